Source: an optimization exercise on an open RTL-to-GDS flow (aim: small area). Production flows keep margins and buffers that such runs may drop. RTL that was checked went through simulation tests only; none was proved equivalent to the original. Order is by start time. A run may have started before the one above it ended, and the first run may already hold edits. Some runs may be left out. An edit can pass the tests and still lose a function that they never use. Function not checked in runs 3 to 9: the RTL went through the layout flow alone.

## design.v

```verilog
module jnr10_core (
    input  wire        clk,
    input  wire        rst,           
    output reg         mem_req,
    output reg         mem_we,
    output reg  [15:0] mem_addr,
    output reg  [7:0]  mem_wdata,
    input  wire        mem_ready,
    input  wire [7:0]  mem_rdata,
    output wire        halted,
    output wire        faulted,
    output wire [1:0]  fault_kind,    
    output wire [15:0] fault_info,
    input  wire [3:0]  dbg_sel,       
    output reg  [15:0] dbg_data
);
    localparam OP_NOP   = 5'h00, OP_HALT = 5'h01, OP_MOV  = 5'h02, OP_LOAD = 5'h03,
               OP_STORE = 5'h04, OP_ADD  = 5'h05, OP_SUB  = 5'h06, OP_AND  = 5'h07,
               OP_OR    = 5'h08, OP_XOR  = 5'h09, OP_CMP  = 5'h0A, OP_SHL  = 5'h0B,
               OP_SHR   = 5'h0C, OP_JMP  = 5'h0D, OP_JZ   = 5'h0E, OP_JNZ  = 5'h0F,
               OP_JC    = 5'h10, OP_JNC  = 5'h11, OP_JN   = 5'h12, OP_CALL = 5'h13,
               OP_RET   = 5'h14, OP_PUSH = 5'h15, OP_POP  = 5'h16, OP_IN   = 5'h17,
               OP_OUT   = 5'h18;
    localparam FK_ADDR = 2'd1, FK_INV = 2'd2, FK_STACK = 2'd3;
    localparam S_F0    = 5'd0,    
               S_F1    = 5'd1,    
               S_DEC   = 5'd2,    
               S_X0    = 5'd3,    
               S_X1    = 5'd4,    
               S_EXE   = 5'd5,    
               S_P0    = 5'd6,    
               S_P1    = 5'd7,    
               S_ACHK  = 5'd8,    
               S_RD0   = 5'd9,    
               S_RD1   = 5'd10,   
               S_WR0   = 5'd11,   
               S_WR1   = 5'd12,   
               S_RETIRE= 5'd13,   
               S_HALT  = 5'd14,
               S_FAULT = 5'd15;
    reg [15:0] regs [0:7];
    reg [15:0] sp;
    reg [15:0] pc;
    reg [3:0]  flags;            
    reg [4:0]  state;
    reg [15:0] ir;
    reg [15:0] wrd;              
    reg [15:0] ea;               
    reg [15:0] mdr;              
    reg [15:0] npc;              
    reg [1:0]  fkind;
    reg [15:0] finfo;
    wire [4:0] op   = ir[15:11];
    wire [2:0] mode = ir[10:8];
    wire [2:0] rd   = ir[7:5];
    wire [2:0] rs   = ir[4:2];
    reg legal;
    reg two_words;
    always @(*) begin
        legal = 1'b0;
        two_words = 1'b0;
        case (op)
            OP_NOP, OP_HALT, OP_RET, OP_PUSH, OP_POP:
                legal = (mode == 3'd0);
            OP_MOV, OP_ADD, OP_SUB, OP_AND, OP_OR, OP_XOR, OP_CMP, OP_SHL, OP_SHR: begin
                legal = (mode == 3'd0) || (mode == 3'd1);
                two_words = (mode == 3'd1);
            end
            OP_LOAD, OP_STORE: begin
                legal = (mode == 3'd2) || (mode == 3'd3) || (mode == 3'd4);
                two_words = 1'b1;
            end
            OP_JMP, OP_JZ, OP_JNZ, OP_JC, OP_JNC, OP_JN, OP_CALL: begin
                legal = (mode == 3'd5);
                two_words = 1'b1;
            end
            OP_IN, OP_OUT: begin
                legal = (mode == 3'd2) || (mode == 3'd3);
                two_words = 1'b1;
            end
            default: ;
        endcase
    end
    wire [15:0] a_val = regs[rd];
    wire [15:0] b_val = (mode == 3'd1) ? wrd : regs[rs];
    reg  [15:0] alu_r;
    reg         alu_c, alu_v;
    reg  [16:0] sum;
    reg  [16:0] shl_t, shr_t;
    always @(*) begin
        alu_r = 16'h0000;
        alu_c = 1'b0;
        alu_v = 1'b0;
        sum   = 17'd0;
        shl_t = 17'd0;
        shr_t = 17'd0;
        case (op)
            OP_ADD: begin
                sum   = {1'b0, a_val} + {1'b0, b_val};
                alu_r = sum[15:0];
                alu_c = sum[16];
                alu_v = (a_val[15] == b_val[15]) && (alu_r[15] != a_val[15]);
            end
            OP_SUB, OP_CMP: begin
                sum   = {1'b0, a_val} - {1'b0, b_val};
                alu_r = sum[15:0];
                alu_c = (a_val < b_val);
                alu_v = (a_val[15] != b_val[15]) && (alu_r[15] != a_val[15]);
            end
            OP_AND: alu_r = a_val & b_val;
            OP_OR:  alu_r = a_val | b_val;
            OP_XOR: alu_r = a_val ^ b_val;
            OP_SHL: begin
                if (b_val <= 16'd16)
                    shl_t = {1'b0, a_val} << b_val[4:0];
                alu_r = shl_t[15:0];
                alu_c = shl_t[16];
            end
            OP_SHR: begin
                if (b_val <= 16'd16)
                    shr_t = {a_val, 1'b0} >> b_val[4:0];
                alu_r = shr_t[16:1];
                alu_c = shr_t[0];
            end
            default: ;
        endcase
    end
    wire alu_z = (alu_r == 16'h0000);
    wire alu_n = alu_r[15];
    reg cond;
    always @(*) begin
        case (op)
            OP_JZ:   cond = flags[0];
            OP_JNZ:  cond = !flags[0];
            OP_JC:   cond = flags[2];
            OP_JNC:  cond = !flags[2];
            OP_JN:   cond = flags[1];
            default: cond = 1'b1;     
        endcase
    end
    wire [15:0] target  = npc + wrd;
    wire [15:0] sp_dec  = sp - 16'd2;
    wire [15:0] sp_inc  = sp + 16'd2;
    wire        is_io   = (ea[15:8] == 8'hF0);
    always @(*) begin
        mem_req   = 1'b0;
        mem_we    = 1'b0;
        mem_addr  = 16'h0000;
        mem_wdata = 8'h00;
        case (state)
            S_F0:  begin mem_req = (pc != 16'hFFFF); mem_addr = pc; end
            S_F1:  begin mem_req = 1'b1; mem_addr = pc + 16'd1;     end
            S_X0:  begin mem_req = 1'b1; mem_addr = pc + 16'd2;     end
            S_X1:  begin mem_req = 1'b1; mem_addr = pc + 16'd3;     end
            S_P0:  begin mem_req = 1'b1; mem_addr = wrd;            end
            S_P1:  begin mem_req = 1'b1; mem_addr = wrd + 16'd1;    end
            S_RD0: begin mem_req = 1'b1; mem_addr = ea;             end
            S_RD1: begin mem_req = 1'b1; mem_addr = ea + 16'd1;     end
            S_WR0: begin mem_req = 1'b1; mem_we = 1'b1; mem_addr = ea;         mem_wdata = mdr[7:0];  end
            S_WR1: begin mem_req = 1'b1; mem_we = 1'b1; mem_addr = ea + 16'd1; mem_wdata = mdr[15:8]; end
            default: ;
        endcase
    end
    assign halted     = (state == S_HALT);
    assign faulted    = (state == S_FAULT);
    assign fault_kind = fkind;
    assign fault_info = finfo;
    always @(*) begin
        case (dbg_sel)
            4'd0, 4'd1, 4'd2, 4'd3, 4'd4, 4'd5, 4'd6, 4'd7:
                     dbg_data = regs[dbg_sel[2:0]];
            4'd8:    dbg_data = sp;
            4'd9:    dbg_data = pc;
            4'd10:   dbg_data = {12'h000, flags};
            default: dbg_data = 16'h0000;
        endcase
    end
    integer i;
    always @(posedge clk) begin
        if (rst) begin
            for (i = 0; i < 8; i = i + 1)
                regs[i] <= 16'h0000;
            sp    <= 16'h7FFF;
            pc    <= 16'h8000;
            flags <= 4'h0;
            state <= S_F0;
            ir    <= 16'h0000;
            wrd   <= 16'h0000;
            ea    <= 16'h0000;
            mdr   <= 16'h0000;
            npc   <= 16'h0000;
            fkind <= 2'd0;
            finfo <= 16'h0000;
        end else begin
            case (state)
                S_F0: begin
                    if (pc == 16'hFFFF) begin
                        fkind <= FK_ADDR;
                        finfo <= 16'hFFFF;
                        state <= S_FAULT;
                    end else if (mem_ready) begin
                        ir[7:0] <= mem_rdata;
                        state   <= S_F1;
                    end
                end
                S_F1: if (mem_ready) begin
                    ir[15:8] <= mem_rdata;
                    state    <= S_DEC;
                end
                S_DEC: begin
                    if (!legal) begin
                        fkind <= FK_INV;
                        finfo <= ir;
                        state <= S_FAULT;
                    end else if (two_words) begin
                        if (pc + 16'd2 == 16'hFFFF) begin
                            fkind <= FK_ADDR;
                            finfo <= 16'hFFFF;
                            state <= S_FAULT;
                        end else begin
                            npc   <= pc + 16'd4;
                            state <= S_X0;
                        end
                    end else begin
                        npc   <= pc + 16'd2;
                        state <= S_EXE;
                    end
                end
                S_X0: if (mem_ready) begin
                    wrd[7:0] <= mem_rdata;
                    state    <= S_X1;
                end
                S_X1: if (mem_ready) begin
                    wrd[15:8] <= mem_rdata;
                    state     <= S_EXE;
                end
                S_EXE: begin
                    state <= S_RETIRE;
                    case (op)
                        OP_HALT: begin
                            pc    <= npc;
                            state <= S_HALT;
                        end
                        OP_MOV:
                            regs[rd] <= (mode == 3'd1) ? wrd : regs[rs];
                        OP_ADD, OP_SUB, OP_AND, OP_OR, OP_XOR, OP_SHL, OP_SHR: begin
                            regs[rd] <= alu_r;
                            flags    <= {alu_v, alu_c, alu_n, alu_z};
                        end
                        OP_CMP:
                            flags    <= {alu_v, alu_c, alu_n, alu_z};
                        OP_JMP, OP_JZ, OP_JNZ, OP_JC, OP_JNC, OP_JN:
                            if (cond) npc <= target;
                        OP_CALL, OP_PUSH: begin
                            if (sp < 16'h1002) begin
                                fkind <= FK_STACK;
                                finfo <= sp;
                                state <= S_FAULT;
                            end else begin
                                ea    <= sp_dec;
                                mdr   <= (op == OP_CALL) ? npc : regs[rd];
                                state <= S_WR0;
                            end
                        end
                        OP_RET, OP_POP: begin
                            if (sp > 16'h7FFD) begin
                                fkind <= FK_STACK;
                                finfo <= sp;
                                state <= S_FAULT;
                            end else begin
                                ea    <= sp;
                                state <= S_RD0;
                            end
                        end
                        OP_LOAD, OP_STORE, OP_IN, OP_OUT: begin
                            case (mode)
                                3'd2: begin
                                    ea    <= wrd;
                                    state <= S_ACHK;
                                end
                                3'd3: begin
                                    if (wrd == 16'hFFFF) begin
                                        fkind <= FK_ADDR;
                                        finfo <= 16'hFFFF;
                                        state <= S_FAULT;
                                    end else
                                        state <= S_P0;
                                end
                                default: begin
                                    ea    <= regs[rs] + wrd;
                                    state <= S_ACHK;
                                end
                            endcase
                        end
                        default: ;   
                    endcase
                end
                S_P0: if (mem_ready) begin
                    ea[7:0] <= mem_rdata;
                    state   <= S_P1;
                end
                S_P1: if (mem_ready) begin
                    ea[15:8] <= mem_rdata;
                    state    <= S_ACHK;
                end
                S_ACHK: begin
                    if (op == OP_IN || op == OP_OUT) begin
                        if (!is_io) begin
                            fkind <= FK_ADDR;
                            finfo <= ea;
                            state <= S_FAULT;
                        end else if (op == OP_IN)
                            state <= S_RD0;
                        else begin
                            mdr   <= regs[rd];
                            state <= S_WR0;
                        end
                    end else if (ea == 16'hFFFF) begin
                        fkind <= FK_ADDR;
                        finfo <= 16'hFFFF;
                        state <= S_FAULT;
                    end else if (op == OP_LOAD)
                        state <= S_RD0;
                    else begin
                        mdr   <= regs[rd];
                        state <= S_WR0;
                    end
                end
                S_RD0: if (mem_ready) begin
                    mdr[7:0] <= mem_rdata;
                    if (op == OP_IN) begin
                        regs[rd] <= {8'h00, mem_rdata};
                        state    <= S_RETIRE;
                    end else
                        state <= S_RD1;
                end
                S_RD1: if (mem_ready) begin
                    mdr[15:8] <= mem_rdata;
                    case (op)
                        OP_RET: begin
                            npc <= {mem_rdata, mdr[7:0]};
                            sp  <= sp_inc;
                        end
                        OP_POP: begin
                            regs[rd] <= {mem_rdata, mdr[7:0]};
                            sp       <= sp_inc;
                        end
                        default:     
                            regs[rd] <= {mem_rdata, mdr[7:0]};
                    endcase
                    state <= S_RETIRE;
                end
                S_WR0: if (mem_ready) begin
                    if (op == OP_OUT)
                        state <= S_RETIRE;
                    else
                        state <= S_WR1;
                end
                S_WR1: if (mem_ready) begin
                    if (op == OP_CALL) begin
                        sp  <= ea;
                        npc <= target;
                    end else if (op == OP_PUSH)
                        sp  <= ea;
                    state <= S_RETIRE;
                end
                S_RETIRE: begin
                    pc    <= npc;
                    state <= S_F0;
                end
                default: ;   
            endcase
        end
    end
endmodule
```

## run.sh

```bash
#!/bin/bash
# synth_recipe.tcl (not shown) runs the flow's synth.tcl, then flattens the netlist and writes it again
# the make line also repeats each setting of config.mk as NAME=value (left out here)
make -C /OpenROAD-flow-scripts/flow DESIGN_CONFIG=/design/flow/config.mk WORK_HOME=/design/flow/orfs CLKGATE_MAP_FILE= SYNTH_SCRIPT=/design/flow/synth_recipe.tcl finish
```

## config.mk

```make
export PLATFORM = sky130hd
export DESIGN_NAME = jnr10_core
export DESIGN_NICKNAME = jnr10_core
export VERILOG_FILES = /design/flow/design.v
export SDC_FILE = /design/flow/constraint.sdc
export NUM_CORES = 4
export LEC_CHECK = 0
export CAP_MARGIN = 20
export CORE_MARGIN = 2
export CORE_UTILIZATION = 40
export PLACE_DENSITY = 0.6
export SLEW_MARGIN = 20
```

## constraint.sdc

```tcl
create_clock -name core_clock -period 10.0 [get_ports {clk}]
set_input_delay 2.0000 -clock core_clock [delete_from_list [all_inputs] [get_ports {clk}]]
set_output_delay 2.0000 -clock core_clock [all_outputs]
set_load 0.01 [all_outputs]
```

==> flow_summary.yaml, run 1 <==
global_route:
  grt_usage: 0.346
  grt_max_degree: 62
  grt_pass1_wl_mm: 157
  grt_antenna_before_repair: 2
  grt_overflow_total: 0
  grt_pass1_vias: 22813
synthesis:
  synthXorXnorAreaFrac: 0.0345
  synth.distinct_cells: 94
  synth_edf_count: 128
  yosys.area_share.adder: 0.0526
  synthTopCellsByArea: "edfxtp_1 (16%), dfxtp_1 (12%), nor2_1 (6.7%), mux4_2 (6.4%), mux2i_1 (5.2%)"
  syn_avg_cell_area_um2: 8.39
  synth_compound_area_frac: 0.253
  syn_inst: 2817
  synth_comb_area_leader: "compound AO/OA/AOI/OAI gates"
  yosys.area.top_type: "edfxtp_1"
  synth_top_cell_area_share: 0.163
  yosysSeqAreaShare: 0.285
  muxShareOfSynthArea: 0.144
  synth-simple-area-share: 0.179
  ys_ff_latch: 272
  synth_nets: 2929
  synth_warnings: 1
  synthArstFlopShare: 0
  syn_area_mm2: 0.0236
  ys.flop_type: "dfxtp_1"
power_and_ir_drop:
  power_frac_seq: 0.253
  total_leakage_power_nw: 9.46
  p_int_mw: 3.18
  total_power_mw: 6.17
  cellPowerDensity_mw_per_mm2: 235
  peakVddDrop_mv: 0.205
  clockPowerShare: 0.194
  p_sw_frac: 0.485
  switching_power_mw: 2.99
  comb_power_share: 0.553
hold_path:
  min_to: "fkind[0]"
  worstHoldStart: "fkind[0]"
  hp-class: "flop to flop"
  holdPathStages: 2
sta:
  fin_crit_sh: 0.684
  slew_headroom: 0.243
  fmax_mhz: 146
  finalClockSkew_ns: 0.0408
  maxSlewViolCount: 0
  setup_viol: 0
  rsz0062_at_grt: "no"
  timing.hold.ws_ns: 0.491
  worst_slew_pin_slew_ns: 1.13
  final.setup.tns_ns: 0
  period_minus_slack_ns: 6.84
  finalHoldViolCount: 0
clock_network:
  htreeDepth: 2
  cts_tree: "done"
  clk_path_buf_depth: 3
  cts_setup_buffers: 0
  clock-sinks: 272
  cts_resized: 0
  cts_hold_buf: 0
  clk_pin_slew_ns: 0.05
  clk_latency_ns: 0.58
  cts_root_buf: "clkbuf_16"
  cts_buffers: 34
cells_and_area:
  syn2layout_area_growth_pct: 11.0
  fin_util: 0.447
  drive_gt1_frac: 0.110
  nets: 2908
  instances_no_fill: 3595
place:
  gp_congestion: 0.999
  hpwlAfterDp_mm: 77.0
  port_buffers: 76
  dp_cells: 3532
critical_path:
  max_stage_delay_ns: 0.80
  crit_fanout: 21
  crit_chain: "and4b_1 > a21oi_1 > buf_4 > nand2_1 > nand2_1 > and2_1 > nand2_1 > a21oi_1 > nand3_1 > nor4bb_1 > xor2_1 > o2111ai_1 > clkdlybuf4s50_1"
  endpoint_kind: "primary output"
  crit_slowest_cell: "dfxtp_1"
  critical_path_class: "flop to primary output"
  reg2reg_depth: 18
  path_buf_inv: 2
  required_ns: 8.00
  critPathLaunchType: "flop"
  crit_family: "simple AND/OR/NAND/NOR gates"
  timing.rr.end: "regs[6][14]"
  cp_common_cell: "nand2_1"
  path_depth: 13
  reg2reg_slack_ns: 3.55
  arrival_ns: 4.84
detailed_routing:
  ant_nets: 0
  first_pass_iters: 8
  wire_per_inst_um: 29.9
  routed_via_density: 6.85
  routed_wl_mm: 108
  drt_drc_violations_left: 0
  drt_iter0_markers: 3737
  num_vias: 24624
floorplan:
  coreArea_mm2: 0.0587
  initial_core_util: 0.403
  die_h_um: 247
  rows: 89
  num_io_pins: 77
  die_area_mm2: 0.0611
  die_w_um: 247
flow_run:
  maxCapViolCount: 0
status:
  status: "complete, no violations"
[sequential cells by signal (all words and copies together), names as in the netlist, named ones only]
signal,count
ea,16
finfo,16
fkind,2
flags,4
ir,16
mdr,16
npc,16
pc,16
regs,128
sp,16
state,4
wrd,16
[cells by family after synthesis]
family                     Yosys count
muxes                              243
DFF                                272
and+or+nand+nor                    950
xor gates and xnor gates            93
buffers and inverters              304
AOI/OAI and AO/OA                  858
adders and majority gates           97
[cells in the mapped netlist, drive strengths merged, types with 20 or more instances]
cell / number
a211oi: 69
a21oi: 187
a221oi: 41
a222oi: 35
a22o: 24
a22oi: 53
a311oi: 25
a31oi: 28
and2: 23
buf: 62
clkbuf: 173
dfxtp: 144
edfxtp: 128
ha: 93
inv: 67
mux2: 46
mux2i: 130
mux4: 67
nand2: 223
nand2b: 33
nand3: 62
nand4: 20
nor2: 425
nor2b: 23
nor3: 58
o211ai: 28
o21a: 28
o21ai: 134
o221ai: 26
o22ai: 39
o31ai: 22
xnor2: 51
xor2: 42
[layout by cell type, fill, tap and decap left out, types with 15 or more instances in the layout]
cell               n
a21oi_1          186
mux4_2            67
nand2_1          223
buf_4            101
o21a_1            28
o22ai_1           36
nand2b_1          27
a222oi_1          35
mux2i_1          123
nor2b_1           23
a211oi_1          68
a311oi_1          25
a22oi_1           53
nor3_1            55
xor2_1            42
o31ai_1           22
clkdlybuf4s50_1   73
and2_1            23
xnor2_1           51
and3_1            19
ha_1              93
dfxtp_1          142
mux2_1            17
mux2_2            29
a22o_1            24
nor2_1           420
a221oi_1          38
clkbuf_16         34
edfxtp_1         128
nand3_1           62
a31oi_1           28
nand4_1           20
o21ai_0          120
or3_1             18
o221ai_1          25
o211ai_1          28
o21bai_1          15
inv_1             59
[through the flow]
stage / area, um^2 / setup slack (ns)
after CTS: 26200 / 2.95
after global routing: 26200 / 2.86
after global placement: 25200 / 3.00
after detailed placement: 25200 / 2.95
final: 26200 / 3.16
after floorplan: 23600 / 4.21
[power groups by stage]
stage / Combinational [mW] / Sequential [mW] / Clock, mW
after floorplan: 2.28 / 1.44 / 0
after global placement: 3.25 / 1.56 / 0
after detailed placement: 3.28 / 1.56 / 0
after CTS: 3.29 / 1.54 / 1.20
after global routing: 3.63 / 1.56 / 1.24
final: 3.41 / 1.56 / 1.20
[routing by layer]
layer  global-route usage  up-vias  share of wire
met5                    0        -              0
met4                0.191        0          0.064
met3               0.0772      348           0.13
met2                0.511     1823           0.42
met1                0.468    11840           0.39
li1                     -    10613              -
[final cells by class]
cell class,count,area [um^2]
well taps,773,967
flip-flops and latches,272,6730
fillers,5729,32400
clock inverters,17,139
inverters,69,259
diodes,3,7.51
clock buffers,42,891
multi-input cells,2241,15700
repair buffers,178,1510
[tightest hold or removal path: cells and delay by family, from the launching register on]
family,cells,cell delay (ns)
simple gates,2,0.14
flops,1,0.31
[worst max path at each step]
stage | startpoint | endpoint
after global placement | dbg_sel[3] | dbg_data[15]
after CTS | dbg_sel[3] | dbg_data[15]
after global routing | state[3] | mem_addr[15]
final | state[3] | mem_addr[15]
after floorplan | dbg_sel[0] | dbg_data[10]
after detailed placement | dbg_sel[3] | dbg_data[15]
==> inputs of run 2 (changes only) <==
==> design.v (replaced) <==
module jnr10_core (
    input  wire        clk,
    input  wire        rst,           
    output reg         mem_req,
    output reg         mem_we,
    output wire [15:0] mem_addr,
    output wire [7:0]  mem_wdata,
    input  wire        mem_ready,
    input  wire [7:0]  mem_rdata,
    output wire        halted,
    output wire        faulted,
    output wire [1:0]  fault_kind,    
    output wire [15:0] fault_info,
    input  wire [3:0]  dbg_sel,       
    output wire [15:0] dbg_data
);
    localparam OP_NOP   = 5'h00, OP_HALT = 5'h01, OP_MOV  = 5'h02, OP_LOAD = 5'h03,
               OP_STORE = 5'h04, OP_ADD  = 5'h05, OP_SUB  = 5'h06, OP_AND  = 5'h07,
               OP_OR    = 5'h08, OP_XOR  = 5'h09, OP_CMP  = 5'h0A, OP_SHL  = 5'h0B,
               OP_SHR   = 5'h0C, OP_JMP  = 5'h0D, OP_JZ   = 5'h0E, OP_JNZ  = 5'h0F,
               OP_JC    = 5'h10, OP_JNC  = 5'h11, OP_JN   = 5'h12, OP_CALL = 5'h13,
               OP_RET   = 5'h14, OP_PUSH = 5'h15, OP_POP  = 5'h16, OP_IN   = 5'h17,
               OP_OUT   = 5'h18;
    localparam S_INIT0 = 6'd0,  S_INIT1 = 6'd1,  S_INIT2 = 6'd2,
               S_F0    = 6'd3,  S_F1    = 6'd4,  S_DEC   = 6'd5,
               S_X0    = 6'd6,  S_X1    = 6'd7,  S_EXE   = 6'd8,
               S_ALU   = 6'd9,  S_SHF   = 6'd10, S_J1    = 6'd11,
               S_J2    = 6'd12, S_WL0   = 6'd13, S_WL1   = 6'd14,
               S_WL2   = 6'd15, S_WL3   = 6'd16, S_PU5   = 6'd17,
               S_PO1   = 6'd18, S_PO2   = 6'd19, S_PO3   = 6'd20,
               S_MVT   = 6'd21, S_IP0   = 6'd22, S_IP1   = 6'd23,
               S_ACHK  = 6'd24, S_LD0   = 6'd25, S_LD1   = 6'd26,
               S_IN1   = 6'd27, S_RTR   = 6'd28,
               S_HALT  = 6'd60, S_FA    = 6'd61, S_FI    = 6'd62, S_FS = 6'd63;
    localparam P_SP = 4'd8, P_PC = 4'd9, P_ZERO = 4'd11;
    localparam Y_K = 2'd0, Y_T = 2'd1, Y_NT = 2'd2;
    reg [15:0] r0, r1, r2, r3, r4, r5, r6, r7;
    reg [15:0] sp, pc;
    reg [3:0]  flags;            
    reg [5:0]  st;
    reg [15:0] ir;
    reg [15:0] t;
    reg [7:0]  b;
    wire [4:0] op   = ir[15:11];
    wire [2:0] mode = ir[10:8];
    wire [2:0] rd   = ir[7:5];
    wire [2:0] rs   = ir[4:2];
    assign halted     = (st == S_HALT);
    assign faulted    = (st[5:2] == 4'b1111) && (st[1:0] != 2'b00);
    assign fault_kind = st[1:0];
    assign fault_info = t;
    wire   stopped    = (st[5:2] == 4'b1111);
    reg legal, tw;
    always @(*) begin
        legal = 1'b0;
        tw    = 1'b0;
        case (op)
            OP_NOP, OP_HALT, OP_RET, OP_PUSH, OP_POP:
                legal = (mode == 3'd0);
            OP_MOV, OP_ADD, OP_SUB, OP_AND, OP_OR, OP_XOR, OP_CMP, OP_SHL, OP_SHR: begin
                legal = (mode == 3'd0) || (mode == 3'd1);
                tw    = (mode == 3'd1);
            end
            OP_LOAD, OP_STORE: begin
                legal = (mode == 3'd2) || (mode == 3'd3) || (mode == 3'd4);
                tw    = 1'b1;
            end
            OP_JMP, OP_JZ, OP_JNZ, OP_JC, OP_JNC, OP_JN, OP_CALL: begin
                legal = (mode == 3'd5);
                tw    = 1'b1;
            end
            OP_IN, OP_OUT: begin
                legal = (mode == 3'd2) || (mode == 3'd3);
                tw    = 1'b1;
            end
            default: ;
        endcase
    end
    reg cond;
    always @(*) begin
        case (op)
            OP_JZ:   cond = flags[0];
            OP_JNZ:  cond = !flags[0];
            OP_JC:   cond = flags[2];
            OP_JNC:  cond = !flags[2];
            OP_JN:   cond = flags[1];
            default: cond = 1'b1;     
        endcase
    end
    wire is_stack_w = (op == OP_CALL) || (op == OP_PUSH);
    wire is_shift   = (op == OP_SHL) || (op == OP_SHR);
    wire is_io_op   = (op == OP_IN) || (op == OP_OUT);
    reg  [3:0]  usel;
    reg  [1:0]  ysel;
    reg  [2:0]  kc;
    reg         cin;
    reg  [5:0]  nst;
    reg         t_s, t_m, t_z, t_dec;     
    reg         b_m, b_lo, b_hi;          
    reg         ir_ld;
    reg         w_rd, w_sp, w_pc, w_all;
    reg  [2:0]  wsrc;                     
    reg         fl_we;
    reg         fl_arith, fl_shift;
    wire [15:0] p;
    wire [15:0] s;
    wire        s_ones = &s;
    wire sp_low  = (p < 16'h1002);
    wire sp_high = (p > 16'h7FFD);
    wire t_big   = (t > 16'd16);
    wire t_io    = (t[15:8] == 8'hF0);
    always @(*) begin
        usel  = P_ZERO;
        ysel  = Y_K;
        kc    = 3'd0;
        cin   = 1'b0;
        nst   = st;
        t_s = 1'b0; t_m = 1'b0; t_z = 1'b0; t_dec = 1'b0;
        b_m = 1'b0; b_lo = 1'b0; b_hi = 1'b0;
        ir_ld = 1'b0;
        w_rd = 1'b0; w_sp = 1'b0; w_pc = 1'b0; w_all = 1'b0;
        wsrc = 3'd0;
        fl_we = 1'b0; fl_arith = 1'b0; fl_shift = 1'b0;
        mem_req = 1'b0;
        mem_we  = 1'b0;
        case (st)
            S_INIT0: begin                   
                w_all = 1'b1;
                nst   = S_INIT1;
            end
            S_INIT1: begin                   
                kc   = 3'd6;
                wsrc = 3'd5;
                w_sp = 1'b1;
                nst  = S_INIT2;
            end
            S_INIT2: begin                   
                usel = P_SP;
                kc   = 3'd1;
                w_pc = 1'b1;
                nst  = S_F0;
            end
            S_F0: begin
                usel = P_PC;
                if (s_ones) begin
                    t_s = 1'b1;
                    nst = S_FA;
                end else begin
                    mem_req = 1'b1;
                    if (mem_ready) begin
                        b_m = 1'b1;
                        nst = S_F1;
                    end
                end
            end
            S_F1: begin
                usel = P_PC;
                kc   = 3'd1;
                mem_req = 1'b1;
                if (mem_ready) begin
                    ir_ld = 1'b1;
                    t_m   = 1'b1;
                    nst   = S_DEC;
                end
            end
            S_DEC: begin
                usel = P_PC;
                kc   = 3'd2;
                if (!legal)
                    nst = S_FI;
                else if (tw) begin
                    if (s_ones) begin
                        t_s = 1'b1;
                        nst = S_FA;
                    end else
                        nst = S_X0;
                end else
                    nst = S_EXE;
            end
            S_X0: begin
                usel = P_PC;
                kc   = 3'd2;
                mem_req = 1'b1;
                if (mem_ready) begin
                    b_m = 1'b1;
                    nst = S_X1;
                end
            end
            S_X1: begin
                usel = P_PC;
                kc   = 3'd3;
                mem_req = 1'b1;
                if (mem_ready) begin
                    t_m = 1'b1;
                    nst = S_EXE;
                end
            end
            S_EXE: begin
                case (op)
                    OP_HALT: begin
                        usel = P_PC;
                        kc   = 3'd2;
                        w_pc = 1'b1;
                        nst  = S_HALT;
                    end
                    OP_MOV: begin
                        usel = mode[0] ? P_ZERO : {1'b0, rs};
                        ysel = mode[0] ? Y_T : Y_K;
                        w_rd = 1'b1;
                        nst  = S_RTR;
                    end
                    OP_ADD, OP_SUB, OP_AND, OP_OR, OP_XOR, OP_CMP, OP_SHL, OP_SHR: begin
                        usel = mode[0] ? P_ZERO : {1'b0, rs};
                        ysel = mode[0] ? Y_T : Y_K;
                        t_s  = 1'b1;
                        nst  = S_ALU;
                    end
                    OP_JMP, OP_JZ, OP_JNZ, OP_JC, OP_JNC, OP_JN:
                        nst = S_J1;
                    OP_CALL, OP_PUSH: begin
                        usel = P_SP;
                        if (sp_low) begin
                            t_s = 1'b1;
                            nst = S_FS;
                        end else
                            nst = S_WL0;
                    end
                    OP_RET, OP_POP: begin
                        usel = P_SP;
                        if (sp_high) begin
                            t_s = 1'b1;
                            nst = S_FS;
                        end else
                            nst = S_PO1;
                    end
                    OP_LOAD, OP_STORE, OP_IN, OP_OUT: begin
                        ysel = Y_T;
                        if (mode == 3'd3) begin
                            if (s_ones)
                                nst = S_FA;
                            else
                                nst = S_IP0;
                        end else if (mode == 3'd4) begin
                            usel = {1'b0, rs};
                            t_s  = 1'b1;
                            nst  = S_ACHK;
                        end else
                            nst = S_ACHK;
                    end
                    default:                 
                        nst = S_RTR;
                endcase
            end
            S_ALU: begin
                usel = {1'b0, rd};
                ysel = Y_T;
                fl_we = 1'b1;
                case (op)
                    OP_ADD: begin
                        w_rd = 1'b1;
                        fl_arith = 1'b1;
                    end
                    OP_SUB, OP_CMP: begin
                        ysel = Y_NT;
                        cin  = 1'b1;
                        w_rd = (op == OP_SUB);
                        fl_arith = 1'b1;
                    end
                    OP_AND: begin w_rd = 1'b1; wsrc = 3'd1; end
                    OP_OR:  begin w_rd = 1'b1; wsrc = 3'd2; end
                    OP_XOR: begin w_rd = 1'b1; wsrc = 3'd3; end
                    default: begin           
                        ysel = Y_K;
                        w_rd = 1'b1;
                        if (t_big)
                            usel = P_ZERO;
                    end
                endcase
                nst = (is_shift && !t_big) ? S_SHF : S_RTR;
            end
            S_SHF: begin
                usel = {1'b0, rd};
                if (t[4:0] == 5'd0)
                    nst = S_RTR;
                else begin
                    wsrc     = (op == OP_SHL) ? 3'd4 : 3'd5;
                    w_rd     = 1'b1;
                    fl_we    = 1'b1;
                    fl_shift = 1'b1;
                    t_dec    = 1'b1;
                end
            end
            S_J1: begin
                usel = P_PC;
                kc   = 3'd4;
                w_pc = 1'b1;
                nst  = S_J2;
            end
            S_J2: begin
                usel = P_PC;
                ysel = Y_T;
                w_pc = cond;
                nst  = S_F0;
            end
            S_WL0, S_WL2: begin
                if (op == OP_CALL) begin
                    usel = P_PC;
                    kc   = 3'd4;
                end else
                    usel = {1'b0, rd};
                b_lo = (st == S_WL0);
                b_hi = (st == S_WL2);
                nst  = (st == S_WL0) ? S_WL1 : S_WL3;
            end
            S_WL1: begin
                if (is_stack_w) begin
                    usel = P_SP;
                    kc   = 3'd5;
                end else
                    ysel = Y_T;
                mem_req = 1'b1;
                mem_we  = 1'b1;
                if (mem_ready)
                    nst = (op == OP_OUT) ? S_RTR : S_WL2;
            end
            S_WL3: begin
                if (is_stack_w) begin
                    usel = P_SP;
                    kc   = 3'd6;
                end else begin
                    ysel = Y_T;
                    cin  = 1'b1;
                end
                mem_req = 1'b1;
                mem_we  = 1'b1;
                if (mem_ready)
                    nst = is_stack_w ? S_PU5 : S_RTR;
            end
            S_PU5: begin
                usel = P_SP;
                kc   = 3'd5;
                w_sp = 1'b1;
                nst  = (op == OP_CALL) ? S_J1 : S_RTR;
            end
            S_PO1: begin
                usel = P_SP;
                mem_req = 1'b1;
                if (mem_ready) begin
                    b_m = 1'b1;
                    nst = S_PO2;
                end
            end
            S_PO2: begin
                usel = P_SP;
                kc   = 3'd1;
                mem_req = 1'b1;
                if (mem_ready) begin
                    t_m = 1'b1;
                    nst = S_PO3;
                end
            end
            S_PO3: begin
                usel = P_SP;
                kc   = 3'd2;
                w_sp = 1'b1;
                nst  = S_MVT;
            end
            S_MVT: begin
                ysel = Y_T;
                if (op == OP_RET) begin
                    w_pc = 1'b1;
                    nst  = S_F0;
                end else begin
                    w_rd = 1'b1;
                    nst  = S_RTR;
                end
            end
            S_IP0: begin
                ysel = Y_T;
                mem_req = 1'b1;
                if (mem_ready) begin
                    b_m = 1'b1;
                    nst = S_IP1;
                end
            end
            S_IP1: begin
                ysel = Y_T;
                cin  = 1'b1;
                mem_req = 1'b1;
                if (mem_ready) begin
                    t_m = 1'b1;
                    nst = S_ACHK;
                end
            end
            S_ACHK: begin
                ysel = Y_T;
                if (is_io_op ? !t_io : s_ones)
                    nst = S_FA;
                else if (op == OP_LOAD || op == OP_IN)
                    nst = S_LD0;
                else
                    nst = S_WL0;
            end
            S_LD0: begin
                ysel = Y_T;
                mem_req = 1'b1;
                if (mem_ready) begin
                    b_m = 1'b1;
                    nst = (op == OP_IN) ? S_IN1 : S_LD1;
                end
            end
            S_LD1: begin
                ysel = Y_T;
                cin  = 1'b1;
                mem_req = 1'b1;
                if (mem_ready) begin
                    t_m = 1'b1;
                    nst = S_MVT;
                end
            end
            S_IN1: begin
                t_z = 1'b1;
                nst = S_MVT;
            end
            S_RTR: begin
                usel = P_PC;
                kc   = tw ? 3'd4 : 3'd2;
                w_pc = 1'b1;
                nst  = S_F0;
            end
            default: ;                       
        endcase
    end
    wire [3:0] psel = stopped ? dbg_sel : usel;
    reg  [15:0] pm;
    always @(*) begin
        case (psel)
            4'd0:    pm = r0;
            4'd1:    pm = r1;
            4'd2:    pm = r2;
            4'd3:    pm = r3;
            4'd4:    pm = r4;
            4'd5:    pm = r5;
            4'd6:    pm = r6;
            4'd7:    pm = r7;
            4'd8:    pm = sp;
            4'd9:    pm = pc;
            4'd10:   pm = {12'h000, flags};
            default: pm = 16'h0000;
        endcase
    end
    assign p = pm;
    assign dbg_data = pm;
    reg [15:0] kv;
    always @(*) begin
        case (kc)
            3'd1:    kv = 16'h0001;
            3'd2:    kv = 16'h0002;
            3'd3:    kv = 16'h0003;
            3'd4:    kv = 16'h0004;
            3'd5:    kv = 16'hFFFE;
            3'd6:    kv = 16'hFFFF;
            default: kv = 16'h0000;
        endcase
    end
    wire [15:0] y = (ysel == Y_T) ? t : (ysel == Y_NT) ? ~t : kv;
    wire [16:0] sum = {1'b0, p} + {1'b0, y} + {16'h0000, cin};
    assign s = sum[15:0];
    wire cout = sum[16];
    reg [15:0] wb;
    always @(*) begin
        case (wsrc)
            3'd1:    wb = p & y;
            3'd2:    wb = p | y;
            3'd3:    wb = p ^ y;
            3'd4:    wb = {s[14:0], 1'b0};
            3'd5:    wb = {1'b0, s[15:1]};
            default: wb = s;
        endcase
    end
    wire f_z = (wb == 16'h0000);
    wire f_n = wb[15];
    wire f_c = fl_arith ? (cout ^ cin) : fl_shift ? ((op == OP_SHL) ? s[15] : s[0]) : 1'b0;
    wire f_v = fl_arith ? ((p[15] == y[15]) && (s[15] != p[15])) : 1'b0;
    assign mem_addr  = s;
    assign mem_wdata = b;
    wire [7:0] rsel = w_all ? 8'hFF : (w_rd ? (8'd1 << rd) : 8'd0);
    always @(posedge clk) begin
        if (rsel[0]) r0 <= wb;
        if (rsel[1]) r1 <= wb;
        if (rsel[2]) r2 <= wb;
        if (rsel[3]) r3 <= wb;
        if (rsel[4]) r4 <= wb;
        if (rsel[5]) r5 <= wb;
        if (rsel[6]) r6 <= wb;
        if (rsel[7]) r7 <= wb;
        if (w_sp) sp <= wb;
        if (w_pc) pc <= wb;
        if (ir_ld) ir <= {mem_rdata, b};
        if (t_s)
            t <= s;
        else if (t_m)
            t <= {mem_rdata, b};
        else if (t_z)
            t <= {8'h00, b};
        else if (t_dec)
            t[4:0] <= t[4:0] - 5'd1;
        if (b_m)
            b <= mem_rdata;
        else if (b_lo)
            b <= s[7:0];
        else if (b_hi)
            b <= s[15:8];
    end
    always @(posedge clk) begin
        if (rst) begin
            st    <= S_INIT0;
            flags <= 4'h0;
        end else begin
            st <= nst;
            if (fl_we)
                flags <= {f_v, f_c, f_n, f_z};
        end
    end
endmodule
--- a/config.mk
+++ b/config.mk
@@ -5,6 +5,7 @@
 export SDC_FILE = /design/flow/constraint.sdc
 export NUM_CORES = 4
 export LEC_CHECK = 0
+export ABC_AREA = 1
 export CAP_MARGIN = 20
 export CORE_MARGIN = 2
 export CORE_UTILIZATION = 40
==> run 2 against run 1 <==
Still clean. Worst setup slack lost 2.6 ns. Routed wire length shrank 57%. Utilization grew 2.8 points. Non-clock buffer count shrank 76. Hold slack lost 0.010 ns. Sequential share of layout area grew 15 points. Flip-flop and latch count shrank 64. Critical path depth grew 21. Clock skew shrank 0.029 ns. Critical path type is now input port to primary output.
==> flow_summary.yaml, run 2 <==
synthesis:
  synth_edf_count: 198
  synthTopCellsByArea: "edfxtp_1 (46%), nand2_1 (11%), inv_1 (5.8%), nor2_1 (4.3%), ha_1 (3.2%)"
  yosys.area.top_type: "edfxtp_1"
  synth_warnings: 1
  muxShareOfSynthArea: 0
  synth_common_cells: "nand2_1 (361), edfxtp_1 (198), inv_1 (197)"
  yosysSeqAreaShare: 0.479
  synth_top_cell_area_share: 0.463
  synth_compound_area_frac: 0.126
  synthXorXnorAreaFrac: 0.00546
  synth_comb_area_leader: "simple AND/OR/NAND/NOR gates"
  ys_ff_latch: 208
  synth_nets: 1573
  yosys.area_share.adder: 0.0337
  synthMostInstantiatedCell: "nand2_1"
  syn_inst: 1524
  synth.distinct_cells: 59
  synth-simple-area-share: 0.273
  ys.flop_type: "edfxtp_1"
  synthArstFlopShare: 0
  syn_area_mm2: 0.0128
  syn_avg_cell_area_um2: 8.42
flow_run:
  maxCapViolCount: 0
critical_path:
  timing.rr.end: "t[11]"
  reg2reg_slack_ns: 2.20
  cp_common_cell: "nand2_1"
  critPathLaunchType: "input port"
  r2r_start: "ir[14]"
  max_stage_delay_ns: 0.58
  arrival_ns: 7.46
  critical_path_class: "input port to primary output"
  path_depth: 34
  reg2reg_depth: 41
  crit_fanout: 12
  path_buf_inv: 6
  crit_start: "dbg_sel[1]"
  required_ns: 8.00
  crit_slowest_cell: "ha_1"
  crit_end: "mem_req"
  crit_family: "simple AND/OR/NAND/NOR gates"
  endpoint_kind: "primary output"
sta:
  worst_slew_pin_slew_ns: 1.08
  rsz0062_at_grt: "no"
  finalClockSkew_ns: 0.0120
  fmax_mhz: 106
  final.setup.tns_ns: 0
  period_minus_slack_ns: 9.46
  finalHoldViolCount: 0
  slew_headroom: 0.276
  setup_viol: 0
  fin_crit_sh: 0.946
  maxSlewViolCount: 0
cells_and_area:
  nFillCells: 3100
  layout_common_cells: "nand2_1 (361), edfxtp_1 (198), inv_1 (197)"
  drive_gt1_frac: 0.127
  nets: 1675
  antennaDiodeCount: 0
  final_common_cell: "nand2_1"
  syn2layout_area_growth_pct: 16.9
  multiInputGateArea_mm2: 0.00571
  seqCellArea_mm2: 0.00615
detailed_routing:
  first_pass_iters: 6
  num_vias: 11435
  drt_drc_violations_left: 0
  drt_iter0_markers: 1102
  ant_nets: 0
  routed_wl_mm: 46.0
  wire_per_inst_um: 22.5
  routed_via_density: 5.59
global_route:
  grt_antenna_before_repair: 0
  grt_max_degree: 27
  grt_overflow_total: 0
  grt_pass1_vias: 10914
  grt_pass1_wl_mm: 68.3
  grt_usage: 0.272
floorplan:
  initial_core_util: 0.407
  die_h_um: 183
  coreArea_mm2: 0.0316
  rows: 65
  die_w_um: 183
  die_area_mm2: 0.0335
  num_io_pins: 77
clock_network:
  cts_buffers: 24
  htreeDepth: 1
  cts_root_buf: "clkbuf_16"
  cts_tree: "done"
  clk_latency_ns: 0.54
  clk_pin_slew_ns: 0.05
  clock-sinks: 208
  clk_path_buf_depth: 3
hold_path:
  hp-class: "flop to flop"
place:
  hpwlAfterDp_mm: 34.9
  port_buffers: 76
  gp_congestion: 0.950
status:
  status: "complete, no violations"
==> run 2: worst reg2reg max path: cells and delay by family (launching register included) <==
kind	cells	cell delay [ns]
buffers and inverters	6	0.57
xor gates and xnor gates	1	0.20
DFF	1	0.51
AOI/OAI and AO/OA	9	1.63
and+or+nand+nor	23	3.94
adders and majority gates	2	0.54
==> run 2: how the worst min path moves through the flow <==
stage | from | to | slack [ns] | cells after the start
6_report | flags[3] | flags[3] | 0.48 | 2
5_1_grt | flags[3] | flags[3] | 0.51 | 2
4_1_cts | flags[3] | flags[3] | 0.48 | 2
3_5_place_dp | flags[3] | flags[3] | 0.47 | 2
3_3_place_gp | flags[3] | flags[3] | 0.47 | 2
2_1_floorplan | flags[3] | flags[3] | 0.44 | 2
==> run 2: cell type report <==
| cell class | count | area share |
|---|---|---|
| Timing Repair Buffer | 102 | 0.0638 |
| Inverter | 237 | 0.0594 |
| Multi-Input combinational cell | 1053 | 0.381 |
| Sequential cell | 208 | 0.410 |
| Tap cell | 402 | 0.0335 |
| Clock inverter | 17 | 0.0126 |
| Clock buffer | 25 | 0.0403 |
==> run 2: kinds of logic (layout without fill, tap and decap cells) <==
logic type,after synthesis,count (layout)
and+or+nand+nor,757,757
xor gates and xnor gates,8,8
buffers and inverters,263,381
DFF,208,208
adders and majority gates,34,34
AOI/OAI and AO/OA,254,254
==> run 2: metrics by stage <==
stage	cells	util	setup WS, ns	hold WS [ns]	cell area, um^2
after floorplan	1524	-	2.09	0.444	12800
after global placement	1998	0.449	0.635	0.474	14200
after detailed placement	1999	0.449	0.566	0.473	14200
after CTS	2041	0.474	0.519	0.481	15000
after global routing	2044	0.475	0.0365	0.511	15000
final	2044	0.475	0.542	0.480	15000
==> run 2: layer usage <==
metal	track usage	routed length (um)	part of all wire	vias up
li1	-	-	-	5386
met1	0.376	19300	0.42	5427
met5	0	0	0	-
met2	0.441	21300	0.46	533
met4	0.0950	1610	0.035	0
met3	0.0367	3840	0.084	89
==> run 2: repair_timing <==
action                                  in CTS  in global routing
setup buffers                                0                  3
endpoints found under the setup margin       0                  1
resized for setup                            0                  2
hold buffers                                 0                  0
Power of run 2 is not shown: default switching activity piles up to over one toggle a cycle in this logic, so the estimate is an artifact.
==> inputs of run 3 (changes only) <==
==> design.v (replaced) <==
module jnr10_core (
    input  wire        clk,
    input  wire        rst,           
    output reg         mem_req,
    output reg         mem_we,
    output wire [15:0] mem_addr,
    output wire [7:0]  mem_wdata,
    input  wire        mem_ready,
    input  wire [7:0]  mem_rdata,
    output wire        halted,
    output wire        faulted,
    output wire [1:0]  fault_kind,    
    output wire [15:0] fault_info,
    input  wire [3:0]  dbg_sel,       
    output wire [15:0] dbg_data
);
    localparam OP_NOP   = 5'h00, OP_HALT = 5'h01, OP_MOV  = 5'h02, OP_LOAD = 5'h03,
               OP_STORE = 5'h04, OP_ADD  = 5'h05, OP_SUB  = 5'h06, OP_AND  = 5'h07,
               OP_OR    = 5'h08, OP_XOR  = 5'h09, OP_CMP  = 5'h0A, OP_SHL  = 5'h0B,
               OP_SHR   = 5'h0C, OP_JMP  = 5'h0D, OP_JZ   = 5'h0E, OP_JNZ  = 5'h0F,
               OP_JC    = 5'h10, OP_JNC  = 5'h11, OP_JN   = 5'h12, OP_CALL = 5'h13,
               OP_RET   = 5'h14, OP_PUSH = 5'h15, OP_POP  = 5'h16, OP_IN   = 5'h17,
               OP_OUT   = 5'h18;
    localparam S_FC    = 5'd0,  S_F0    = 5'd1,  S_F1    = 5'd2,  S_DEC  = 5'd3,
               S_X0    = 5'd4,  S_X1    = 5'd5,  S_E     = 5'd6,  S_IP0  = 5'd7,
               S_IP1   = 5'd8,  S_ACHK  = 5'd9,  S_ALU   = 5'd10, S_SHF  = 5'd11,
               S_WL0   = 5'd12, S_WL1   = 5'd13, S_WL2   = 5'd14, S_WL3  = 5'd15,
               S_PU5   = 5'd16, S_LD0   = 5'd17, S_LD1   = 5'd18, S_PO3  = 5'd19,
               S_MVT   = 5'd20, S_J1    = 5'd21, S_J2    = 5'd22,
               S_HALT  = 5'd24, S_FA    = 5'd25, S_FI    = 5'd26, S_FS   = 5'd27,
               S_INIT0 = 5'd29, S_INIT1 = 5'd30, S_INIT2 = 5'd31;
    localparam P_SP = 4'd8, P_PC = 4'd9, P_ZERO = 4'd11;
    localparam Y_K = 2'd0, Y_T = 2'd1, Y_NT = 2'd2;
    reg [15:0] r0, r1, r2, r3, r4, r5, r6, r7;
    reg [15:0] sp, pc;
    reg [3:0]  flags;            
    reg [4:0]  st;
    reg [15:0] ir;
    reg [15:0] t;
    reg [7:0]  b;
    wire [4:0] op   = ir[15:11];
    wire [2:0] mode = ir[10:8];
    wire [2:0] rd   = ir[7:5];
    wire [2:0] rs   = ir[4:2];
    assign halted     = (st == S_HALT);
    wire   stopped    = (st[4:2] == 3'b110);
    assign faulted    = stopped && (st[1:0] != 2'b00);
    assign fault_kind = st[1:0];
    assign fault_info = t;
    reg legal, tw;
    always @(*) begin
        legal = 1'b0;
        tw    = 1'b0;
        case (op)
            OP_NOP, OP_HALT, OP_RET, OP_PUSH, OP_POP:
                legal = (mode == 3'd0);
            OP_MOV, OP_ADD, OP_SUB, OP_AND, OP_OR, OP_XOR, OP_CMP, OP_SHL, OP_SHR: begin
                legal = (mode == 3'd0) || (mode == 3'd1);
                tw    = (mode == 3'd1);
            end
            OP_LOAD, OP_STORE: begin
                legal = (mode == 3'd2) || (mode == 3'd3) || (mode == 3'd4);
                tw    = 1'b1;
            end
            OP_JMP, OP_JZ, OP_JNZ, OP_JC, OP_JNC, OP_JN, OP_CALL: begin
                legal = (mode == 3'd5);
                tw    = 1'b1;
            end
            OP_IN, OP_OUT: begin
                legal = (mode == 3'd2) || (mode == 3'd3);
                tw    = 1'b1;
            end
            default: ;
        endcase
    end
    reg cond;
    always @(*) begin
        case (op)
            OP_JZ:   cond = flags[0];
            OP_JNZ:  cond = !flags[0];
            OP_JC:   cond = flags[2];
            OP_JNC:  cond = !flags[2];
            OP_JN:   cond = flags[1];
            default: cond = 1'b1;     
        endcase
    end
    wire is_stack_w = (op == OP_CALL) || (op == OP_PUSH);
    wire is_shift   = (op == OP_SHL) || (op == OP_SHR);
    wire is_io_op   = (op == OP_IN) || (op == OP_OUT);
    reg  [3:0]  usel;
    reg  [1:0]  ysel;
    reg  [2:0]  kc;
    reg         cin;
    reg  [4:0]  nst;
    reg         t_s, t_m, t_z, t_dec;     
    reg         b_m, b_lo, b_hi;          
    reg         ir_ld;
    reg         w_rd, w_sp, w_pc, w_all;
    reg  [2:0]  wsrc;                     
    reg         fl_we;
    reg         fl_arith, fl_shift;
    wire [15:0] p;
    wire [15:0] s;
    wire        s_ones = &s;
    wire sp_low  = (p < 16'h1002);
    wire sp_high = (p > 16'h7FFD);
    wire t_big   = (t > 16'd16);
    wire t_io    = (t[15:8] == 8'hF0);
    wire c_call = (op == OP_CALL);
    wire c_ret  = (op == OP_RET);
    wire c_push = (op == OP_PUSH);
    wire c_pop  = (op == OP_POP);
    wire c_out  = (op == OP_OUT);
    wire c_in   = (op == OP_IN);
    wire c_ld   = (op == OP_LOAD);
    wire c_st   = (op == OP_STORE);
    wire c_mov  = (op == OP_MOV);
    wire c_halt = (op == OP_HALT);
    wire c_shl  = (op == OP_SHL);
    wire c_sh   = c_shl || (op == OP_SHR);
    wire c_alu  = (op >= OP_ADD) && (op <= OP_SHR);
    wire c_jmp  = (op >= OP_JMP) && (op <= OP_CALL);    
    wire c_mem  = c_ld || c_st || c_in || c_out;
    wire c_stk  = c_call || c_push;
    wire c_wr   = c_st || c_out || c_stk;
    wire c_rd   = c_ld || c_in || c_pop || c_ret;
    reg  f_a, f_i, f_s, loop;
    always @(*) begin
        usel  = P_ZERO;
        ysel  = Y_K;
        kc    = 3'd0;
        cin   = 1'b0;
        t_s = 1'b0; t_m = 1'b0; t_z = 1'b0; t_dec = 1'b0;
        b_m = 1'b0; b_lo = 1'b0; b_hi = 1'b0;
        ir_ld = 1'b0;
        w_rd = 1'b0; w_sp = 1'b0; w_pc = 1'b0; w_all = 1'b0;
        wsrc = 3'd0;
        fl_we = 1'b0; fl_arith = 1'b0; fl_shift = 1'b0;
        mem_req = 1'b0;
        mem_we  = 1'b0;
        f_a = 1'b0; f_i = 1'b0; f_s = 1'b0; loop = 1'b0;
        case (st)
            S_INIT0:                         
                w_all = 1'b1;
            S_INIT1: begin                   
                kc   = 3'd6;
                wsrc = 3'd5;
                w_sp = 1'b1;
            end
            S_INIT2: begin                   
                usel = P_SP;
                kc   = 3'd1;
                w_pc = 1'b1;
            end
            S_FC: begin                      
                usel = P_PC;
                t_s  = 1'b1;
                f_a  = s_ones;
            end
            S_F0: begin
                usel = P_PC;
                mem_req = 1'b1;
                b_m  = 1'b1;
            end
            S_F1: begin
                usel = P_PC;
                kc   = 3'd1;
                mem_req = 1'b1;
                ir_ld = 1'b1;
                t_m   = 1'b1;
            end
            S_DEC: begin                     
                usel = P_PC;
                kc   = 3'd2;
                f_i  = !legal;
                if (tw) begin
                    t_s = s_ones;
                    f_a = s_ones;
                end
            end
            S_X0: begin
                usel = P_PC;
                kc   = 3'd2;
                mem_req = tw;
                b_m = 1'b1;
            end
            S_X1: begin
                usel = P_PC;
                kc   = 3'd3;
                mem_req = tw;
                t_m = tw;
            end
            S_E: begin
                if (c_stk || c_pop || c_ret)
                    usel = P_SP;
                else if (mode[1:0] == 2'b00)
                    usel = {1'b0, rs};
                ysel = (mode == 3'd0) ? Y_K : Y_T;
                w_rd = c_mov;
                t_s  = c_alu || c_pop || c_ret || (c_mem && (mode == 3'd4));
                if (c_stk) begin
                    f_s = sp_low;
                    t_s = sp_low;
                end
                if (c_pop || c_ret)
                    f_s = sp_high;
                f_a = c_mem && (mode == 3'd3) && s_ones;
            end
            S_IP0: begin
                ysel = Y_T;
                mem_req = c_mem && (mode == 3'd3);
                b_m = 1'b1;
            end
            S_IP1: begin
                ysel = Y_T;
                cin  = 1'b1;
                mem_req = c_mem && (mode == 3'd3);
                t_m = mem_req;
            end
            S_ACHK: begin
                ysel = Y_T;
                f_a  = c_mem && ((c_in || c_out) ? !t_io : s_ones);
            end
            S_ALU: if (c_alu) begin
                usel = {1'b0, rd};
                ysel = Y_T;
                fl_we = 1'b1;
                w_rd = 1'b1;
                case (op)
                    OP_ADD:
                        fl_arith = 1'b1;
                    OP_SUB, OP_CMP: begin
                        ysel = Y_NT;
                        cin  = 1'b1;
                        w_rd = (op == OP_SUB);
                        fl_arith = 1'b1;
                    end
                    OP_AND: wsrc = 3'd1;
                    OP_OR:  wsrc = 3'd2;
                    OP_XOR: wsrc = 3'd3;
                    default: begin           
                        ysel = Y_K;
                        if (t_big)
                            usel = P_ZERO;
                    end
                endcase
            end
            S_SHF: begin
                usel = {1'b0, rd};
                wsrc = c_shl ? 3'd4 : 3'd5;
                if (c_sh && !t_big && (t[4:0] != 5'd0)) begin
                    loop     = 1'b1;
                    w_rd     = 1'b1;
                    fl_we    = 1'b1;
                    fl_shift = 1'b1;
                    t_dec    = 1'b1;
                end
            end
            S_WL0, S_WL2: begin              
                if (c_call) begin
                    usel = P_PC;
                    kc   = 3'd4;
                end else
                    usel = {1'b0, rd};
                b_lo = !st[1];
                b_hi = st[1];
            end
            S_WL1: begin
                if (c_stk) begin
                    usel = P_SP;
                    kc   = 3'd5;
                end else
                    ysel = Y_T;
                mem_req = c_wr;
                mem_we  = 1'b1;
            end
            S_WL3: begin
                if (c_stk) begin
                    usel = P_SP;
                    kc   = 3'd6;
                end else begin
                    ysel = Y_T;
                    cin  = 1'b1;
                end
                mem_req = c_wr && !c_out;
                mem_we  = 1'b1;
            end
            S_PU5: begin                     
                usel = P_SP;
                kc   = 3'd5;
                w_sp = c_stk;
            end
            S_LD0: begin
                ysel = Y_T;
                mem_req = c_rd;
                b_m = 1'b1;
            end
            S_LD1: begin
                ysel = Y_T;
                cin  = 1'b1;
                mem_req = c_rd && !c_in;
                t_m = mem_req;
                t_z = c_in;
            end
            S_PO3: begin
                usel = P_SP;
                kc   = 3'd2;
                w_sp = c_pop || c_ret;
            end
            S_MVT: begin
                ysel = Y_T;
                w_pc = c_ret;
                w_rd = c_ld || c_in || c_pop;
            end
            S_J1: begin
                usel = P_PC;
                kc   = tw ? 3'd4 : 3'd2;
                w_pc = !c_ret;
            end
            S_J2: begin
                usel = P_PC;
                ysel = Y_T;
                w_pc = c_jmp && cond;
            end
            default: ;                       
        endcase
        if (stopped || loop || (mem_req && !mem_ready))
            nst = st;
        else if (f_a)
            nst = S_FA;
        else if (f_i)
            nst = S_FI;
        else if (f_s)
            nst = S_FS;
        else if (st == S_J1 && c_halt)
            nst = S_HALT;
        else if (st == S_J2)
            nst = S_FC;
        else
            nst = st + 5'd1;
        if (mem_req && !mem_ready) begin     
            t_m = 1'b0;
            b_m = 1'b0;
            ir_ld = 1'b0;
        end
    end
    wire [3:0] psel = stopped ? dbg_sel : usel;
    reg  [15:0] pm;
    always @(*) begin
        case (psel)
            4'd0:    pm = r0;
            4'd1:    pm = r1;
            4'd2:    pm = r2;
            4'd3:    pm = r3;
            4'd4:    pm = r4;
            4'd5:    pm = r5;
            4'd6:    pm = r6;
            4'd7:    pm = r7;
            4'd8:    pm = sp;
            4'd9:    pm = pc;
            4'd10:   pm = {12'h000, flags};
            default: pm = 16'h0000;
        endcase
    end
    assign p = pm;
    assign dbg_data = pm;
    reg [15:0] kv;
    always @(*) begin
        case (kc)
            3'd1:    kv = 16'h0001;
            3'd2:    kv = 16'h0002;
            3'd3:    kv = 16'h0003;
            3'd4:    kv = 16'h0004;
            3'd5:    kv = 16'hFFFE;
            3'd6:    kv = 16'hFFFF;
            default: kv = 16'h0000;
        endcase
    end
    wire [15:0] y = (ysel == Y_T) ? t : (ysel == Y_NT) ? ~t : kv;
    wire [16:0] sum = {1'b0, p} + {1'b0, y} + {16'h0000, cin};
    assign s = sum[15:0];
    wire cout = sum[16];
    reg [15:0] wb;
    always @(*) begin
        case (wsrc)
            3'd1:    wb = p & y;
            3'd2:    wb = p | y;
            3'd3:    wb = p ^ y;
            3'd4:    wb = {s[14:0], 1'b0};
            3'd5:    wb = {1'b0, s[15:1]};
            default: wb = s;
        endcase
    end
    wire f_z = (wb == 16'h0000);
    wire f_n = wb[15];
    wire f_c = fl_arith ? (cout ^ cin) : fl_shift ? ((op == OP_SHL) ? s[15] : s[0]) : 1'b0;
    wire f_v = fl_arith ? ((p[15] == y[15]) && (s[15] != p[15])) : 1'b0;
    assign mem_addr  = s;
    assign mem_wdata = b;
    wire [7:0] rsel = w_all ? 8'hFF : (w_rd ? (8'd1 << rd) : 8'd0);
    always @(posedge clk) begin
        if (rsel[0]) r0 <= wb;
        if (rsel[1]) r1 <= wb;
        if (rsel[2]) r2 <= wb;
        if (rsel[3]) r3 <= wb;
        if (rsel[4]) r4 <= wb;
        if (rsel[5]) r5 <= wb;
        if (rsel[6]) r6 <= wb;
        if (rsel[7]) r7 <= wb;
        if (w_sp) sp <= wb;
        if (w_pc) pc <= wb;
        if (ir_ld) ir <= {mem_rdata, b};
        if (t_s)
            t <= s;
        else if (t_m)
            t <= {mem_rdata, b};
        else if (t_z)
            t <= {8'h00, b};
        else if (t_dec)
            t[4:0] <= t[4:0] - 5'd1;
        if (b_m)
            b <= mem_rdata;
        else if (b_lo)
            b <= s[7:0];
        else if (b_hi)
            b <= s[15:8];
    end
    always @(posedge clk) begin
        if (rst) begin
            st    <= S_INIT0;
            flags <= 4'h0;
        end else begin
            st <= nst;
            if (fl_we)
                flags <= {f_v, f_c, f_n, f_z};
        end
    end
endmodule
==> run 3 against run 2 <==
Still clean on timing, DRC and antenna. Clock-buffer cell count down 1. Sequential share of layout area rose by 0.83 points. Synthesized area down 1.1%. Cell count shrank 2.0%. Final area shrank 2.3%.
==> flow_summary.yaml, run 3 <==
critical_path:
  arrival_ns: 7.13
  critPathLaunchType: "flop"
  reg2reg_slack_ns: 1.89
  critical_path_class: "flop to primary output"
  endpoint_kind: "primary output"
  crit_fanout: 32
  timing.rr.end: "t[9]"
  r2r_start: "st[4]"
  required_ns: 8.00
  reg2reg_depth: 30
floorplan:
  num_io_pins: 77
  die_w_um: 182
  rows: 65
  die_area_mm2: 0.0332
  die_h_um: 182
  initial_core_util: 0.404
  coreArea_mm2: 0.0314
synthesis:
  synth_top_cell_area_share: 0.469
  ys_ff_latch: 207
  yosysSeqAreaShare: 0.483
  synthTopCellsByArea: "edfxtp_1 (47%), nand2_1 (8.8%), nand3_1 (6.8%), inv_1 (5.7%), nor2_1 (5.7%)"
  syn_area_mm2: 0.0127
  synth.distinct_cells: 53
  syn_inst: 1500
  syn_avg_cell_area_um2: 8.46
  synth_nets: 1557
  synth_common_cells: "nand2_1 (298), edfxtp_1 (198), inv_1 (194)"
  synth_warnings: 1
  ys.flop_type: "edfxtp_1"
  synth_edf_count: 198
  yosys.area.top_type: "edfxtp_1"
  synthMostInstantiatedCell: "nand2_1"
  synthArstFlopShare: 0
place:
  gp_congestion: 0.970
  hpwlAfterDp_mm: 30.0
  port_buffers: 76
sta:
  fmax_mhz: 110
  slew_headroom: 0.231
  maxSlewViolCount: 0
  worst_slew_pin_slew_ns: 1.14
  period_minus_slack_ns: 9.13
  setup_viol: 0
  finalHoldViolCount: 0
  fin_crit_sh: 0.913
  rsz0062_at_grt: "no"
  timing.hold.ws_ns: 0.480
  final.setup.tns_ns: 0
  finalClockSkew_ns: 0.0398
detailed_routing:
  num_vias: 10991
  routed_via_density: 5.49
  wire_per_inst_um: 20.4
  drt_drc_violations_left: 0
  first_pass_iters: 7
  drt_iter0_markers: 985
  ant_nets: 0
  routed_wl_mm: 40.9
clock_network:
  cts_hold_buf: 0
  htreeDepth: 1
  clock-sinks: 207
  clk_pin_slew_ns: 0.06
  clk_latency_ns: 0.55
  clk_path_buf_depth: 3
  cts_root_buf: "clkbuf_16"
  cts_buffers: 23
  cts_setup_buffers: 0
  cts_tree: "done"
  cts_resized: 0
cells_and_area:
  drive_gt1_frac: 0.104
  layout_common_cells: "nand2_1 (298), edfxtp_1 (198), inv_1 (194)"
  final_common_cell: "nand2_1"
  antennaDiodeCount: 0
  nets: 1641
  syn2layout_area_growth_pct: 15.5
hold_path:
  min_to: "flags[3]"
  worstHoldStart: "flags[3]"
  holdPathStages: 2
  hp-class: "flop to flop"
global_route:
  grt_usage: 0.245
  grt_max_degree: 35
  grt_pass1_wl_mm: 62.3
  grt_pass1_vias: 10320
  grt_overflow_total: 0
  grt_antenna_before_repair: 0
flow_run:
  maxCapViolCount: 0
status:
  status: "complete, no violations"
## run 3: cell types whose count changed after synthesis, sizes merged, moves of 13 or more
cell | before | now
nand4 | 28 | 11
inv | 234 | 212
a22o | 13 | 0
nor2 | 178 | 211
nand3 | 92 | 182
a21oi | 83 | 39
nor3 | 31 | 16
buf | 18 | 34
nand2 | 402 | 323
## run 3: worst max path at each step
stage | start | end | slack (ns) | cells past startpoint
global placement | dbg_sel[3] | mem_addr[14] | 1.25 | 21
detailed placement | dbg_sel[3] | mem_addr[14] | 1.16 | 21
floorplan | dbg_sel[3] | mem_addr[10] | 2.99 | 20
finish | st[4] | mem_addr[14] | 0.87 | 23
CTS | st[4] | mem_addr[14] | 1.06 | 23
global route | st[4] | mem_addr[14] | 0.43 | 23
## run 3: worst max-delay path, cell delays in order (launching register included)
cell and delay [ns]:
dfxtp_1 0.62, inv_1 0.36, ha_1 0.37, inv_1 0.08
o21ai_1 0.13, nand3_1 0.16, inv_1 0.08, nor4_1 0.48
nor2_1 0.09, inv_1 0.63, o21ai_0 0.19, o22ai_1 0.21
inv_1 0.11, fa_1 0.46, fa_1 0.43, o21ai_0 0.48
nand4_1 0.16, o2111ai_1 0.16, inv_1 0.07, o21ai_0 0.23
or2_2 0.16, nand2_1 0.10, inv_1 0.25, clkdlybuf4s50_1 0.60
## run 3: cell type report
type | instances | area [um^2]
fill | 3093 | 16700
sequential | 207 | 6130
multi-input combinational | 1034 | 5520
timing repair buffer | 105 | 982
inverter | 213 | 805
clock buffer | 24 | 579
tap | 402 | 503
clock inverter | 18 | 136
## run 3: logic make-up after synthesis
group,synth area share
and+or+nand+nor,0.264
buffers and inverters,0.0889
AOI/OAI and AO/OA,0.109
DFF,0.483
adders and majority gates,0.0426
xor gates and xnor gates,0.0117
## run 3: metrics by stage
step	utilization	std cells	instance area [um^2]	worst slack, ns
6_report	0.467	2003	14600	0.869
2_1_floorplan	-	1500	12700	2.99
3_5_place_dp	0.443	1958	13900	1.16
3_3_place_gp	0.443	1958	13900	1.25
5_1_grt	0.467	2003	14600	0.428
4_1_cts	0.465	2000	14600	1.06
## run 3: layer usage
metal  track usage  wire length (um)
met4        0.0729              1190
met3        0.0329              2510
met5             0                 0
met1         0.348             18700
met2         0.391             18600
Power of run 3 is left out for the same reason.
==> inputs of run 4 (changes only) <==
--- a/design.v
+++ b/design.v
@@ -21,12 +21,12 @@
                OP_JC    = 5'h10, OP_JNC  = 5'h11, OP_JN   = 5'h12, OP_CALL = 5'h13,
                OP_RET   = 5'h14, OP_PUSH = 5'h15, OP_POP  = 5'h16, OP_IN   = 5'h17,
                OP_OUT   = 5'h18;
-    localparam S_FC    = 5'd0,  S_F0    = 5'd1,  S_F1    = 5'd2,  S_DEC  = 5'd3,
-               S_X0    = 5'd4,  S_X1    = 5'd5,  S_E     = 5'd6,  S_IP0  = 5'd7,
-               S_IP1   = 5'd8,  S_ACHK  = 5'd9,  S_ALU   = 5'd10, S_SHF  = 5'd11,
-               S_WL0   = 5'd12, S_WL1   = 5'd13, S_WL2   = 5'd14, S_WL3  = 5'd15,
-               S_PU5   = 5'd16, S_LD0   = 5'd17, S_LD1   = 5'd18, S_PO3  = 5'd19,
-               S_MVT   = 5'd20, S_J1    = 5'd21, S_J2    = 5'd22,
+    localparam S_F0    = 5'd0,  S_F1    = 5'd1,  S_X0    = 5'd2,  S_X1   = 5'd3,
+               S_ESTK  = 5'd4,  S_EMA   = 5'd5,  S_EM3   = 5'd6,  S_IP0  = 5'd7,
+               S_IP1   = 5'd8,  S_EM4   = 5'd9,  S_ACHK  = 5'd10, S_ALU  = 5'd11,
+               S_SHF   = 5'd12, S_WL0   = 5'd13, S_WL1   = 5'd14, S_WL2  = 5'd15,
+               S_WL3   = 5'd16, S_PU5   = 5'd17, S_LD0   = 5'd18, S_LD1  = 5'd19,
+               S_PO3   = 5'd20, S_MVT   = 5'd21, S_J1    = 5'd22, S_J2   = 5'd23,
                S_HALT  = 5'd24, S_FA    = 5'd25, S_FI    = 5'd26, S_FS   = 5'd27,
                S_INIT0 = 5'd29, S_INIT1 = 5'd30, S_INIT2 = 5'd31;
     localparam P_SP = 4'd8, P_PC = 4'd9, P_ZERO = 4'd11;
@@ -152,14 +152,11 @@
                 kc   = 3'd1;
                 w_pc = 1'b1;
             end
-            S_FC: begin                      
-                usel = P_PC;
-                t_s  = 1'b1;
-                f_a  = s_ones;
-            end
             S_F0: begin
                 usel = P_PC;
-                mem_req = 1'b1;
+                t_s  = 1'b1;                 
+                f_a  = s_ones;
+                mem_req = !s_ones;
                 b_m  = 1'b1;
             end
             S_F1: begin
@@ -169,42 +166,43 @@
                 ir_ld = 1'b1;
                 t_m   = 1'b1;
             end
-            S_DEC: begin                     
+            S_X0: begin                      
                 usel = P_PC;
                 kc   = 3'd2;
                 f_i  = !legal;
-                if (tw) begin
+                if (legal && tw) begin
                     t_s = s_ones;
                     f_a = s_ones;
+                    mem_req = !s_ones;
+                    b_m = 1'b1;
                 end
             end
-            S_X0: begin
-                usel = P_PC;
-                kc   = 3'd2;
-                mem_req = tw;
-                b_m = 1'b1;
-            end
             S_X1: begin
                 usel = P_PC;
                 kc   = 3'd3;
                 mem_req = tw;
                 t_m = tw;
             end
-            S_E: begin
-                if (c_stk || c_pop || c_ret)
-                    usel = P_SP;
-                else if (mode[1:0] == 2'b00)
-                    usel = {1'b0, rs};
-                ysel = (mode == 3'd0) ? Y_K : Y_T;
-                w_rd = c_mov;
-                t_s  = c_alu || c_pop || c_ret || (c_mem && (mode == 3'd4));
+            S_ESTK: begin                    
+                usel = P_SP;
                 if (c_stk) begin
                     f_s = sp_low;
                     t_s = sp_low;
                 end
-                if (c_pop || c_ret)
+                if (c_pop || c_ret) begin
                     f_s = sp_high;
-                f_a = c_mem && (mode == 3'd3) && s_ones;
+                    t_s = 1'b1;
+                end
+            end
+            S_EMA: begin                     
+                usel = mode[0] ? P_ZERO : {1'b0, rs};
+                ysel = mode[0] ? Y_T : Y_K;
+                w_rd = c_mov;
+                t_s  = c_alu;
+            end
+            S_EM3: begin                     
+                ysel = Y_T;
+                f_a  = c_mem && (mode == 3'd3) && s_ones;
             end
             S_IP0: begin
                 ysel = Y_T;
@@ -217,6 +215,11 @@
                 mem_req = c_mem && (mode == 3'd3);
                 t_m = mem_req;
             end
+            S_EM4: begin                     
+                usel = {1'b0, rs};
+                ysel = Y_T;
+                t_s  = c_mem && (mode == 3'd4);
+            end
             S_ACHK: begin
                 ysel = Y_T;
                 f_a  = c_mem && ((c_in || c_out) ? !t_io : s_ones);
@@ -335,7 +338,7 @@
         else if (st == S_J1 && c_halt)
             nst = S_HALT;
         else if (st == S_J2)
-            nst = S_FC;
+            nst = S_F0;
         else
             nst = st + 5'd1;
         if (mem_req && !mem_ready) begin     
==> run 4 against run 3 <==
Still clean on timing, DRC and antenna. First-iteration DRC count grew 7.1%. Register-to-register slack gained 0.48 ns. Worst setup slack lost 0.35 ns. Global-route usage grew 0.71 points. Utilization grew 1.5 points. Final area grew 0.88%. Synthesized cell count shrank 2.8%. Die area shrank 1.3%. Flip-flop and latch count is the same. Maximum frequency shrank 3.7%. Cell count shrank 0.80%.
==> flow_summary.yaml, run 4 <==
clock_network:
  htreeDepth: 1
  clk_path_buf_depth: 3
  cts_buffers: 25
  cts_root_buf: "clkbuf_16"
  clock-sinks: 207
  cts_hold_buf: 0
  cts_tree: "done"
  clk_latency_ns: 0.56
  clk_pin_slew_ns: 0.06
place:
  pre_cts_ws_ns: 0.270
  postPlaceCellArea_mm2: 0.0139
  hpwlAfterDp_mm: 31.2
  gp_congestion: 0.948
  port_buffers: 76
critical_path:
  r2r_start: "ir[11]"
  crit_fanout: 10
  arrival_ns: 7.48
  max_stage_delay_ns: 0.54
  timing.rr.end: "t[5]"
  endpoint_kind: "primary output"
  reg2reg_slack_ns: 2.37
  reg2reg_depth: 38
  crit_slowest_cell: "clkdlybuf4s50_1"
  required_ns: 8.00
  cp_common_cell: "nand3_1"
  path_buf_inv: 7
  crit_family: "simple AND/OR/NAND/NOR gates"
  critPathLaunchType: "input port"
  critical_path_class: "input port to primary output"
status:
  status: "complete, no violations"
synthesis:
  synth_edf_count: 198
  yosysSeqAreaShare: 0.490
  syn_avg_cell_area_um2: 8.58
  synth_top_cell_area_share: 0.475
  synth_nets: 1515
  ys_ff_latch: 207
  syn_area_mm2: 0.0125
  syn_inst: 1458
  synthTopCellsByArea: "edfxtp_1 (48%), nand2_1 (10%), inv_1 (5.5%), nor2_1 (5.1%), nand3_1 (4.4%)"
  yosys.area.top_type: "edfxtp_1"
  ys.flop_type: "edfxtp_1"
  synthMostInstantiatedCell: "nand2_1"
  synth_common_cells: "nand2_1 (348), edfxtp_1 (198), inv_1 (183)"
  synth.distinct_cells: 60
  synthArstFlopShare: 0
  synth_warnings: 1
detailed_routing:
  num_vias: 10808
  drt_iter0_markers: 1055
  ant_nets: 0
  first_pass_iters: 5
  drt_drc_violations_left: 0
  routed_via_density: 5.44
  wire_per_inst_um: 21.0
  routed_wl_mm: 41.7
floorplan:
  rows: 64
  initial_core_util: 0.408
  die_area_mm2: 0.0327
  die_h_um: 181
  coreArea_mm2: 0.0307
  die_w_um: 181
  num_io_pins: 77
cells_and_area:
  layout_common_cells: "nand2_1 (348), edfxtp_1 (198), inv_1 (182)"
  multiInputGateArea_mm2: 0.00545
  seqCellArea_mm2: 0.00613
  nFillCells: 2952
  syn2layout_area_growth_pct: 18.1
  final_common_cell: "nand2_1"
  final_area_mm2: 0.0148
  antennaDiodeCount: 0
  drive_gt1_frac: 0.119
  nets: 1629
sta:
  slew_headroom: 0.218
  rsz0062_at_grt: "no"
  finalClockSkew_ns: 0.0208
  finalHoldViolCount: 0
  maxSlewViolCount: 0
  worst_slew_pin_slew_ns: 1.17
  fin_crit_sh: 0.948
  fin_ws_ns: 0.517
  timing.hold.ws_ns: 0.496
  period_minus_slack_ns: 9.48
  setup_viol: 0
  fmax_mhz: 105
  final.setup.tns_ns: 0
global_route:
  grt_max_degree: 35
  grt_pass1_wl_mm: 63.3
  grt_antenna_before_repair: 0
  grt_usage: 0.252
  grt_pass1_vias: 10359
  grt_overflow_total: 0
hold_path:
  holdPathStages: 2
  worstHoldStart: "flags[3]"
  min_to: "flags[3]"
  hp-class: "flop to flop"
flow_run:
  maxCapViolCount: 0
run 4: cell families after synthesis:
group	count (synthesis)	synth area share
compound gates	214	0.111
xor+xnor	16	0.0112
fa+ha+maj	42	0.0432
buf+inv	244	0.0809
flops	207	0.490
simple gates	735	0.264
run 4: layout make-up:
class	count	share of cell area
clock inverters	20	0.0119
inverters	211	0.0541
clock buffers	26	0.0426
repair buffers	120	0.0747
flip-flops and latches	207	0.415
multi-input cells	1007	0.369
well taps	396	0.0335
run 4: per-layer routing:
layer | track usage | share of wire
met2 | 0.385 | 0.44
met1 | 0.357 | 0.44
met3 | 0.0564 | 0.087
met5 | 0 | 0
met4 | 0.0768 | 0.028
run 4: repair_timing:
item / 4_1_cts / 5_1_grt
setup buffers: 0 / 9
endpoints found under the setup margin: 0 / 1
gates resized for setup: 0 / 3
run 4: worst reg2reg max path: cells and delay by family, from the launching register on:
family / cells / cell delay [ns]
xor gates and xnor gates: 1 / 0.21
and+or+nand+nor: 18 / 3.28
adders and majority gates: 1 / 0.38
AOI/OAI and AO/OA: 10 / 1.70
buffers and inverters: 8 / 1.28
DFF: 1 / 0.44
run 4: how the worst max path moves through the flow:
stage	start	to	slack, ns	depth (start not counted)
after floorplan	dbg_sel[0]	mem_req	1.85	22
after global placement	dbg_sel[1]	mem_req	0.42	29
after detailed placement	dbg_sel[1]	mem_req	0.27	29
after CTS	st[4]	mem_req	0.23	35
after global routing	dbg_sel[3]	mem_req	0.02	30
final	dbg_sel[3]	mem_req	0.52	30
run 4: metrics by stage:
| step | std cells | utilization |
|---|---|---|
| after floorplan | 1458 | - |
| after global placement | 1932 | 0.453 |
| after detailed placement | 1932 | 0.453 |
| after CTS | 1978 | 0.479 |
| after global routing | 1987 | 0.482 |
| final | 1987 | 0.482 |
Power of run 4 is not shown: the default activity estimate is doubtful for this run.
==> inputs of run 5 (changes only) <==
--- a/design.v
+++ b/design.v
@@ -21,12 +21,12 @@
                OP_JC    = 5'h10, OP_JNC  = 5'h11, OP_JN   = 5'h12, OP_CALL = 5'h13,
                OP_RET   = 5'h14, OP_PUSH = 5'h15, OP_POP  = 5'h16, OP_IN   = 5'h17,
                OP_OUT   = 5'h18;
-    localparam S_F0    = 5'd0,  S_F1    = 5'd1,  S_X0    = 5'd2,  S_X1   = 5'd3,
-               S_ESTK  = 5'd4,  S_EMA   = 5'd5,  S_EM3   = 5'd6,  S_IP0  = 5'd7,
-               S_IP1   = 5'd8,  S_EM4   = 5'd9,  S_ACHK  = 5'd10, S_ALU  = 5'd11,
-               S_SHF   = 5'd12, S_WL0   = 5'd13, S_WL1   = 5'd14, S_WL2  = 5'd15,
-               S_WL3   = 5'd16, S_PU5   = 5'd17, S_LD0   = 5'd18, S_LD1  = 5'd19,
-               S_PO3   = 5'd20, S_MVT   = 5'd21, S_J1    = 5'd22, S_J2   = 5'd23,
+    localparam S_FC    = 5'd0,  S_F0    = 5'd1,  S_F1    = 5'd2,  S_DEC  = 5'd3,
+               S_X0    = 5'd4,  S_X1    = 5'd5,  S_E     = 5'd6,  S_IP0  = 5'd7,
+               S_IP1   = 5'd8,  S_ACHK  = 5'd9,  S_ALU   = 5'd10, S_SHF  = 5'd11,
+               S_WL0   = 5'd12, S_WL1   = 5'd13, S_WL2   = 5'd14, S_WL3  = 5'd15,
+               S_PU5   = 5'd16, S_LD0   = 5'd17, S_LD1   = 5'd18, S_PO3  = 5'd19,
+               S_MVT   = 5'd20, S_J1    = 5'd21, S_J2    = 5'd22,
                S_HALT  = 5'd24, S_FA    = 5'd25, S_FI    = 5'd26, S_FS   = 5'd27,
                S_INIT0 = 5'd29, S_INIT1 = 5'd30, S_INIT2 = 5'd31;
     localparam P_SP = 4'd8, P_PC = 4'd9, P_ZERO = 4'd11;
@@ -152,11 +152,14 @@
                 kc   = 3'd1;
                 w_pc = 1'b1;
             end
-            S_F0: begin
+            S_FC: begin                      
                 usel = P_PC;
-                t_s  = 1'b1;                 
+                t_s  = 1'b1;
                 f_a  = s_ones;
-                mem_req = !s_ones;
+            end
+            S_F0: begin
+                usel = P_PC;
+                mem_req = 1'b1;
                 b_m  = 1'b1;
             end
             S_F1: begin
@@ -166,43 +169,42 @@
                 ir_ld = 1'b1;
                 t_m   = 1'b1;
             end
-            S_X0: begin                      
+            S_DEC: begin                     
                 usel = P_PC;
                 kc   = 3'd2;
                 f_i  = !legal;
-                if (legal && tw) begin
+                if (tw) begin
                     t_s = s_ones;
                     f_a = s_ones;
-                    mem_req = !s_ones;
-                    b_m = 1'b1;
                 end
             end
+            S_X0: begin
+                usel = P_PC;
+                kc   = 3'd2;
+                mem_req = tw;
+                b_m = 1'b1;
+            end
             S_X1: begin
                 usel = P_PC;
                 kc   = 3'd3;
                 mem_req = tw;
                 t_m = tw;
             end
-            S_ESTK: begin                    
-                usel = P_SP;
+            S_E: begin
+                if (c_stk || c_pop || c_ret)
+                    usel = P_SP;
+                else if (mode[1:0] == 2'b00)
+                    usel = {1'b0, rs};
+                ysel = (mode == 3'd0) ? Y_K : Y_T;
+                w_rd = c_mov;
+                t_s  = c_alu || c_pop || c_ret || (c_mem && (mode == 3'd4));
                 if (c_stk) begin
                     f_s = sp_low;
                     t_s = sp_low;
                 end
-                if (c_pop || c_ret) begin
+                if (c_pop || c_ret)
                     f_s = sp_high;
-                    t_s = 1'b1;
-                end
-            end
-            S_EMA: begin                     
-                usel = mode[0] ? P_ZERO : {1'b0, rs};
-                ysel = mode[0] ? Y_T : Y_K;
-                w_rd = c_mov;
-                t_s  = c_alu;
-            end
-            S_EM3: begin                     
-                ysel = Y_T;
-                f_a  = c_mem && (mode == 3'd3) && s_ones;
+                f_a = c_mem && (mode == 3'd3) && s_ones;
             end
             S_IP0: begin
                 ysel = Y_T;
@@ -215,11 +217,6 @@
                 mem_req = c_mem && (mode == 3'd3);
                 t_m = mem_req;
             end
-            S_EM4: begin                     
-                usel = {1'b0, rs};
-                ysel = Y_T;
-                t_s  = c_mem && (mode == 3'd4);
-            end
             S_ACHK: begin
                 ysel = Y_T;
                 f_a  = c_mem && ((c_in || c_out) ? !t_io : s_ones);
@@ -338,7 +335,7 @@
         else if (st == S_J1 && c_halt)
             nst = S_HALT;
         else if (st == S_J2)
-            nst = S_F0;
+            nst = S_FC;
         else
             nst = st + 5'd1;
         if (mem_req && !mem_ready) begin     
@@ -380,20 +377,25 @@
         endcase
     end
     wire [15:0] y = (ysel == Y_T) ? t : (ysel == Y_NT) ? ~t : kv;
-    wire [16:0] sum = {1'b0, p} + {1'b0, y} + {16'h0000, cin};
-    assign s = sum[15:0];
-    wire cout = sum[16];
-    reg [15:0] wb;
+    wire kill  = (wsrc == 3'd1) || (wsrc == 3'd2) || (wsrc == 3'd3);
+    wire sel_s = (wsrc == 3'd0) || (wsrc == 3'd2) || (wsrc == 3'd3);
+    wire sel_c = (wsrc == 3'd1) || (wsrc == 3'd2);
+    wire sel_l = (wsrc == 3'd4);
+    wire sel_r = (wsrc == 3'd5);
+    reg  [16:0] c;
+    reg  [15:0] sr;
+    integer i;
     always @(*) begin
-        case (wsrc)
-            3'd1:    wb = p & y;
-            3'd2:    wb = p | y;
-            3'd3:    wb = p ^ y;
-            3'd4:    wb = {s[14:0], 1'b0};
-            3'd5:    wb = {1'b0, s[15:1]};
-            default: wb = s;
-        endcase
+        c[0] = cin;
+        for (i = 0; i < 16; i = i + 1) begin
+            sr[i]    = p[i] ^ y[i] ^ (c[i] & !kill);
+            c[i + 1] = (p[i] & y[i]) | ((c[i] & !kill) & (p[i] ^ y[i]));
+        end
     end
+    assign s = sr;
+    wire cout = c[16];
+    wire [15:0] wb = ({16{sel_s}} & s) | ({16{sel_c}} & c[16:1])
+                   | ({16{sel_l}} & {s[14:0], 1'b0}) | ({16{sel_r}} & {1'b0, s[15:1]});
     wire f_z = (wb == 16'h0000);
     wire f_n = wb[15];
     wire f_c = fl_arith ? (cout ^ cin) : fl_shift ? ((op == OP_SHL) ? s[15] : s[0]) : 1'b0;
==> flow/run.sh (new file) <==
#!/bin/bash
# Standard ORFS layout; only the port buffers use the smallest buffer cell.
export BUFFER_PORTS_ARGS="-buffer_cell sky130_fd_sc_hd__buf_1"
bash standard.sh > standard.log 2>&1
==> standard.sh (new file) <==
#!/bin/bash
# synth_recipe.tcl (not shown) runs the flow's synth.tcl, then flattens the netlist and writes it again
# the make line also repeats each setting of config.mk as NAME=value (left out here)
make -C /OpenROAD-flow-scripts/flow DESIGN_CONFIG=/design/flow/config.mk WORK_HOME=/design/flow/orfs CLKGATE_MAP_FILE= SYNTH_SCRIPT=/design/flow/synth_recipe.tcl "${@:-finish}"
removed: run.sh
==> run 5 against run 4 <==
The layout now fails its checks (setup timing). Non-clock buffer count grew 228. Register-to-register slack lost 4.0 ns. Final area grew 8.5%. Critical endpoint is now mem_addr[15].
==> flow_summary.yaml, run 5 <==
status:
  status: "finished with violations"
  violations: "setup timing"
synthesis:
  synthArstFlopShare: 0
  synth_common_cells: "nand2_1 (259), edfxtp_1 (198), nor2_1 (182)"
  synth_edf_count: 198
  syn_inst: 1338
  synth.distinct_cells: 54
  synthMostInstantiatedCell: "nand2_1"
  syn_avg_cell_area_um2: 8.90
  ys.flop_type: "edfxtp_1"
  synth_warnings: 1
  yosysSeqAreaShare: 0.514
  ys_ff_latch: 207
  synth_top_cell_area_share: 0.499
  synth_nets: 1378
  synthTopCellsByArea: "edfxtp_1 (50%), nand2_1 (8.2%), nand3_1 (7.1%), nor2_1 (5.7%), inv_1 (5.2%)"
  yosys.area.top_type: "edfxtp_1"
  syn_area_mm2: 0.0119
global_route:
  grt_max_degree: 33
  grt_usage: 0.264
  grt_overflow_total: 0
  busiest_layer: "met2"
  grt_pass1_wl_mm: 61.8
  grtUsageMet2: 0.414
  gr-usage-met3: 0.0467
  grt_antenna_before_repair: 0
  grt_pass1_vias: 10523
  grt.met1_usage: 0.378
critical_path:
  required_ns: 8.00
  max_stage_delay_ns: 0.59
  crit_fanout: 4
  arrival_ns: 10.63
  critPathLaunchType: "input port"
  critical_path_class: "input port to primary output"
  path_buf_inv: 18
  crit_slowest_cell: "fa_2"
  crit_family: "adder cells"
  endpoint_kind: "primary output"
clock_network:
  cts_root_buf: "clkbuf_16"
  htreeDepth: 1
  cts_tree: "done"
  cts_buffers: 24
  cts_hold_buf: 0
  clock-sinks: 207
  clk_latency_ns: 0.55
  clk_path_buf_depth: 3
  clk_pin_slew_ns: 0.06
cells_and_area:
  instances_no_fill: 2076
  nets: 1709
  final_common_cell: "buf_4"
  syn2layout_area_growth_pct: 34.6
  drive_gt1_frac: 0.307
  fin_util: 0.544
  layout_common_cells: "buf_4 (250), nand2_1 (243), edfxtp_1 (198)"
  nFillCells: 2694
  final_area_mm2: 0.0160
  antennaDiodeCount: 0
sta:
  rsz0062_at_grt: "yes"
  fmax_mhz: 79.2
  setup_viol: 89
  finalClockSkew_ns: 0.0294
  period_minus_slack_ns: 12.63
  worst_slew_pin_slew_ns: 1.06
  slew_headroom: 0.291
  fin_crit_sh: 1.26
  finalHoldViolCount: 0
  fin_ws_ns: -2.63
  maxSlewViolCount: 0
detailed_routing:
  ant_nets: 0
  first_pass_iters: 6
  num_vias: 11253
  drt_iter0_markers: 1127
  drt_drc_violations_left: 0
  wire_per_inst_um: 20.4
  routed_wl_mm: 42.3
  routed_via_density: 5.42
floorplan:
  num_io_pins: 77
  die_h_um: 177
  die_w_um: 177
  initial_core_util: 0.404
  coreArea_mm2: 0.0295
  rows: 63
  die_area_mm2: 0.0312
place:
  gp_congestion: 0.948
  hpwlAfterDp_mm: 29.7
  postPlaceCellArea_mm2: 0.0144
  dp_cells: 1993
  port_buffers: 76
  pre_cts_ws_ns: -2.60
hold_path:
  hp-class: "flop to flop"
flow_run:
  maxCapViolCount: 0
==> run 5: final cells by class <==
class	instances	area, um^2	area share
flip-flops and latches	207	6130	0.382
repair buffers	348	2480	0.155
clock inverters	17	263	0.0164
inverters	175	682	0.0425
repair inverters	4	35.0	0.00218
clock buffers	26	608	0.0379
well taps	390	488	0.0304
multi-input cells	909	5350	0.334
==> run 5: what timing repair did <==
item | in CTS | in global routing
setup endpoints to repair | 89 | 101
hold endpoints to repair | 0 | 0
setup buffers | 14 | 19
pin swaps | 13 | 19
gates cloned | 7 | 0
gates resized for setup | 87 | 68
==> run 5: per-stage QoR <==
| step | TNS [ns] | hold slack, ns |
|---|---|---|
| 2_1_floorplan | -89.41 | 0.439 |
| 3_3_place_gp | -129.23 | 0.502 |
| 3_5_place_dp | -147.25 | 0.498 |
| 4_1_cts | -84.60 | 0.511 |
| 5_1_grt | -138.16 | 0.530 |
| 6_report | -108.85 | 0.511 |
==> run 5: final timing paths <==
kind,end,start,slack [ns],cells past startpoint
setup reg to reg,t[5],st[1],-1.62,74
setup / recovery,mem_addr[15],dbg_sel[2],-2.63,56
hold / removal,flags[3],flags[3],0.51,2
hold reg to reg,flags[3],flags[3],0.51,2
==> run 5: kinds of logic after synthesis <==
logic type,after synthesis,share of synthesized area
AND/OR/NAND/NOR,692,0.261
buffers and inverters,223,0.0832
flip-flops,207,0.514
AO/OA/AOI/OAI,187,0.102
adder cells (fa/ha/maj),25,0.0363
XOR/XNOR,4,0.00294
==> run 5: routing by layer <==
metal  share of wire  vias to the layer above
li1                -                     5250
met1            0.43                     5373
met2            0.45                      555
met3           0.087                       75
met4           0.026                        0
met5               0                        -
==> run 5: worst register-to-register path: cells and delay by family (launching register included) <==
family	cells	cell delay (ns)
compound gates	4	0.70
fa+ha+maj	17	6.14
buf+inv	23	1.76
flops	1	0.37
simple gates	30	2.38
Power of run 5 is not shown: default switching activity piles up to over one toggle a cycle in this logic, so the estimate is an artifact.
==> inputs of run 6 (changes only) <==
--- a/design.v
+++ b/design.v
@@ -32,7 +32,9 @@
     localparam P_SP = 4'd8, P_PC = 4'd9, P_ZERO = 4'd11;
     localparam Y_K = 2'd0, Y_T = 2'd1, Y_NT = 2'd2;
     reg [15:0] r0, r1, r2, r3, r4, r5, r6, r7;
-    reg [15:0] sp, pc;
+    reg [15:0] pc;
+    reg [14:1] sp_r;
+    wire [15:0] sp = {1'b0, sp_r, 1'b1};
     reg [3:0]  flags;            
     reg [4:0]  st;
     reg [15:0] ir;
@@ -377,25 +379,20 @@
         endcase
     end
     wire [15:0] y = (ysel == Y_T) ? t : (ysel == Y_NT) ? ~t : kv;
-    wire kill  = (wsrc == 3'd1) || (wsrc == 3'd2) || (wsrc == 3'd3);
-    wire sel_s = (wsrc == 3'd0) || (wsrc == 3'd2) || (wsrc == 3'd3);
-    wire sel_c = (wsrc == 3'd1) || (wsrc == 3'd2);
-    wire sel_l = (wsrc == 3'd4);
-    wire sel_r = (wsrc == 3'd5);
-    reg  [16:0] c;
-    reg  [15:0] sr;
-    integer i;
+    wire [16:0] sum = {1'b0, p} + {1'b0, y} + {16'h0000, cin};
+    assign s = sum[15:0];
+    wire cout = sum[16];
+    reg [15:0] wb;
     always @(*) begin
-        c[0] = cin;
-        for (i = 0; i < 16; i = i + 1) begin
-            sr[i]    = p[i] ^ y[i] ^ (c[i] & !kill);
-            c[i + 1] = (p[i] & y[i]) | ((c[i] & !kill) & (p[i] ^ y[i]));
-        end
+        case (wsrc)
+            3'd1:    wb = p & y;
+            3'd2:    wb = p | y;
+            3'd3:    wb = p ^ y;
+            3'd4:    wb = {s[14:0], 1'b0};
+            3'd5:    wb = {1'b0, s[15:1]};
+            default: wb = s;
+        endcase
     end
-    assign s = sr;
-    wire cout = c[16];
-    wire [15:0] wb = ({16{sel_s}} & s) | ({16{sel_c}} & c[16:1])
-                   | ({16{sel_l}} & {s[14:0], 1'b0}) | ({16{sel_r}} & {1'b0, s[15:1]});
     wire f_z = (wb == 16'h0000);
     wire f_n = wb[15];
     wire f_c = fl_arith ? (cout ^ cin) : fl_shift ? ((op == OP_SHL) ? s[15] : s[0]) : 1'b0;
@@ -412,7 +409,7 @@
         if (rsel[5]) r5 <= wb;
         if (rsel[6]) r6 <= wb;
         if (rsel[7]) r7 <= wb;
-        if (w_sp) sp <= wb;
+        if (w_sp) sp_r <= wb[14:1];
         if (w_pc) pc <= wb;
         if (ir_ld) ir <= {mem_rdata, b};
         if (t_s)
==> run.sh (new file) <==
#!/bin/bash
# synth_recipe.tcl (not shown) runs the flow's synth.tcl, then flattens the netlist and writes it again
# the make line also repeats each setting of config.mk as NAME=value (left out here)
make -C /OpenROAD-flow-scripts/flow DESIGN_CONFIG=/design/flow/config.mk WORK_HOME=/design/flow/orfs CLKGATE_MAP_FILE= SYNTH_SCRIPT=/design/flow/synth_recipe.tcl finish
removed: flow/run.sh
removed: standard.sh
==> run 6 against run 5 <==
The run now finishes clean. Sequential share of layout area is 2.9 points higher. Die area increased by 7.0%. Global-route usage decreased by 1.7 points. Utilization shrank 7.6 points. Critical path depth shrank 26. Non-clock buffer count decreased by 247. Flip-flop and latch count decreased by 2. Synthesized area rose by 7.2%. Clock-buffer cell count down 1. Cell count decreased by 4.7%. Clock skew increased by 0.0029 ns. Highest routed layer is now met5.
==> flow_summary.yaml, run 6 <==
clock_network:
  cts_buffers: 23
  htreeDepth: 1
  cts_resized: 0
  clk_pin_slew_ns: 0.07
  clock-sinks: 205
  cts_hold_buf: 0
  clk_path_buf_depth: 3
  clk_latency_ns: 0.55
  cts_setup_buffers: 0
  cts_tree: "done"
  cts_root_buf: "clkbuf_16"
global_route:
  grt_antenna_before_repair: 1
  grt_max_degree: 38
  grt_pass1_vias: 10140
  grt_overflow_total: 0
  grt_usage: 0.247
  grt_pass1_wl_mm: 62.3
place:
  dp_cells: 1937
  postPlaceCellArea_mm2: 0.0139
  port_buffers: 76
  hpwlAfterDp_mm: 30.1
  gp_congestion: 0.924
detailed_routing:
  ant_nets: 0
  routed_wl_mm: 41.3
  drt_drc_violations_left: 0
  first_pass_iters: 7
  drt_iter0_markers: 989
  wire_per_inst_um: 20.8
  num_vias: 10715
  routed_via_density: 5.41
sta:
  fin_crit_sh: 0.918
  maxSlewViolCount: 0
  setup_viol: 0
  rsz0062_at_grt: "no"
  slew_headroom: 0.244
  fmax_mhz: 109
  finalClockSkew_ns: 0.0324
  period_minus_slack_ns: 9.18
  worst_slew_pin_slew_ns: 1.13
  final.setup.tns_ns: 0
  finalHoldViolCount: 0
synthesis:
  syn_area_mm2: 0.0128
  ys.flop_type: "edfxtp_1"
  synth_top_cell_area_share: 0.461
  synth_common_cells: "nand2_1 (295), edfxtp_1 (196), inv_1 (193)"
  yosys.area_share.adder: 0.0423
  synthMostInstantiatedCell: "nand2_1"
  syn_avg_cell_area_um2: 8.63
  ys_ff_latch: 205
  synthXorXnorAreaFrac: 0.0137
  synth.distinct_cells: 59
  syn_inst: 1479
  synthTopCellsByArea: "edfxtp_1 (46%), nand2_1 (8.7%), nand3_1 (5.9%), inv_1 (5.7%), nor2_1 (5.2%)"
  synth-simple-area-share: 0.271
  muxShareOfSynthArea: 0
  yosys.area.top_type: "edfxtp_1"
  yosysSeqAreaShare: 0.475
  synthArstFlopShare: 0
  synth_nets: 1536
  synth_warnings: 1
  synth_edf_count: 196
  synth_compound_area_frac: 0.106
  synth_comb_area_leader: "simple AND/OR/NAND/NOR gates"
floorplan:
  die_area_mm2: 0.0334
  coreArea_mm2: 0.0315
  initial_core_util: 0.406
  rows: 65
  die_h_um: 183
  num_io_pins: 77
  die_w_um: 183
cells_and_area:
  layout_common_cells: "nand2_1 (295), edfxtp_1 (196), inv_1 (193)"
  instances_no_fill: 1979
  syn2layout_area_growth_pct: 15.4
  antennaDiodeCount: 0
  nFillCells: 3023
  final_area_mm2: 0.0147
  final_common_cell: "nand2_1"
  drive_gt1_frac: 0.122
  nets: 1617
critical_path:
  critical_path_class: "flop to primary output"
  cp_common_cell: "inv_1"
  arrival_ns: 7.18
  endpoint_kind: "primary output"
  critPathLaunchType: "flop"
  crit_slowest_cell: "edfxtp_1"
  path_buf_inv: 8
  required_ns: 8.00
  crit_fanout: 14
  max_stage_delay_ns: 0.67
  crit_family: "compound AO/OA/AOI/OAI gates"
hold_path:
  hp-class: "flop to flop"
status:
  status: "complete, no violations"
flow_run:
  maxCapViolCount: 0
==> run 6: cell types whose count changed after synthesis, moves of 14 or more <==
cell,delta
ha_1,+31
nand3_1,-19
nand2_1,+36
inv_1,+29
fa_1,-14
a21oi_1,+18
o211ai_1,-18
==> run 6: final cells by class <==
| cell class | instances | area [um^2] | area share |
|---|---|---|---|
| sequential | 205 | 6070 | 0.412 |
| multi-input combinational | 1013 | 5600 | 0.380 |
| timing repair buffer | 101 | 948 | 0.0644 |
| inverter | 216 | 818 | 0.0555 |
| clock buffer | 25 | 583 | 0.0396 |
| tap | 402 | 503 | 0.0341 |
| clock inverter | 17 | 213 | 0.0144 |
==> run 6: worst min-delay path, delay by kind of cell (launching register included) <==
| family | cells | cell delay (ns) |
|---|---|---|
| and+or+nand+nor | 1 | 0.08 |
| AOI/OAI and AO/OA | 1 | 0.06 |
| DFF | 1 | 0.34 |
==> run 6: layer usage <==
layer  GRT usage  vias to the layer above  part of all wire
met5           0                        -           0.00024
met4      0.0542                        2             0.021
met3      0.0301                       54             0.069
met2       0.398                      390              0.46
met1       0.356                     5103              0.45
li1            -                     5166                 -
==> run 6: kinds of logic (layout without fill, tap and decap cells) <==
logic type | count (synthesis) | count (layout)
adder cells (fa/ha/maj) | 42 | 42
flip-flops | 205 | 205
AND/OR/NAND/NOR | 742 | 742
XOR/XNOR | 20 | 20
buffers and inverters | 261 | 359
AO/OA/AOI/OAI | 209 | 209
==> run 6: worst paths after layout <==
kind	from	endpoint	slack [ns]	cells past startpoint
max	ir[15]	mem_addr[13]	0.82	30
min	flags[3]	flags[3]	0.52	2
min reg2reg	flags[3]	flags[3]	0.52	2
max reg2reg	ir[15]	t[14]	1.59	32
==> run 6: stage by stage <==
step	utilization	setup slack [ns]	hold slack, ns
global route	0.468	0.252	0.560
floorplan	-	2.90	0.445
finish	0.468	0.815	0.520
global placement	0.442	1.38	0.504
detailed placement	0.443	1.33	0.510
CTS	0.468	1.05	0.519
Power of run 6 is not shown: the default activity estimate is doubtful for this run.
==> inputs of run 7 (changes only) <==
==> flow/run.sh (new file) <==
#!/bin/bash
# Standard ORFS layout, except that ABC maps with an area-oriented script
# (flow/area.abc) instead of abc_area.script. Each tool's output goes to
# standard.log.
set -e
here=$PWD
{
  head -n 1 synth_recipe.tcl
  cat <<'EOT'
proc abc {args} {
  set i [lsearch -exact $args -script]
  if {$i >= 0} { lset args [expr {$i + 1}] $::env(MY_ABC_SCRIPT) }
  yosys abc {*}$args
}
EOT
  tail -n +2 synth_recipe.tcl
} > my_synth.tcl
export MY_ABC_SCRIPT=$here/flow/area.abc
bash standard.sh SYNTH_SCRIPT=$here/my_synth.tcl finish > standard.log 2>&1
==> flow/area.abc (new file) <==
&get -n
&st
&dch
&nf -R 1000
&put
==> standard.sh (new file) <==
#!/bin/bash
# synth_recipe.tcl (not shown) runs the flow's synth.tcl, then flattens the netlist and writes it again
# the make line also repeats each setting of config.mk as NAME=value (left out here)
make -C /OpenROAD-flow-scripts/flow DESIGN_CONFIG=/design/flow/config.mk WORK_HOME=/design/flow/orfs CLKGATE_MAP_FILE= SYNTH_SCRIPT=/design/flow/synth_recipe.tcl "${@:-finish}"
removed: run.sh
==> run 7 against run 6 <==
Die area decreased by 15%. Register-to-register slack improved by 0.26 ns. Final area decreased by 9.1%. Still clean.
==> flow_summary.yaml, run 7 <==
critical_path:
  critPathLaunchType: "input port"
  arrival_ns: 7.51
  path_buf_inv: 7
  max_stage_delay_ns: 0.50
  crit_fanout: 6
  reg2reg_depth: 39
  crit_family: "compound AO/OA/AOI/OAI gates"
  required_ns: 8.00
  endpoint_kind: "primary output"
  crit_slowest_cell: "clkdlybuf4s50_1"
  path_depth: 26
  critical_path_class: "input port to primary output"
sta:
  slew_headroom: 0.257
  fmax_mhz: 105
  setup_viol: 0
  finalHoldViolCount: 0
  worst_slew_pin_slew_ns: 1.11
  finalClockSkew_ns: 0.0116
  maxSlewViolCount: 0
  timing.hold.ws_ns: 0.515
  period_minus_slack_ns: 9.51
  fin_crit_sh: 0.951
place:
  dp_cells: 1474
  gp_congestion: 0.961
  hpwlAfterDp_mm: 26.0
  postPlaceCellArea_mm2: 0.0125
  port_buffers: 76
synthesis:
  yosysSeqAreaShare: 0.560
  synth_warnings: 1
  syn_inst: 997
  synth.distinct_cells: 53
  synth_edf_count: 196
  synth_nets: 1054
  synth_top_cell_area_share: 0.544
  ys_ff_latch: 205
  ys.flop_type: "edfxtp_1"
  synthTopCellsByArea: "edfxtp_1 (54%), ha_1 (4.6%), nand2_1 (4.1%), a21oi_1 (3.7%), o21ai_0 (3.3%)"
  syn_avg_cell_area_um2: 10.9
  yosys.area.top_type: "edfxtp_1"
  synthMostInstantiatedCell: "edfxtp_1"
  synthArstFlopShare: 0
  synth_common_cells: "edfxtp_1 (196), nand2_1 (118), a21oi_1 (79)"
  syn_area_mm2: 0.0108
flow_run:
  maxCapViolCount: 0
floorplan:
  coreArea_mm2: 0.0267
  rows: 60
  initial_core_util: 0.405
  die_w_um: 169
  die_h_um: 169
  num_io_pins: 77
  die_area_mm2: 0.0284
cells_and_area:
  antennaDiodeCount: 0
  syn2layout_area_growth_pct: 23.7
  nFillCells: 2446
  instances_no_fill: 1518
  final_area_mm2: 0.0134
  multiInputGateArea_mm2: 0.00460
  final_common_cell: "edfxtp_1"
  seqCellArea_mm2: 0.00607
  nets: 1218
  drive_gt1_frac: 0.101
  fin_util: 0.501
  layout_common_cells: "edfxtp_1 (196), nand2_1 (118), a21oi_1 (79)"
clock_network:
  htreeDepth: 1
  clk_path_buf_depth: 3
  cts_root_buf: "clkbuf_16"
  clock-sinks: 205
  cts_buffers: 24
  clk_pin_slew_ns: 0.06
  clk_latency_ns: 0.54
  cts_hold_buf: 0
  cts_tree: "done"
detailed_routing:
  drt_iter0_markers: 1172
  drt_drc_violations_left: 0
  routed_via_density: 6.08
  num_vias: 9232
  first_pass_iters: 6
  routed_wl_mm: 35.6
  wire_per_inst_um: 23.4
  ant_nets: 0
global_route:
  grt_overflow_total: 0
  grt_pass1_wl_mm: 53.1
  grt_max_degree: 35
  grt_pass1_vias: 8670
  grt_usage: 0.246
  grt_antenna_before_repair: 0
status:
  status: "complete, no violations"
hold_path:
  holdPathStages: 0
  hp-class: "flop to flop"
==> run 7: repair_timing <==
item                       CTS  global route
setup endpoints to repair    0             4
setup buffers                0             1
gates resized for setup      0            13
==> run 7: path summary, 6_finish.rpt <==
path / end / start / slack, ns
worst max-delay path: mem_addr[14] / dbg_sel[2] / 0.49
worst max register to register: t[7] / st[1] / 1.85
worst min register to register: ir[4] / b[4] / 0.52
worst min-delay path: ir[4] / b[4] / 0.52
==> run 7: stage by stage <==
stage / setup WS (ns) / TNS [ns]
6_report: 0.488 / 0
5_1_grt: -0.0208 / -0.0241
4_1_cts: 0.0562 / 0
3_5_place_dp: 0.432 / 0
3_3_place_gp: 0.511 / 0
2_1_floorplan: 0.677 / 0
==> run 7: cell type report <==
type | count | area share
Multi-Input combinational cell | 727 | 0.344
Timing Repair Buffer | 140 | 0.0925
Clock buffer | 25 | 0.0451
Sequential cell | 205 | 0.453
Inverter | 63 | 0.0177
Tap cell | 341 | 0.0319
Clock inverter | 17 | 0.0161
==> run 7: cells by family after synthesis <==
group | count (synthesis) | synth area share
XOR/XNOR | 21 | 0.0170
adder cells (fa/ha/maj) | 42 | 0.0499
AO/OA/AOI/OAI | 285 | 0.173
buffers and inverters | 65 | 0.0232
multiplexers | 15 | 0.0154
flip-flops | 205 | 0.560
AND/OR/NAND/NOR | 364 | 0.161
==> run 7: layer usage <==
metal | share of wire | global-route usage
met2 | 0.45 | 0.388
met5 | 0 | 0
met1 | 0.42 | 0.351
met3 | 0.10 | 0.0472
met4 | 0.023 | 0.0652
Power of run 7 is not shown: the default activity estimate is doubtful for this run.
==> inputs of run 8 (changes only) <==
--- a/config.mk
+++ b/config.mk
@@ -9,5 +9,7 @@
 export CAP_MARGIN = 20
 export CORE_MARGIN = 2
 export CORE_UTILIZATION = 40
+export CTS_BUF_LIST = sky130_fd_sc_hd__clkbuf_8
+export CTS_CLUSTER_SIZE = 20
 export PLACE_DENSITY = 0.6
 export SLEW_MARGIN = 20
==> run 8 against run 7 <==
Final area fell by 1.4%. Register-to-register slack is essentially flat. Synthesized cell count is the same. Worst setup slack got worse by 0.056 ns.
==> flow_summary.yaml, run 8 <==
global_route:
  grt_pass1_vias: 8671
  grt_max_degree: 35
  grt_pass1_wl_mm: 53.1
  grt_usage: 0.247
  grt_overflow_total: 0
  gr-usage-met3: 0.0496
  grt_antenna_before_repair: 0
  grt.met1_usage: 0.352
  busiest_layer: "met2"
  grtUsageMet2: 0.386
place:
  hpwlAfterDp_mm: 26.0
  postPlaceCellArea_mm2: 0.0125
  gp_congestion: 0.961
  port_buffers: 76
  dp_cells: 1474
hold_path:
  worstHoldStart: "b[4]"
  holdPathStages: 0
  min_to: "ir[4]"
  hp-class: "flop to flop"
synthesis:
  synth_common_cells: "edfxtp_1 (196), nand2_1 (118), a21oi_1 (79)"
  synth_edf_count: 196
  yosysSeqAreaShare: 0.560
  synth_nets: 1054
  syn_inst: 997
  synth_warnings: 1
  ys_ff_latch: 205
  ys.flop_type: "edfxtp_1"
  synth_top_cell_area_share: 0.544
  synthArstFlopShare: 0
  syn_avg_cell_area_um2: 10.9
  synth.distinct_cells: 53
  synthTopCellsByArea: "edfxtp_1 (54%), ha_1 (4.6%), nand2_1 (4.1%), a21oi_1 (3.7%), o21ai_0 (3.3%)"
  yosys.area.top_type: "edfxtp_1"
  syn_area_mm2: 0.0108
  synthMostInstantiatedCell: "edfxtp_1"
detailed_routing:
  routed_via_density: 6.06
  first_pass_iters: 8
  routed_wl_mm: 35.7
  num_vias: 9324
  ant_nets: 0
  wire_per_inst_um: 23.2
  drt_iter0_markers: 1205
  drt_drc_violations_left: 0
cells_and_area:
  final_common_cell: "edfxtp_1"
  seqCellArea_mm2: 0.00607
  final_area_mm2: 0.0132
  instances_no_fill: 1539
  fin_util: 0.494
  syn2layout_area_growth_pct: 21.9
  antennaDiodeCount: 0
  nFillCells: 2509
  drive_gt1_frac: 0.104
  multiInputGateArea_mm2: 0.00460
  layout_common_cells: "edfxtp_1 (196), nand2_1 (118), a21oi_1 (79)"
  nets: 1230
flow_run:
  maxCapViolCount: 0
critical_path:
  crit_slowest_cell: "clkdlybuf4s50_1"
  endpoint_kind: "primary output"
  arrival_ns: 7.57
  max_stage_delay_ns: 0.50
  required_ns: 8.00
  crit_fanout: 9
  timing.rr.end: "t[7]"
  critical_path_class: "flop to primary output"
  cp_common_cell: "nand2_1"
  reg2reg_depth: 38
  reg2reg_slack_ns: 1.85
  critPathLaunchType: "flop"
  r2r_start: "st[0]"
clock_network:
  clk_pin_slew_ns: 0.06
  cts_buffers: 36
  clk_path_buf_depth: 3
  clock-sinks: 205
  htreeDepth: 2
  cts_hold_buf: 0
  cts_root_buf: "clkbuf_8"
  clk_latency_ns: 0.54
  cts_tree: "done"
floorplan:
  die_h_um: 169
  num_io_pins: 77
  initial_core_util: 0.405
  coreArea_mm2: 0.0267
  rows: 60
  die_w_um: 169
  die_area_mm2: 0.0284
sta:
  period_minus_slack_ns: 9.57
  finalHoldViolCount: 0
  worst_slew_pin_slew_ns: 1.17
  finalClockSkew_ns: 0.0237
  setup_viol: 0
  maxSlewViolCount: 0
  fmax_mhz: 105
  fin_crit_sh: 0.957
  slew_headroom: 0.219
status:
  status: "complete, no violations"
-- run 8: layer usage --
metal  vias up  routed length [um]
met5         -                   0
met4         0                 924
met3        68                3520
met2       488               16200
met1      4548               15100
li1       4220                   -
-- run 8: logic make-up after synthesis --
kind of cell	after synthesis	share of synthesized area
AND/OR/NAND/NOR	364	0.161
flip-flops	205	0.560
XOR/XNOR	21	0.0170
buffers and inverters	65	0.0232
multiplexers	15	0.0154
AO/OA/AOI/OAI	285	0.173
adder cells (fa/ha/maj)	42	0.0499
-- run 8: repair_timing --
action / in CTS / in global routing
gates resized for setup: 0 / 13
setup buffers: 0 / 1
setup endpoints to repair: 0 / 4
-- run 8: how the worst max path moves through the flow --
stage,startpoint,to,slack (ns)
3_3_place_gp,dbg_sel[2],mem_addr[15],0.51
2_1_floorplan,dbg_sel[2],t[10],0.68
4_1_cts,st[1],mem_addr[15],0.04
3_5_place_dp,dbg_sel[2],mem_addr[15],0.43
6_report,st[0],mem_addr[14],0.43
5_1_grt,st[0],mem_addr[14],-0.02
-- run 8: metrics by stage --
| step | TNS, ns | setup slack, ns | hold slack (ns) |
|---|---|---|---|
| 2_1_floorplan | 0 | 0.677 | 0.470 |
| 6_report | 0 | 0.433 | 0.512 |
| 3_3_place_gp | 0 | 0.511 | 0.489 |
| 5_1_grt | -0.0187 | -0.0187 | 0.531 |
| 4_1_cts | 0 | 0.0379 | 0.521 |
| 3_5_place_dp | 0 | 0.432 | 0.505 |
-- run 8: layout make-up --
cell class | instances | share of cell area
Inverter | 63 | 0.0179
Sequential cell | 205 | 0.460
Timing Repair Buffer | 140 | 0.0938
Tap cell | 341 | 0.0323
Multi-Input combinational cell | 727 | 0.349
Clock inverter | 27 | 0.00976
Clock buffer | 36 | 0.0375
-- run 8: critical path, delay by kind of cell (launching register included) --
family	cells	cell delay, ns
simple gates	14	2.36
compound gates	10	1.94
buf+inv	5	1.04
fa+ha+maj	3	1.03
flops	1	0.41
xor+xnor	1	0.25
Power of run 8 is not shown: the default activity estimate is doubtful for this run.
==> inputs of run 9 (changes only) <==
--- a/flow/run.sh
+++ b/flow/run.sh
@@ -16,4 +16,5 @@
   tail -n +2 synth_recipe.tcl
 } > my_synth.tcl
 export MY_ABC_SCRIPT=$here/flow/area.abc
-bash standard.sh SYNTH_SCRIPT=$here/my_synth.tcl finish > standard.log 2>&1
+export BUFFER_PORTS_ARGS="-buffer_cell sky130_fd_sc_hd__buf_1"
+bash standard.sh SYNTH_SCRIPT=$here/my_synth.tcl MATCH_CELL_FOOTPRINT=0 finish > standard.log 2>&1
--- a/config.mk
+++ b/config.mk
@@ -9,7 +9,5 @@
 export CAP_MARGIN = 20
 export CORE_MARGIN = 2
 export CORE_UTILIZATION = 40
-export CTS_BUF_LIST = sky130_fd_sc_hd__clkbuf_8
-export CTS_CLUSTER_SIZE = 20
 export PLACE_DENSITY = 0.6
 export SLEW_MARGIN = 20
==> run 9 against run 8 <==
Synthesized cell count unchanged. Die area unchanged. Maximum frequency up 2.8%. Routed wire length down 0.37%. Synthesized area unchanged. Cell count down 2.3%. Clock skew up 0.0042 ns. First-iteration DRC count down 16%. Register-to-register slack worse by 0.15 ns. Clock-buffer cell count down 8. Non-clock buffer count down 14. Highest routed layer unchanged.
==> flow_summary.yaml, run 9 <==
synthesis:
  synth_edf_count: 196
  ys_ff_latch: 205
  synthArstFlopShare: 0
  syn_avg_cell_area_um2: 10.9
  synthTopCellsByArea: "edfxtp_1 (54%), ha_1 (4.6%), nand2_1 (4.1%), a21oi_1 (3.7%), o21ai_0 (3.3%)"
  yosysSeqAreaShare: 0.560
  synth_top_cell_area_share: 0.544
  syn_area_mm2: 0.0108
  synthMostInstantiatedCell: "edfxtp_1"
  yosys.area.top_type: "edfxtp_1"
  synth.distinct_cells: 53
  synth_common_cells: "edfxtp_1 (196), nand2_1 (118), a21oi_1 (79)"
  ys.flop_type: "edfxtp_1"
  synth_warnings: 1
  syn_inst: 997
  synth_nets: 1054
hold_path:
  hp-class: "flop to flop"
detailed_routing:
  wire_per_inst_um: 23.7
  routed_via_density: 6.10
  drt_iter0_markers: 1018
  first_pass_iters: 6
  drt_drc_violations_left: 0
  num_vias: 9178
  ant_nets: 0
  routed_wl_mm: 35.6
floorplan:
  coreArea_mm2: 0.0267
  num_io_pins: 77
  die_h_um: 169
  initial_core_util: 0.405
  rows: 60
  die_area_mm2: 0.0284
  die_w_um: 169
sta:
  final.setup.tns_ns: 0
  fmax_mhz: 107
  fin_crit_sh: 0.931
  maxSlewViolCount: 0
  rsz0062_at_grt: "no"
  period_minus_slack_ns: 9.31
  slew_headroom: 0.254
  setup_viol: 0
  finalHoldViolCount: 0
  worst_slew_pin_slew_ns: 1.11
  finalClockSkew_ns: 0.0278
global_route:
  grt_pass1_wl_mm: 53.7
  grt_max_degree: 35
  grt_usage: 0.249
  grt_overflow_total: 0
  grt_antenna_before_repair: 0
  grt_pass1_vias: 8642
critical_path:
  arrival_ns: 7.31
  endpoint_kind: "primary output"
  critPathLaunchType: "flop"
  max_stage_delay_ns: 0.60
  crit_family: "compound AO/OA/AOI/OAI gates"
  crit_slowest_cell: "edfxtp_1"
  critical_path_class: "flop to primary output"
  required_ns: 8.00
  crit_fanout: 10
  path_buf_inv: 4
cells_and_area:
  nFillCells: 2494
  nets: 1203
  layout_common_cells: "edfxtp_1 (196), nand2_1 (118), a21oi_1 (78)"
  fin_util: 0.479
  antennaDiodeCount: 0
  final_common_cell: "edfxtp_1"
  drive_gt1_frac: 0.0860
  syn2layout_area_growth_pct: 18.1
place:
  gp_congestion: 0.943
  hpwlAfterDp_mm: 26.2
  port_buffers: 76
clock_network:
  cts_buffers: 23
  cts_root_buf: "clkbuf_16"
  clk_pin_slew_ns: 0.06
  cts_tree: "done"
  cts_hold_buf: 0
  clock-sinks: 205
  clk_path_buf_depth: 3
  htreeDepth: 1
  cts_setup_buffers: 0
  cts_resized: 0
  clk_latency_ns: 0.54
status:
  status: "complete, no violations"
flow_run:
  maxCapViolCount: 0
==> run 9: cell counts after synthesis <==
Identical to the previous run, type by type.
==> run 9: cell families after synthesis <==
family / share of synthesized area
AND/OR/NAND/NOR: 0.161
adder cells (fa/ha/maj): 0.0499
AO/OA/AOI/OAI: 0.173
flip-flops: 0.560
multiplexers: 0.0154
XOR/XNOR: 0.0170
buffers and inverters: 0.0232
==> run 9: path summary, 6_finish.rpt <==
check	startpoint	to	slack, ns	cells after the start
min reg2reg	b[4]	ir[4]	0.50	0
max	ir[15]	mem_addr[14]	0.69	29
min	b[4]	ir[4]	0.50	0
max reg2reg	st[1]	t[15]	1.70	38
==> run 9: metrics by stage <==
step | cell area [um^2] | std cells | hold slack, ns | setup slack (ns)
3_3_place_gp | 11900 | 1461 | 0.486 | 0.833
6_report | 12800 | 1504 | 0.496 | 0.694
3_5_place_dp | 12000 | 1461 | 0.477 | 0.804
5_1_grt | 12800 | 1504 | 0.506 | 0.00488
4_1_cts | 12700 | 1503 | 0.497 | 0.482
2_1_floorplan | 10800 | 997 | 0.470 | 0.677
==> run 9: per-layer routing <==
| layer | up-vias | global-route usage | part of all wire |
|---|---|---|---|
| met4 | 0 | 0.0690 | 0.025 |
| met1 | 4501 | 0.362 | 0.44 |
| met3 | 58 | 0.0423 | 0.081 |
| li1 | 4173 | - | - |
| met5 | - | 0 | 0 |
| met2 | 446 | 0.385 | 0.45 |
==> run 9: final cells by class <==
class	count	area [um^2]	share of cell area
inverters	63	236	0.0185
multi-input cells	727	4620	0.361
clock inverters	14	181	0.0142
clock buffers	28	594	0.0465
well taps	341	427	0.0334
repair buffers	126	661	0.0517
flip-flops and latches	205	6070	0.474
==> run 9: worst reg2reg max path: cells and delay by family (launching register included) <==
kind	cells	cell delay [ns]
fa+ha+maj	2	0.52
simple gates	19	3.31
compound gates	11	2.36
xor+xnor	1	0.19
buf+inv	5	1.07
flops	1	0.49
Power of run 9 is not shown: the default activity estimate is doubtful for this run.

[afterwards: timing with drivers on the ports]
Ports are ideal in the flow. The routed layouts listed here were re-timed in OpenROAD. Step 1, drivers: a clkbuf_16 drives clk and a buf_2 each remaining input, both assumed. Step 2 moves the port delays by t, midway between the first and last clock arrival at a register: inputs arrive t later, outputs are due t later. That takes back most of the time a late clock gives input paths. Slacks: ideal ports / drivers / drivers and shift; pairs: ideal ports / drivers.
run	t (ns)	setup WS [ns]	clock arrival spread, ns	worst data-port slew with drivers (ns)	cell pins on the clock port's net
run 1	0.619	3.163 / 3.104 / 3.174	0.041 / 0.041	0.12	1
run 2	0.586	0.542 / 0.513 / 0.513	0.012 / 0.012	0.04	1
run 3	0.573	0.869 / 0.822 / 1.076	0.039 / 0.040	0.04	1
run 4	0.593	0.517 / 0.477 / 0.477	0.021 / 0.021	0.05	1
run 5	0.583	-2.626 / -2.651 / -2.651	0.029 / 0.029	0.05	1
run 6	0.582	0.815 / 0.766 / 1.275	0.033 / 0.032	0.04	1
run 7	0.581	0.488 / 0.455 / 0.460	0.011 / 0.012	0.04	1
run 8	0.575	0.433 / 0.388 / 0.464	0.023 / 0.024	0.04	1
run 9	0.579	0.694 / 0.640 / 0.983	0.028 / 0.028	0.03	1
The setup slack of run 4, which loses most, moves by -0.040 ns with the drivers and by -0.040 ns with both steps.
